What follows belongs to an exercise in optimizing a design on an open flow for small area, a short achievable clock period and few clock cycles per item; a production flow would make more cautious choices.
RTL that was checked went through simulation tests only; none was proved equivalent to the original.
The runs stand in the order in which they began. Some may have run side by side, so a run need not build on the results above it, and the first need not be the original design.
The series may have gaps, and a smaller design here may also do less where the tests do not look.
Only the layout flow was run in run 4; the RTL was not checked for function there.

--- flow/run.sh ---
#!/bin/bash
# synth_recipe.tcl (not shown) runs the flow's synth.tcl, then flattens the netlist and writes it again
# the make line also repeats each setting of config.mk as NAME=value (left out here)
make -C /OpenROAD-flow-scripts/flow DESIGN_CONFIG=/design/flow/config.mk WORK_HOME=/design/flow/orfs CLKGATE_MAP_FILE= SYNTH_SCRIPT=/design/flow/synth_recipe.tcl finish
--- flow/config.mk ---
export PLATFORM = sky130hd
export DESIGN_NAME = kx_recover
export DESIGN_NICKNAME = kx_recover
export VERILOG_FILES = /design/flow/design.v
export SDC_FILE = /design/flow/constraint.sdc
export NUM_CORES = 4
export LEC_CHECK = 0
export CAP_MARGIN = 20
export CORE_MARGIN = 2
export CORE_UTILIZATION = 30
export PLACE_DENSITY = 0.5
export SLEW_MARGIN = 20
--- flow/constraint.sdc ---
create_clock -name core_clock -period 10.0 [get_ports {clk}]
set_input_delay 2.0000 -clock core_clock [delete_from_list [all_inputs] [get_ports {clk}]]
set_output_delay 2.0000 -clock core_clock [all_outputs]
set_load 0.01 [all_outputs]
--- flow/design.v ---
module kx_recover (
    input  wire        clk,
    input  wire        rst,
    input  wire        hdr_we,
    input  wire [5:0]  hdr_addr,
    input  wire [7:0]  hdr_wdata,
    input  wire        start,
    input  wire [6:0]  cfg_hdr_len,
    input  wire [19:0] cfg_ct_len,
    output wire        busy,
    input  wire        in_valid,
    output wire        in_ready,
    input  wire [31:0] in_data,
    output reg         out_valid,
    output reg  [31:0] out_data,
    output reg  [2:0]  out_count,
    output wire        done,
    output wire [3:0]  res_code,
    input  wire [5:0]  ks_addr,
    output wire [7:0]  ks_data
);
    localparam [1:0] S_IDLE = 2'd0, S_RUN = 2'd1, S_FINISH = 2'd2;
    localparam [3:0] E_NONE = 4'd0, E_EMPTY = 4'd2, E_SHORT = 4'd6;
    reg [1:0]  state;
    reg [3:0]  code_q;
    reg [7:0]  hdr [0:63];
    reg [7:0]  ks  [0:63];
    reg [6:0]  ks_len;        
    reg [6:0]  hlen_q;
    reg [19:0] ct_len_q;
    reg [31:0] wbuf;
    reg        wvalid;
    reg [1:0]  lane;
    reg [19:0] pos;           
    reg [5:0]  kidx;          
    wire       running   = (state == S_RUN);
    wire       all_read  = (pos == ct_len_q);
    wire [7:0] cur_byte  = wbuf[8*lane +: 8];
    wire       do_byte   = running && wvalid && !all_read;
    wire       last_byte = (pos + 20'd1 == ct_len_q);
    wire       deriving  = (pos < {13'd0, hlen_q});
    assign busy     = running;
    assign in_ready = running && !all_read &&
                      (!wvalid || (lane == 2'd3 && !last_byte));
    assign done     = (state == S_FINISH);
    assign res_code = code_q;
    assign ks_data  = ({1'b0, ks_addr} < ks_len) ? ks[ks_addr] : 8'd0;
    always @(posedge clk) begin
        if (hdr_we && !running)
            hdr[hdr_addr] <= hdr_wdata;
    end
    always @(posedge clk) begin
        if (do_byte && deriving)
            ks[kidx] <= hdr[kidx] ^ cur_byte;
    end
    always @(posedge clk) begin
        if (rst) begin
            state     <= S_IDLE;
            wvalid    <= 1'b0;
            out_valid <= 1'b0;
            ks_len    <= 7'd0;
            code_q    <= E_NONE;
        end else begin
            out_valid <= 1'b0;
            out_data  <= 32'd0;
            out_count <= 3'd0;
            case (state)
                S_IDLE, S_FINISH: begin
                    state <= S_IDLE;
                    if (start) begin
                        hlen_q   <= cfg_hdr_len;
                        ct_len_q <= cfg_ct_len;
                        pos      <= 20'd0;
                        kidx     <= 6'd0;
                        wvalid   <= 1'b0;
                        lane     <= 2'd0;
                        ks_len   <= 7'd0;
                        code_q   <= E_NONE;
                        if (cfg_ct_len == 20'd0) begin
                            code_q <= E_EMPTY;
                            state  <= S_FINISH;
                        end else if (cfg_ct_len < {13'd0, cfg_hdr_len}) begin
                            code_q <= E_SHORT;
                            state  <= S_FINISH;
                        end else begin
                            state  <= S_RUN;
                        end
                    end
                end
                S_RUN: begin
                    if (all_read) begin
                        ks_len <= hlen_q;
                        state  <= S_FINISH;
                    end else begin
                        if (do_byte) begin
                            out_valid <= 1'b1;
                            out_count <= 3'd1;
                            if (deriving)
                                out_data <= {24'd0, hdr[kidx]};
                            else
                                out_data <= {24'd0, ks[kidx] ^ cur_byte};
                            pos  <= pos + 20'd1;
                            kidx <= ({1'b0, kidx} + 7'd1 == hlen_q) ? 6'd0 : kidx + 6'd1;
                            lane <= lane + 2'd1;
                            if (lane == 2'd3 || last_byte)
                                wvalid <= 1'b0;
                        end
                        if (in_valid && in_ready) begin
                            wbuf   <= in_data;
                            wvalid <= 1'b1;
                            lane   <= 2'd0;
                        end
                    end
                end
                default: state <= S_IDLE;
            endcase
        end
    end
endmodule
==> results of run 1 <==
layout by cell type, fill, tap and decap left out, drive strengths merged, types with 10 or more instances in the layout:
cell           netlist  final
buf                119     57
nand3               17     17
inv                 29     41
a221oi              30     30
dfxtp               19     19
nand4               14     14
a22o                30     30
conb                 1     28
a21oi               50     50
nand2               32     32
nand2b              11     11
o22ai               24     24
edfxtp            1120   1120
nor4                18     18
mux4               436    436
clkdlybuf4s50        0     94
nor2b               10     10
o21ai               11     11
a22oi               60     60
xor2                28     28
and3                12     12
clkinv               0     41
ha                  20     20
nor3                24     24
nor2               180    180
xnor2               40     40
clkbuf              82    163
flip-flops by register name (all words and copies together), names as in the netlist, 6 cells and up, named ones only:
signal,cells
ct_len_q,20
hdr,512
hlen_q,7
kidx,6
ks,512
ks_len,7
out_data,8
pos,20
wbuf,32
routing by layer:
layer	track usage, %	vias up	part of all wire [%]	wire [um]
met4	6.21	0	3.5	4950
met5	0	-	0	0
met1	22.1	14000	41	58100
met3	2.95	206	5.8	8110
li1	-	10800	-	-
met2	27.3	990	49	69600
kinds of logic after synthesis:
kind of cell / synth area share, %
compound gates: 3.77
xor+xnor: 1.22
fa+ha+maj: 0.505
buf+inv: 2.38
flops: 68.6
mux: 19.9
other cells: 0.00757
simple gates: 3.56
cells in the mapped netlist, drive strengths merged, types with 4 or more instances:
cell type / n / area, um^2
a21boi: 9 / 67.6
nand3b: 5 / 37.5
clkbuf: 82 / 308
a221oi: 30 / 294
inv: 29 / 109
nand2: 32 / 120
nor2: 180 / 676
and3: 12 / 80.1
dfxtp: 19 / 380
a31oi: 7 / 43.8
a211oi: 8 / 65.1
xor2: 28 / 253
a21o: 9 / 67.6
or3: 5 / 31.3
nand2b: 11 / 68.8
a22oi: 60 / 450
or3b: 5 / 43.8
mux2: 5 / 56.3
a22o: 30 / 263
nor3: 24 / 160
edfxtp: 1120 / 33600
xnor2: 40 / 350
a21oi: 50 / 265
nor4: 18 / 131
buf: 119 / 764
nand4: 14 / 93.8
ha: 20 / 250
mux4: 436 / 9820
o22ai: 24 / 150
nand3: 17 / 95.1
or4: 4 / 30.0
nor2b: 10 / 62.6
o21ai: 11 / 55.1
and2: 6 / 37.5
layout make-up:
class | instances | area (um^2) | area share [%]
Antenna cell | 4 | 10.0 | 0.0176
Clock buffer | 163 | 3380 | 5.92
Clock inverter | 65 | 724 | 1.27
Inverter | 29 | 109 | 0.191
Multi-Input combinational cell | 1167 | 14600 | 25.6
Sequential cell | 1139 | 34000 | 59.7
Tap cell | 2189 | 2740 | 4.80
Timing Repair Buffer | 151 | 1420 | 2.50
critical path, cell delays in order:
cell	delay [ps]
buf_8	610
buf_4	490
mux4_2	550
mux4_2	530
mux4_2	500
a21boi_1	200
clkdlybuf4s50_1	540
worst min-delay path by stage:
| stage | end | cells past startpoint | from | slack, ps |
|---|---|---|---|---|
| 4_1_cts | code_q[1] | 2 | code_q[1] | 460 |
| 3_5_place_dp | code_q[1] | 2 | code_q[1] | 450 |
| 5_1_grt | code_q[1] | 2 | code_q[1] | 490 |
| 2_1_floorplan | ks_len[0] | 2 | ks_len[0] | 450 |
| 3_3_place_gp | code_q[2] | 2 | code_q[2] | 450 |
| 6_report | code_q[2] | 2 | code_q[2] | 460 |
per-stage QoR:
stage	cells	utilization [%]	setup WS, ps	hold WS (ps)
after detailed placement	4672	32.1	2220	449
after global placement	4670	32.1	2300	450
after global routing	4904	34.6	2150	486
final	4907	34.6	2380	464
after floorplan	2536	-	3920	448
after CTS	4900	34.6	2220	459
==> results.toml, run 1 <==
[run_status]
outcome = "no timing/DRC/antenna violations"

[logic_synthesis]
synth_seq_cells = 1139
syn_inst = 2509
ys_types = 72
synth_ff_type = "edfxtp_1"
avgSynthCellArea_um2 = 19.8
yosysSeqAreaShare_pct = 68.6
netlist_area_um2 = 49600
synthArstFlopShare_pct = 0
yosysWarnings = 1
synth-edff-count = 1120

[timing]
fmax_mhz = 131
timing.final.crit_share_pct = 76.2
final-hold-violation-count = 0
fin_tns_setup_ps = 0
fin_skew_ps = 44.6
relSlewSlack_pct = 20.9
report.final.slew_viol_count = 0
rsz0062_at_grt = "no"
tightest_slew_ps = 1180
finalCriticalPeriod_ps = 7620
setup_viol = 0

[route]
vias = 25900
drc_errors = 0
avgRoutedWirePerCell_um = 28.7
wl_um = 141000
dr.pass1.iters = 6
detailedRoute.firstIterationViolations = 2841
via_per_inst = 5.28
ant_nets = 0

[critical_path]
critPathKind = "input pin to output pin"
worst-path-max-fanout = 81
endpoint = "ks_data[6]"
rr_worst_depth = 8
reg2reg_to = "ks[40][7]"
worstPathRequired_ps = 8000
startpoint = "ks_addr[0]"
worstPathArrival_ps = 5620
cp-start-kind = "input pin"
worstSetupEndpointType = "output pin"
r2r_setup_slack_ps = 4790

[clock_network]
postCtsSetupRepairBufs = 0
ctsResizeCount = 0
worstSkewPairLatency_ps = 770
root_buffer = "clkbuf_16"
htree_levels = 4
cts_sinks = 1139
cts_buffer_depth = 3
ctsHoldBuffers = 0
cts_tree = "built"
numCtsBuffers = 130
clkTransAtPathRegs_ps = 50

[grt]
antenna_found_initial = 4
grt_pass1_wl_um = 200000
grtUsageTotal_pct = 16.7
gr-total-overflow = 0
grt_start_max_net_pins = 100
first_global_vias = 26900

[die]
die_w_um = 410
die_h_um = 410
core.rowCount = 149
fp.dieArea_um2 = 169000
initial_core_util_pct = 30.1
coreArea_um2 = 165000
ios = 135

[hold_path]
min_path_type = "flip-flop to flip-flop"

[layout]
final_layout_size_suffix_gt1_share_pct = 27.2
design_area_um2 = 57000
synthToLayoutAreaGrowth_pct = 15.0
fillers = 15300
nNetsFinal = 2722

[run]
cap_violations = 0

[placement]
gp_congestion = 0.854
placed_cell_area_um2 = 52900
post-dp-hpwl_um = 90500
portBuffers = 106
Testbench counts, summed over its fixed seeds: cycles 124,328, bytes 123,176.
Power of run 1 is not shown: the default activity estimate is doubtful for this run.
==> inputs of run 2 (changes only) <==
==> flow/design.v (replaced) <==
module kx_recover (
    input  wire        clk,
    input  wire        rst,
    input  wire        hdr_we,
    input  wire [5:0]  hdr_addr,
    input  wire [7:0]  hdr_wdata,
    input  wire        start,
    input  wire [6:0]  cfg_hdr_len,
    input  wire [19:0] cfg_ct_len,
    output wire        busy,
    input  wire        in_valid,
    output wire        in_ready,
    input  wire [31:0] in_data,
    output wire        out_valid,
    output wire [31:0] out_data,
    output wire [2:0]  out_count,
    output wire        done,
    output wire [3:0]  res_code,
    input  wire [5:0]  ks_addr,
    output wire [7:0]  ks_data
);
    localparam [3:0] E_NONE = 4'd0, E_EMPTY = 4'd2, E_SHORT = 4'd6;
    reg         busy_q;
    reg         done_q;
    reg         late_q;       
    reg  [3:0]  code_q;
    reg         rdy_q;
    reg         vq;           
    reg  [2:0]  cnt_q;        
    reg  [19:0] arem;         
    reg         lastder;      
    reg  [6:0]  ks_len;
    reg  [6:0]  hq;
    reg  [31:0] wbuf;
    reg  [7:0]  hdr [0:63];
    reg  [7:0]  ks  [0:63];
    reg  [6:0]  q4;           
    reg  [5:0]  p;            
    reg  [3:0]  dmask;        
    reg  [3:0]  umask;        
    reg  [7:0]  widx;         
    reg  [31:0] r0, r1;       
    reg  [4:0]  ra;           
    wire acc      = in_valid && rdy_q;
    wire start_ok = start && !busy_q;
    wire proc     = vq;
    assign busy      = busy_q;
    assign in_ready  = rdy_q;
    assign done      = done_q;
    assign res_code  = code_q;
    assign out_valid = vq;
    assign out_count = cnt_q;
    wire [3:0]  hsel = q4[5:2];
    wire [31:0] hdr_rd = {hdr[{hsel, 2'd3}], hdr[{hsel, 2'd2}],
                          hdr[{hsel, 2'd1}], hdr[{hsel, 2'd0}]};
    wire [3:0]  ksel = busy_q ? ra[3:0] : ks_addr[5:2];
    wire [31:0] ks_rd  = {ks[{ksel, 2'd3}], ks[{ksel, 2'd2}],
                          ks[{ksel, 2'd1}], ks[{ksel, 2'd0}]};
    assign ks_data = ({1'b0, ks_addr} < ks_len) ? ks_rd[8*ks_addr[1:0] +: 8] : 8'd0;
    wire [31:0] fresh = hdr_rd ^ wbuf;
    wire [31:0] ksw0  = {ks[3], ks[2], ks[1], ks[0]};
    wire [31:0] ksw1  = {ks[7], ks[6], ks[5], ks[4]};
    wire [31:0] z0    = (q4 == 7'd0) ? fresh : ksw0;
    wire [31:0] z1    = (q4 == 7'd4) ? fresh : ksw1;
    wire [63:0] win   = {r1, r0};
    genvar gj;
    generate
        for (gj = 0; gj < 4; gj = gj + 1) begin : lane
            wire [2:0] wsel = {1'b0, p[1:0]} + gj;
            wire [7:0] kw = win[8*wsel +: 8];
            wire [7:0] kz = z0[8*widx[2*gj +: 2] +: 8];
            wire [7:0] k  = umask[gj] ? kz : kw;
            assign out_data[8*gj +: 8] = dmask[gj] ? hdr_rd[8*gj +: 8]
                                                   : (k ^ wbuf[8*gj +: 8]);
        end
    endgenerate
    function [6:0] modh;
        input [6:0] x;
        input [6:0] h;
        begin
            if (h == 7'd1)               modh = 7'd0;
            else if (x >= {h[5:0], 1'b0}) modh = x - {h[5:0], 1'b0};
            else if (x >= h)              modh = x - h;
            else                          modh = x;
        end
    endfunction
    reg [3:0] dm_n, um_n;
    reg [7:0] wi_n;
    reg [6:0] qn, tn, pn7, hsel_h;
    reg [5:0] pn;
    reg       wrap;
    integer   j;
    always @(*) begin
        hsel_h = start_ok ? cfg_hdr_len : hq;
        tn = {1'b0, p} + 7'd4;
        wrap = (tn >= hq);
        pn7 = modh(tn, hq);
        if (start_ok) begin
            qn = 7'd0;
            pn = 6'd0;
        end else begin
            qn = q4[6] ? q4 : q4 + 7'd4;
            pn = pn7[5:0];
        end
        for (j = 0; j < 4; j = j + 1) begin
            dm_n[j] = (qn + j) < hsel_h;
            um_n[j] = !dm_n[j] && (({1'b0, pn} + j) >= hsel_h);
            pn7 = modh({1'b0, pn} + j, hsel_h);
            wi_n[2*j +: 2] = pn7[1:0];
        end
    end
    integer i;
    always @(posedge clk) begin
        for (i = 0; i < 64; i = i + 1)
            if (hdr_we && !busy_q && hdr_addr == i)
                hdr[i] <= hdr_wdata;
    end
    always @(posedge clk) begin
        for (i = 0; i < 64; i = i + 1)
            if (proc && dmask[i % 4] && q4[5:2] == (i / 4))
                ks[i] <= fresh[8*(i % 4) +: 8];
    end
    always @(posedge clk) begin
        if (acc)
            wbuf <= in_data;
        if (start_ok || proc) begin
            q4    <= qn;
            p     <= pn;
            dmask <= dm_n;
            umask <= um_n;
            widx  <= wi_n;
        end
        if (start_ok) begin
            hq <= cfg_hdr_len;
            ra <= 5'd2;
            arem <= cfg_ct_len;
            lastder <= (cfg_ct_len <= ({13'd0, cfg_hdr_len + 7'd3} & 20'hFFFFC));
        end else if (proc) begin
            if (wrap) begin
                r0 <= z0;
                r1 <= z1;
                ra <= 5'd2;
            end else begin
                r0 <= r1;
                r1 <= ks_rd;
                ra <= ra + 5'd1;
            end
        end
        if (acc) begin
            arem  <= arem - 20'd4;
            cnt_q <= (arem <= 20'd4) ? arem[2:0] : 3'd4;
        end
    end
    always @(posedge clk) begin
        if (rst) begin
            busy_q <= 1'b0;
            done_q <= 1'b0;
            late_q <= 1'b0;
            rdy_q  <= 1'b0;
            vq     <= 1'b0;
            ks_len <= 7'd0;
            code_q <= E_NONE;
        end else begin
            vq     <= acc;
            done_q <= 1'b0;
            late_q <= 1'b0;
            if (start_ok) begin
                code_q <= E_NONE;
                if (cfg_ct_len == 20'd0) begin
                    code_q <= E_EMPTY;
                    done_q <= 1'b1;
                    ks_len <= 7'd0;
                end else if (cfg_ct_len < {13'd0, cfg_hdr_len}) begin
                    code_q <= E_SHORT;
                    done_q <= 1'b1;
                    ks_len <= 7'd0;
                end else begin
                    busy_q <= 1'b1;
                    rdy_q  <= 1'b1;
                    ks_len <= cfg_hdr_len;
                end
            end else if (busy_q) begin
                if (acc && arem <= 20'd4) begin
                    rdy_q <= 1'b0;
                    if (lastder)
                        late_q <= 1'b1;
                    else begin
                        done_q <= 1'b1;
                        busy_q <= 1'b0;
                    end
                end
                if (late_q) begin
                    done_q <= 1'b1;
                    busy_q <= 1'b0;
                end
            end
        end
    end
endmodule
==> run 2 against run 1 <==
Effect of this change:
- synthesized cell count grew 60%
- wire length rose by 52%
- sequential cell count is 59 higher
- hold slack worse by 10 ps
- global-route usage up 6.0 points
- first-iteration DRC count rose by 76%
- worst setup slack worse by 1300 ps
- non-clock buffer count rose by 148
- still clean
- utilization rose by 0.38 points
- critical path depth grew 4
- sequential share of layout area decreased by 3.1 points
==> results.toml, run 2 <==
[run_status]
outcome = "no timing/DRC/antenna violations"

[logic_synthesis]
synthArstFlopShare_pct = 0
avgSynthCellArea_um2 = 13.5
synth_common_cells = "edfxtp_1 (1,173), nor2_1 (330), nand2_1 (325), a22oi_1 (140), a21oi_1 (138)"
yosys.area.top_type = "edfxtp_1"
synth-edff-count = 1173
synthTopCellsByArea = "edfxtp_1 (65%), ha_1 (2.6%), nor2_1 (2.3%)"
yosysSeqAreaShare_pct = 65.7
ys_types = 97
synth_top_area_share_pct = 64.8
synth_ff_type = "edfxtp_1"
synth.most_common_cell = "edfxtp_1"
synth_seq_cells = 1198
netlist_area_um2 = 54300
syn_inst = 4012
yosysWarnings = 3

[placement]
dpl.cell_count = 6443
placed_cell_area_um2 = 59000
gp_congestion = 0.965
portBuffers = 132
post-dp-hpwl_um = 150000

[route]
avgRoutedWirePerCell_um = 32.0
detailedRoute.firstIterationViolations = 5002
via_per_inst = 5.70
highest_layer = "met5"
vias = 38100
dr.pass1.iters = 9
wl_met3_um = 16700
drc_errors = 0
dr_wl_met2_um = 101000
ant_nets = 0
met1_length_um = 86300
wl_um = 214000

[timing]
fin_tns_setup_ps = 0
fmax_mhz = 113
report.final.slew_viol_count = 0
fin_skew_ps = 26.5
timing.final.crit_share_pct = 88.9
finalCriticalPeriod_ps = 8890
relSlewSlack_pct = 21.4
rsz0062_at_grt = "no"
setup_viol = 0
final-hold-violation-count = 0
tightest_slew_ps = 1170

[layout]
final_common_cell = "edfxtp_1"
nNetsFinal = 4412
design_area_um2 = 63100
layoutNonFillerInstCount = 6682
final_layout_size_suffix_gt1_share_pct = 12.0
synthToLayoutAreaGrowth_pct = 16.2
fillers = 17600
final_cell_mix = "edfxtp_1 (1,173), nand2_1 (321), nor2_1 (307)"
reg.largest.list = "hdr: 512 flops, ks: 512 flops"

[die]
die_h_um = 430
coreArea_um2 = 180000
die_w_um = 430
initial_core_util_pct = 30.1
fp.dieArea_um2 = 185000
core.rowCount = 156
ios = 135

[grt]
gr-total-overflow = 0
grt_start_max_net_pins = 65
grtUsageTotal_pct = 22.7
first_global_vias = 36700
antenna_found_initial = 7
grt_pass1_wl_um = 296000

[clock_network]
ctsResizeCount = 0
cts_tree = "built"
postCtsSetupRepairBufs = 0
root_buffer = "clkbuf_16"
ctsHoldBuffers = 0
cts_buffer_depth = 3
cts_sinks = 1198
worstSkewPairLatency_ps = 790
clkTransAtPathRegs_ps = 50
numCtsBuffers = 134
htree_levels = 4

[critical_path]
worstSetupEndpointType = "output pin"
worstPathRequired_ps = 8000
worst-path-max-fanout = 26
worstPathArrival_ps = 6890
cp-start-kind = "input pin"
critPathKind = "input pin to output pin"

[hold_path]
min_path_type = "flip-flop to flip-flop"

[run]
cap_violations = 0
-- run 2: final cells by class --
cell class              instances  area, um^2  area share (%)
flip-flops and latches       1198       35700            56.6
clock buffers                 168        3500            5.55
multi-input cells            2478       17400            27.5
diodes                          3        7.51          0.0119
repair buffers                299        2570            4.07
clock inverters                66         616           0.975
inverters                     100         375           0.594
well taps                    2370        2970            4.70
-- run 2: path summary, 6_finish.rpt --
kind	start	endpoint	slack (ps)	cells past startpoint
setup reg to reg	p[2]	widx[7]	3750	22
hold / removal	code_q[2]	code_q[2]	450	2
hold reg to reg	code_q[2]	code_q[2]	450	2
setup / recovery	ks_addr[5]	ks_data[5]	1110	11
-- run 2: stage by stage --
stage | util (%) | hold WS (ps) | setup WS [ps]
final | 35.0 | 454 | 1110
after global routing | 35.0 | 492 | 1090
after CTS | 35.0 | 456 | 1190
after detailed placement | 32.7 | 448 | 1200
after global placement | 32.7 | 443 | 1250
after floorplan | - | 445 | 3830
-- run 2: per-layer routing --
metal	vias up	global-route usage (%)
met1	19500	29.6
met3	371	4.14
met5	-	0
li1	16200	-
met2	1951	37.0
met4	2	9.46
-- run 2: worst max-delay path: stages --
cell and delay [ps]:
clkdlybuf4s50_1 710, mux2_4 550, nand2_1 530, nor2_1 1030, a222oi_1 270, nand3_1 160, nor4_1 70, a21oi_1 440
mux4_2 380, nor2b_1 150, clkdlybuf4s50_1 550
-- run 2: logic make-up (layout without fill, tap and decap cells) --
kind of cell	count (synthesis)	in the layout	synth area share [%]
fa+ha+maj	117	117	2.72
mux	179	179	4.23
compound gates	1023	1023	13.9
flops	1198	1198	65.7
simple gates	1059	1059	9.08
buf+inv	337	633	2.79
xor+xnor	98	98	1.59
other cells	1	5	0.00690
Testbench counts for the RTL of run 2, summed over its fixed seeds: cycles 31,315, bytes 123,176.
Power of run 2 is not shown: the default activity estimate is doubtful for this run.
==> inputs of run 3 (changes only) <==
==> flow/design.v (replaced) <==
module kx_recover (
    input  wire        clk,
    input  wire        rst,
    input  wire        hdr_we,
    input  wire [5:0]  hdr_addr,
    input  wire [7:0]  hdr_wdata,
    input  wire        start,
    input  wire [6:0]  cfg_hdr_len,
    input  wire [19:0] cfg_ct_len,
    output wire        busy,
    input  wire        in_valid,
    output wire        in_ready,
    input  wire [31:0] in_data,
    output wire        out_valid,
    output wire [31:0] out_data,
    output wire [2:0]  out_count,
    output wire        done,
    output wire [3:0]  res_code,
    input  wire [5:0]  ks_addr,
    output wire [7:0]  ks_data
);
    localparam [3:0] E_NONE = 4'd0, E_EMPTY = 4'd2, E_SHORT = 4'd6;
    reg         busy_q;
    reg         done_q;
    reg  [3:0]  code_q;
    reg  [19:0] arem;         
    reg         lastw;        
    reg  [6:0]  ks_len;
    reg  [6:0]  hq;
    reg  [7:0]  hdr [0:63];
    reg  [7:0]  ks  [0:63];
    reg         der;          
    reg  [5:0]  p;            
    reg  [3:0]  umask;        
    reg  [1:0]  zrot;         
    reg  [31:0] r0, r1;       
    reg  [4:0]  ra;           
    reg         h1;           
    wire acc      = in_valid && busy_q;
    wire start_ok = start && !busy_q;
    assign busy      = busy_q;
    assign in_ready  = busy_q;
    assign done      = done_q;
    assign res_code  = code_q;
    assign out_valid = acc;
    assign out_count = (lastw && arem[1:0] != 2'd0) ? {1'b0, arem[1:0]} : 3'd4;
    wire [3:0]  dmask = der ? ~umask : 4'b0000;
    wire [3:0]  hsel = p[5:2];
    wire [31:0] hdr_rd = {hdr[{hsel, 2'd3}], hdr[{hsel, 2'd2}],
                          hdr[{hsel, 2'd1}], hdr[{hsel, 2'd0}]};
    wire [3:0]  ksel = busy_q ? ra[3:0] : ks_addr[5:2];
    wire [31:0] ks_rd  = {ks[{ksel, 2'd3}], ks[{ksel, 2'd2}],
                          ks[{ksel, 2'd1}], ks[{ksel, 2'd0}]};
    assign ks_data = ({1'b0, ks_addr} < ks_len) ? ks_rd[8*ks_addr[1:0] +: 8] : 8'd0;
    wire [31:0] fresh = hdr_rd ^ in_data;
    wire [31:0] ksw0  = {ks[3], ks[2], ks[1], ks[0]};
    wire [31:0] ksw1  = {ks[7], ks[6], ks[5], ks[4]};
    wire        w0    = der && (hsel == 4'd0);
    wire        w1    = der && (hsel == 4'd1);
    wire [31:0] z0    = w0 ? fresh : ksw0;
    wire [31:0] z1    = w1 ? fresh : ksw1;
    wire [63:0] win   = {r1, r0};
    genvar gj;
    generate
        for (gj = 0; gj < 4; gj = gj + 1) begin : lane
            wire [2:0] wsel = {1'b0, p[1:0]} + gj;
            wire [1:0] zsel = h1 ? 2'd0 : zrot + gj;
            wire [7:0] kw = win[8*wsel +: 8];
            wire [7:0] kz = z0[8*zsel +: 8];
            wire [7:0] k  = umask[gj] ? kz : kw;
            assign out_data[8*gj +: 8] = dmask[gj] ? hdr_rd[8*gj +: 8]
                                                   : (k ^ in_data[8*gj +: 8]);
        end
    endgenerate
    wire [6:0] t    = {1'b0, p} + 7'd4;
    wire       wrap = (t >= hq);
    wire [6:0] u    = t - hq;
    wire [6:0] u2   = u - hq;
    wire [6:0] pn7  = h1 ? 7'd0 : !wrap ? t : (u >= hq) ? u2 : u;
    wire [6:0] hh   = start_ok ? cfg_hdr_len : hq;
    wire [6:0] pp   = start_ok ? 7'd0 : pn7;
    wire [6:0] e    = hh - pp;            
    reg  [3:0] um_n;
    integer j;
    always @(*)
        for (j = 0; j < 4; j = j + 1)
            um_n[j] = (e <= j);
    integer i;
    always @(posedge clk) begin
        for (i = 0; i < 64; i = i + 1)
            if (hdr_we && !busy_q && hdr_addr == i)
                hdr[i] <= hdr_wdata;
    end
    always @(posedge clk) begin
        for (i = 0; i < 64; i = i + 1)
            if (acc && dmask[i % 4] && hsel == (i / 4))
                ks[i] <= fresh[8*(i % 4) +: 8];
    end
    always @(posedge clk) begin
        if (start_ok || acc) begin
            p     <= pp[5:0];
            umask <= um_n;
            zrot  <= 2'd0 - e[1:0];
        end
        if (start_ok) begin
            der  <= 1'b1;
            hq   <= cfg_hdr_len;
            h1   <= (cfg_hdr_len == 7'd1);
            ra   <= 5'd2;
            arem <= cfg_ct_len;
            lastw <= (cfg_ct_len <= 20'd4);
        end else if (acc) begin
            if (wrap) begin
                der <= 1'b0;
                r0  <= z0;
                r1  <= z1;
                ra  <= 5'd2;
            end else begin
                r0  <= r1;
                r1  <= ks_rd;
                ra  <= ra + 5'd1;
            end
            arem  <= arem - 20'd4;
            lastw <= (arem <= 20'd8);
        end
    end
    always @(posedge clk) begin
        if (rst) begin
            busy_q <= 1'b0;
            done_q <= 1'b0;
            ks_len <= 7'd0;
            code_q <= E_NONE;
        end else begin
            done_q <= 1'b0;
            if (start_ok) begin
                code_q <= E_NONE;
                if (cfg_ct_len == 20'd0) begin
                    code_q <= E_EMPTY;
                    done_q <= 1'b1;
                    ks_len <= 7'd0;
                end else if (cfg_ct_len < {13'd0, cfg_hdr_len}) begin
                    code_q <= E_SHORT;
                    done_q <= 1'b1;
                    ks_len <= 7'd0;
                end else begin
                    busy_q <= 1'b1;
                    ks_len <= cfg_hdr_len;
                end
            end else if (acc && lastw) begin
                done_q <= 1'b1;
                busy_q <= 1'b0;
            end
        end
    end
endmodule
==> run 3 against run 2 <==
Effect of this change:
- final area fell by 4.3%
- hold slack better by 5.2 ps
- sequential share of layout area fell by 0.085 points
- cell count decreased by 4.3%
- clock skew is 13 ps higher
- worst setup slack improved by 330 ps
- global-route usage rose by 0.87 points
- first-iteration DRC count grew 11%
- via count shrank 3.0%
- non-clock buffer count shrank 6
- sequential cell count shrank 53
- synthesized cell count down 5.1%
- critical path type is now flip-flop to output pin
- largest cell class unchanged
==> results.toml, run 3 <==
[timing]
rsz0062_at_grt = "no"
fmax_mhz = 117
setup_viol = 0
relSlewSlack_pct = 17.0
timing.final.crit_share_pct = 85.6
fin_tns_setup_ps = 0
fin_skew_ps = 39.5
tightest_slew_ps = 1240
report.final.slew_viol_count = 0
finalCriticalPeriod_ps = 8560
final-hold-violation-count = 0

[logic_synthesis]
yosys.area_share.xor_xnor_pct = 1.76
synth_fa_ha_area_share_pct = 1.13
yosys.area.top_type = "edfxtp_1"
synth_top_area_share_pct = 65.2
yosysWarnings = 3
yosysSeqAreaShare_pct = 66.1
synth.area.mux_share_pct = 4.19
ys_types = 107
synth_compound_area_share_pct = 15.1
syn_inst = 3809
synth_ff_type = "edfxtp_1"
synth-edff-count = 1122
synth_seq_cells = 1145
netlist_area_um2 = 51700
avgSynthCellArea_um2 = 13.6
synthArstFlopShare_pct = 0
synthTopCellsByArea = "edfxtp_1 (65%), a22oi_1 (3.2%), nor2_1 (2.2%)"
synth_comb_area_leader = "compound AO/OA/AOI/OAI gates"
synth_simple_gate_area_share_pct = 8.90
synth_common_cells = "edfxtp_1 (1,122), nor2_1 (307), nand2_1 (299), a22oi_1 (217), o21ai_0 (147)"
synth.most_common_cell = "edfxtp_1"

[critical_path]
critPathKind = "flip-flop to output pin"
crit_family = "compound AO/OA/AOI/OAI gates"
cp-start-kind = "flip-flop"
worstSetupEndpointType = "output pin"
worstPathRequired_ps = 8000
crit_slowest_cell = "nor3b_2"
path_cells = "inv_1 -> ha_4 -> buf_4 -> nor3b_2 -> a222oi_1 -> o2111ai_1 -> o21ai_0 -> a31oi_1 -> o22ai_1 -> o21a_1 -> o31ai_1 -> buf_4 -> clkdlybuf4s50_1"
worstPathArrival_ps = 6560
worst-path-max-fanout = 40
slowest_delay_ps = 770
cp_common_cell = "buf_4"
path_buf_inv = 4

[clock_network]
cts_sinks = 1145
root_buffer = "clkbuf_16"
numCtsBuffers = 130
ctsResizeCount = 0
clkTransAtPathRegs_ps = 60
worstSkewPairLatency_ps = 810
postCtsSetupRepairBufs = 0
htree_levels = 4
cts_tree = "built"
cts_buffer_depth = 3
ctsHoldBuffers = 0

[die]
core.rowCount = 152
die_w_um = 419
initial_core_util_pct = 30.2
die_h_um = 419
coreArea_um2 = 171000
ios = 135
fp.dieArea_um2 = 176000

[placement]
post-dp-hpwl_um = 147000
gp_congestion = 0.952
portBuffers = 132

[layout]
final_layout_size_suffix_gt1_share_pct = 12.0
final_common_cell = "edfxtp_1"
synthToLayoutAreaGrowth_pct = 17.0
reg.largest.list = "hdr: 512 flops, ks: 512 flops"
nNetsFinal = 4104
final_util_pct = 35.3
final_cell_mix = "edfxtp_1 (1,122), nand2_1 (299), nor2_1 (294)"

[run]
cap_violations = 0

[grt]
antenna_found_initial = 14
grt_pass1_wl_um = 287000
grt_start_max_net_pins = 66
first_global_vias = 34600
grtUsageTotal_pct = 23.5
gr-total-overflow = 0

[route]
ant_nets = 0
dr.pass1.iters = 9
avgRoutedWirePerCell_um = 33.0
drc_errors = 0
via_per_inst = 5.78
vias = 36900
wl_um = 211000
detailedRoute.firstIterationViolations = 5536

[run_status]
outcome = "no timing/DRC/antenna violations"

[hold_path]
min_path_type = "flip-flop to flip-flop"
run 3: through the flow:
step / setup WS (ps) / cells / cell area, um^2 / hold WS, ps
after floorplan: 3880 / 3810 / 51700 / 445
after global placement: 1500 / 6148 / 56000 / 453
after detailed placement: 1690 / 6151 / 56000 / 455
after CTS: 1430 / 6381 / 60400 / 463
after global routing: 1250 / 6386 / 60400 / 500
final: 1440 / 6395 / 60500 / 459
run 3: worst register-to-register path, stage by stage, from the launching register on:
cell and delay, ps:
edfxtp_1 580, buf_4 630, and2_1 480, nand2_2 320, inv_2 430, ha_1 410
nor3b_1 180, a31oi_1 130, o21ai_0 100, a311oi_1 310, inv_1 110, ha_1 330
o31a_1 170, nor2_1 370, mux2i_1 200, a211oi_1 450, fa_1 290, nor2b_1 60
o21ai_0 160, nand2b_1 110, a21o_1 180, a21oi_1 180, xor2_1 110, nor4_1 570
nor3_1 130
run 3: cells by family after synthesis:
family,Yosys count
multiplexers,156
flip-flops,1145
other,1
buffers and inverters,329
XOR/XNOR,103
AO/OA/AOI/OAI,1057
adder cells (fa/ha/maj),45
AND/OR/NAND/NOR,973
run 3: per-layer routing:
layer	up-vias	part of all wire (%)	GRT usage, %
li1	15500	-	-
met1	18800	40	31.0
met2	2124	45	36.4
met3	431	8.1	4.14
met4	2	6.5	13.7
met5	-	0.0052	0
run 3: final timing paths:
path	depth (start not counted)	endpoint	from	slack, ps
max reg2reg	24	umask[3]	p[4]	2750
min	2	code_q[2]	code_q[2]	460
max	13	out_data[27]	p[3]	1440
min reg2reg	2	code_q[2]	code_q[2]	460
run 3: final cells by class:
| type | instances | area, um^2 |
|---|---|---|
| Clock inverter | 76 | 1030 |
| Tap cell | 2310 | 2890 |
| Inverter | 69 | 260 |
| Timing Repair Buffer | 293 | 2520 |
| Multi-Input combinational cell | 2336 | 16200 |
| Clock buffer | 154 | 3340 |
| Sequential cell | 1145 | 34200 |
| Fill cell | 16500 | 111000 |
| Antenna cell | 12 | 30.0 |
Testbench counts for the RTL of run 3, summed over its fixed seeds: cycles 31,315, bytes 123,176.
Power of run 3 is not shown: the default activity estimate is doubtful for this run.
==> inputs of run 4 (changes only) <==
--- a/flow/design.v
+++ b/flow/design.v
@@ -62,2 +62,4 @@
     wire [63:0] win   = {r1, r0};
+    wire [3:0] bsel = 4'b0001 << p[1:0];
+    wire [3:0] zsel = h1 ? 4'b0000 : (4'b0001 << zrot);   
     genvar gj;
@@ -65,9 +67,14 @@
         for (gj = 0; gj < 4; gj = gj + 1) begin : lane
-            wire [2:0] wsel = {1'b0, p[1:0]} + gj;
-            wire [1:0] zsel = h1 ? 2'd0 : zrot + gj;
-            wire [7:0] kw = win[8*wsel +: 8];
-            wire [7:0] kz = z0[8*zsel +: 8];
-            wire [7:0] k  = umask[gj] ? kz : kw;
-            assign out_data[8*gj +: 8] = dmask[gj] ? hdr_rd[8*gj +: 8]
-                                                   : (k ^ in_data[8*gj +: 8]);
+            wire       uw = !umask[gj] && !dmask[gj];
+            wire       uz = umask[gj] && !dmask[gj];
+            wire [7:0] kw = ({8{bsel[0] & uw}} & win[8*(gj+0) +: 8]) |
+                            ({8{bsel[1] & uw}} & win[8*(gj+1) +: 8]) |
+                            ({8{bsel[2] & uw}} & win[8*(gj+2) +: 8]) |
+                            ({8{bsel[3] & uw}} & win[8*(gj+3) +: 8]);
+            wire [7:0] kz = ({8{(zsel[(4-gj)%4] | h1) & uz}} & z0[ 7: 0]) |
+                            ({8{zsel[(5-gj)%4] & uz}} & z0[15: 8]) |
+                            ({8{zsel[(6-gj)%4] & uz}} & z0[23:16]) |
+                            ({8{zsel[(7-gj)%4] & uz}} & z0[31:24]);
+            wire [7:0] kd = {8{dmask[gj]}} & fresh[8*gj +: 8];
+            assign out_data[8*gj +: 8] = (kw | kz | kd) ^ in_data[8*gj +: 8];
         end
--- a/flow/config.mk
+++ b/flow/config.mk
@@ -11,2 +11,3 @@
 export PLACE_DENSITY = 0.5
+export SETUP_SLACK_MARGIN = 5
 export SLEW_MARGIN = 20
==> run 4 against run 3 <==
Effect of this change:
- worst setup slack better by 1900 ps
- clock skew is 12 ps lower
- via count is 6.0% higher
- die area is 1.1% lower
- utilization is 4.0 points higher
- critical endpoint is now ks_data[2]
==> results.toml, run 4 <==
[run_status]
outcome = "no timing/DRC/antenna violations"

[critical_path]
worstPathRequired_ps = 8000
startpoint = "ks_addr[4]"
worst-path-max-fanout = 5
cp-start-kind = "input pin"
rr_worst_depth = 26
worstSetupEndpointType = "output pin"
regToRegStartpoint = "p[3]"
critPathKind = "input pin to output pin"
worstPathArrival_ps = 4670

[layout]
synthToLayoutAreaGrowth_pct = 30.2
nNetsFinal = 4388
final_common_cell = "edfxtp_1"
final_layout_size_suffix_gt1_share_pct = 28.2
reg.largest.list = "hdr: 512 flops, ks: 512 flops"
final_cell_mix = "edfxtp_1 (1,122), buf_4 (314), nand2_1 (263)"
fillers = 15900

[grt]
first_global_vias = 37300
grt_pass1_wl_um = 307000
grt_start_max_net_pins = 65
antenna_found_initial = 14
gr-total-overflow = 0
grtUsageTotal_pct = 25.3

[logic_synthesis]
synth.most_common_cell = "edfxtp_1"
yosysSeqAreaShare_pct = 66.8
avgSynthCellArea_um2 = 13.6
synth_seq_cells = 1145
netlist_area_um2 = 51100
yosys.area.top_type = "edfxtp_1"
synth-edff-count = 1122
synth_ff_type = "edfxtp_1"
ys_types = 100
synth_top_area_share_pct = 65.9
yosysWarnings = 3
syn_inst = 3763
synthTopCellsByArea = "edfxtp_1 (66%), a22oi_1 (2.7%), nor2_1 (2.1%)"
synthArstFlopShare_pct = 0
synth_common_cells = "edfxtp_1 (1,122), nor2_1 (291), nand2_1 (275), a22oi_1 (182), clkbuf_1 (142)"

[route]
via_per_inst = 5.95
detailedRoute.firstIterationViolations = 5889
drc_errors = 0
wl_um = 226000
vias = 39100
dr.pass1.iters = 10
avgRoutedWirePerCell_um = 34.4
ant_nets = 0

[hold_path]
hp-start = "ks_len[2]"
min_path_type = "flip-flop to flip-flop"
hold_path_depth = 2

[placement]
gp_congestion = 0.967
portBuffers = 132
post-dp-hpwl_um = 142000

[die]
initial_core_util_pct = 30.2
ios = 135
die_h_um = 417
core.rowCount = 151
die_w_um = 417
coreArea_um2 = 169000
fp.dieArea_um2 = 174000

[timing]
report.final.slew_viol_count = 0
timing.final.crit_share_pct = 66.7
rsz0062_at_grt = "yes"
setup_viol = 0
final-hold-violation-count = 0
fin_skew_ps = 27.9
fmax_mhz = 150
finalCriticalPeriod_ps = 6670
tightest_slew_ps = 1250
relSlewSlack_pct = 16.4
fin_tns_setup_ps = 0

[clock_network]
cts_buffer_depth = 3
root_buffer = "clkbuf_16"
cts_tree = "built"
clkTransAtPathRegs_ps = 60
htree_levels = 4
numCtsBuffers = 132
ctsHoldBuffers = 0
cts_sinks = 1145
worstSkewPairLatency_ps = 790

[run]
cap_violations = 0
run 4: cell types whose count changed after synthesis, moves of 16 or more:
cell	previous run	this run
mux2i_1	88	109
a22o_1	29	66
mux2_2	22	42
a22oi_1	217	182
a221oi_1	26	61
buf_2	76	58
nor2_1	307	291
nand3_1	80	101
nor2b_1	25	42
nand2_1	299	275
xor2_1	42	26
o21ai_0	147	127
mux4_2	46	23
run 4: cells by family (layout without fill, tap and decap cells):
group           count (synthesis)  count (layout)  synth area share [%]
flops                        1145            1145                  66.8
compound gates               1012            1012                  14.6
simple gates                  974             977                  9.06
buf+inv                       321             914                  2.71
mux                           176             176                  4.13
xor+xnor                       89              89                  1.53
fa+ha+maj                      45              45                  1.15
other cells                     1               5               0.00734
run 4: metrics by stage:
step	worst slack, ps	area (um^2)	util [%]	std cells	hold WS, ps
after floorplan	4020	51800	-	3764	445
after global placement	1880	55700	32.9	5988	460
after detailed placement	1840	55700	32.9	5989	464
after CTS	3280	65200	38.5	6506	478
after global routing	3300	66500	39.3	6581	501
final	3330	66500	39.3	6581	472
run 4: critical path, stage by stage:
cell and delay (ps):
buf_12 110, and3b_2 240, buf_6 130, or2_4 310
a222oi_1 490, o22ai_1 160, o32a_1 410, mux4_2 540
nor2b_4 150, buf_6 110
run 4: area by class of cell:
class,instances,area (um^2),area share [%]
clock inverters,66,682,1.02
clock buffers,169,3540,5.31
diodes,3,7.51,0.0113
repair buffers,616,6610,9.93
repair inverters,1,5.00,0.00752
inverters,62,290,0.436
multi-input cells,2301,18500,27.8
flip-flops and latches,1145,34200,51.3
well taps,2218,2780,4.17
run 4: per-layer routing:
layer,GRT usage (%),up-vias,part of all wire [%]
met1,32.5,20000,38
met3,5.68,573,10
li1,-,16000,-
met5,0,-,0.013
met2,39.2,2544,45
met4,14.9,4,7.1
run 4: what timing repair did:
item                       CTS  global route
resized for setup          727           141
setup endpoints to repair  185            44
pin swaps                  193           129
cloned                      31             5
setup buffers              251            64
run 4: final timing paths:
kind,to,slack (ps)
worst max-delay path,ks_data[2],3330
worst min-delay path,ks_len[2],470
worst max register to register,umask[1],4780
worst min register to register,ks_len[2],470
Power of run 4 is not shown: the default activity estimate is doubtful for this run.
==> inputs of run 5 (changes only) <==
==> flow/design.v (replaced) <==
module kx_recover (
    input  wire        clk,
    input  wire        rst,
    input  wire        hdr_we,
    input  wire [5:0]  hdr_addr,
    input  wire [7:0]  hdr_wdata,
    input  wire        start,
    input  wire [6:0]  cfg_hdr_len,
    input  wire [19:0] cfg_ct_len,
    output wire        busy,
    input  wire        in_valid,
    output wire        in_ready,
    input  wire [31:0] in_data,
    output reg         out_valid,
    output reg  [31:0] out_data,
    output reg  [2:0]  out_count,
    output wire        done,
    output wire [3:0]  res_code,
    input  wire [5:0]  ks_addr,
    output wire [7:0]  ks_data
);
    localparam [3:0] E_NONE = 4'd0, E_EMPTY = 4'd2, E_SHORT = 4'd6;
    reg         busy_q;
    reg         done_q;
    reg  [3:0]  code_q;
    reg  [19:0] arem;         
    reg         lastw;        
    reg  [6:0]  ks_len;
    reg  [6:0]  hq;           
    reg         s1, s2, s3;   
    reg         fixq;         
    reg  [7:0]  hdr [0:63];
    reg  [7:0]  ks  [0:63];
    reg  [7:0]  kx  [0:1];    
    reg         der;          
    reg         wpost;        
    reg         first;        
    reg  [5:0]  p;            
    reg  [1:0]  b;            
    reg  [3:0]  dmask;        
    reg  [4:0]  ws;           
    reg  [31:0] r0;           
    reg  [4:0]  ra;           
    wire acc      = in_valid && busy_q && !fixq;
    wire start_ok = start && !busy_q;
    assign busy      = busy_q;
    assign in_ready  = busy_q && !fixq;
    assign done      = done_q;
    assign res_code  = code_q;
    wire [3:0]  hsel   = ws[3:0];
    wire [31:0] hdr_rd = {hdr[{hsel, 2'd3}], hdr[{hsel, 2'd2}],
                          hdr[{hsel, 2'd1}], hdr[{hsel, 2'd0}]};
    wire [3:0]  kl     = busy_q ? ra[3:0] : ks_addr[5:2];
    wire [31:0] ks_rd  = {ks[{kl, 2'd3}], ks[{kl, 2'd2}], ks[{kl, 2'd1}], ks[{kl, 2'd0}]};
    assign ks_data = ({1'b0, ks_addr} < ks_len) ? ks_rd[8*ks_addr[1:0] +: 8] : 8'd0;
    wire [31:0] fresh = hdr_rd ^ in_data;
    wire [31:0] fp;
    assign fp[ 7: 0] = fresh[7:0];
    assign fp[15: 8] = s1 ? fresh[7:0] : fresh[15:8];
    assign fp[23:16] = (s1 || s2) ? fresh[7:0] : fresh[23:16];
    assign fp[31:24] = s2 ? fresh[15:8] : (s1 || s3) ? fresh[7:0] : fresh[31:24];
    wire [63:0] win = {ra[4] ? {16'd0, kx[1], kx[0]} : ks_rd, r0};
    wire [31:0] kw  = win[8*b +: 32];
    wire [31:0] kk;
    genvar gj;
    generate
        for (gj = 0; gj < 4; gj = gj + 1) begin : lane
            assign kk[8*gj +: 8] = dmask[gj] ? fp[8*gj +: 8] : kw[8*gj +: 8];
        end
    endgenerate
    wire [31:0] ksw0 = {ks[3], ks[2], ks[1], ks[0]};
    wire [6:0] t    = {1'b0, p} + 7'd4;
    wire       wrap = (t >= hq);
    wire [6:0] u    = t - hq;
    wire [6:0] pn   = !wrap ? t : (u >= hq) ? u - hq : u;
    wire [6:0] en   = hq - t;
    reg  [3:0] dm_n;
    integer j;
    always @(*)
        for (j = 0; j < 4; j = j + 1)
            dm_n[j] = (en > j);
    integer i;
    always @(posedge clk) begin
        for (i = 0; i < 64; i = i + 1)
            if (hdr_we && !busy_q && hdr_addr == i)
                hdr[i] <= hdr_wdata;
    end
    wire wr_k = (acc && (der || wpost)) || fixq;
    always @(posedge clk) begin
        for (i = 0; i < 64; i = i + 1)
            if (wr_k && ws == (i / 4))
                ks[i] <= kk[8*(i % 4) +: 8];
        for (i = 0; i < 2; i = i + 1)
            if (wr_k && ws == 5'd16)
                kx[i] <= kk[8*i +: 8];
    end
    always @(posedge clk) begin
        out_data  <= kk ^ in_data;
        out_count <= (lastw && arem[1:0] != 2'd0) ? {1'b0, arem[1:0]} : 3'd4;
        if (start_ok) begin
            hq    <= (cfg_hdr_len < 7'd3) ? 7'd4 : cfg_hdr_len;
            s1    <= (cfg_hdr_len == 7'd1);
            s2    <= (cfg_hdr_len == 7'd2);
            s3    <= (cfg_hdr_len == 7'd3);
            der   <= 1'b1;
            wpost <= 1'b0;
            first <= 1'b1;
            p     <= 6'd0;
            b     <= 2'd0 - cfg_hdr_len[1:0];
            dmask <= 4'b1111;
            ws    <= 5'd0;
            ra    <= 5'd0;
            arem  <= cfg_ct_len;
            lastw <= (cfg_ct_len <= 20'd4);
        end else if (acc) begin
            first <= 1'b0;
            p     <= pn[5:0];
            der   <= der && !wrap;
            wpost <= der && wrap;
            ws    <= ws + 5'd1;
            dmask <= (der && !wrap) ? dm_n : 4'b0000;
            if (wrap) begin
                r0 <= first ? kk : ksw0;
                ra <= (first && s3) ? 5'd0 : 5'd1;
                b  <= pn[1:0];
            end else begin
                r0 <= win[63:32];
                ra <= der ? 5'd0 : ra + 5'd1;
                b  <= der ? b : pn[1:0];
            end
            arem  <= arem - 20'd4;
            lastw <= (arem <= 20'd8);
        end else if (fixq) begin
            ra <= 5'd1;
        end
    end
    always @(posedge clk) begin
        if (rst) begin
            busy_q    <= 1'b0;
            done_q    <= 1'b0;
            out_valid <= 1'b0;
            fixq      <= 1'b0;
            ks_len    <= 7'd0;
            code_q    <= E_NONE;
        end else begin
            done_q    <= 1'b0;
            out_valid <= acc;
            fixq      <= acc && first && s3 && !lastw;
            if (start_ok) begin
                code_q <= E_NONE;
                if (cfg_ct_len == 20'd0) begin
                    code_q <= E_EMPTY;
                    done_q <= 1'b1;
                    ks_len <= 7'd0;
                end else if (cfg_ct_len < {13'd0, cfg_hdr_len}) begin
                    code_q <= E_SHORT;
                    done_q <= 1'b1;
                    ks_len <= 7'd0;
                end else begin
                    busy_q <= 1'b1;
                    ks_len <= cfg_hdr_len;
                end
            end else if (acc && lastw) begin
                done_q <= 1'b1;
                busy_q <= 1'b0;
            end
        end
    end
endmodule
--- a/flow/config.mk
+++ b/flow/config.mk
@@ -9,5 +9,6 @@
 export CORE_MARGIN = 2
-export CORE_UTILIZATION = 30
-export PLACE_DENSITY = 0.5
-export SETUP_SLACK_MARGIN = 5
+export CORE_UTILIZATION = 45
+export PLACE_DENSITY = 0.6
+export SETUP_SLACK_MARGIN = 4
 export SLEW_MARGIN = 20
+export TNS_END_PERCENT = 10
==> run 5 against run 4 <==
Effect of this change:
- first-iteration DRC count up 7.7%
- final area down 11%
- via count down 7.8%
- sequential cell count up 31
- synthesized cell count down 4.9%
- global-route usage up 6.1 points
- critical path type unchanged
- critical endpoint is now ks_data[6]
==> results.toml, run 5 <==
[logic_synthesis]
yosys.area.top_type = "edfxtp_1"
avgSynthCellArea_um2 = 14.0
synth_common_cells = "edfxtp_1 (1,105), nand2_1 (219), nor2_1 (211), o21ai_0 (147)"
synthTopCellsByArea = "edfxtp_1 (66%), dfxtp_1 (2.8%), a22oi_1 (2.0%)"
ys_types = 105
syn_inst = 3580
yosysWarnings = 4
netlist_area_um2 = 50200
synth_seq_cells = 1176
synth_top_area_share_pct = 66.0
synth.most_common_cell = "edfxtp_1"
synth-edff-count = 1105
yosysSeqAreaShare_pct = 68.9
synth_ff_type = "edfxtp_1"
synthArstFlopShare_pct = 0

[timing]
report.final.slew_viol_count = 0
fin_tns_setup_ps = 0
fmax_mhz = 148
tightest_slew_ps = 1200
relSlewSlack_pct = 19.4
final-hold-violation-count = 0
finalCriticalPeriod_ps = 6750
timing.final.crit_share_pct = 67.5
setup_viol = 0
fin_skew_ps = 69.2
rsz0062_at_grt = "yes"

[clock_network]
worstSkewPairLatency_ps = 760
ctsHoldBuffers = 0
cts_buffer_depth = 3
numCtsBuffers = 121
clkTransAtPathRegs_ps = 60
cts_tree = "built"
cts_sinks = 1176
root_buffer = "clkbuf_16"
htree_levels = 3

[grt]
gr-total-overflow = 0
grtUsageTotal_pct = 31.4
grt_pass1_wl_um = 257000
first_global_vias = 33700
grt_start_max_net_pins = 71
antenna_found_initial = 3

[run_status]
outcome = "no timing/DRC/antenna violations"

[die]
die_w_um = 338
coreArea_um2 = 111000
initial_core_util_pct = 45.4
fp.dieArea_um2 = 114000
core.rowCount = 122
ios = 135
die_h_um = 338

[run]
cap_violations = 0

[critical_path]
crit_slowest_cell = "or3_4"
worst-path-max-fanout = 8
cp-start-kind = "input pin"
worstPathRequired_ps = 8000
worstSetupEndpointType = "output pin"
critPathKind = "input pin to output pin"
slowest_delay_ps = 450
worstPathArrival_ps = 4750
path_cells = "buf_12 -> buf_4 -> or3_4 -> a211oi_4 -> buf_6 -> buf_6 -> a22o_1 -> a221oi_1 -> and3_1 -> nand2_1 -> o21ai_0 -> a211oi_2 -> dlygate4sd2_1"
r2r_setup_slack_ps = 4280
cp_common_cell = "buf_6"

[layout]
seqCellArea_um2 = 34600
final_common_cell = "edfxtp_1"
final_cell_mix = "edfxtp_1 (1,105), nand2_1 (212), nor2_1 (197)"
final_layout_size_suffix_gt1_share_pct = 16.1
multi_input_area_um2 = 15100
reg.largest.list = "hdr: 512 flops, ks: 512 flops"
layoutNonFillerInstCount = 5440
synthToLayoutAreaGrowth_pct = 17.7
nNetsFinal = 3976
design_area_um2 = 59200
fillers = 9095

[route]
wl_um = 185000
vias = 36100
dr.pass1.iters = 9
via_per_inst = 6.63
avgRoutedWirePerCell_um = 34.0
ant_nets = 0
drc_errors = 0
detailedRoute.firstIterationViolations = 6341

[placement]
dpl.cell_count = 5105
gp_congestion = 1.01
portBuffers = 132
post-dp-hpwl_um = 116000
placed_cell_area_um2 = 53600

[hold_path]
min_path_type = "flip-flop to flip-flop"
run 5: final cells by class:
class / count / share of cell area (%)
multi-input combinational: 2102 / 25.5
antenna: 2 / 0.00846
sequential: 1176 / 58.5
clock inverter: 71 / 1.03
clock buffer: 156 / 5.46
inverter: 79 / 0.503
tap: 1488 / 3.15
timing repair buffer: 366 / 5.82
run 5: path summary, 6_finish.rpt:
check | start | to | cells after the start
min reg2reg | ks_len[2] | ks_len[2] | 2
max reg2reg | ws[3] | ks[21][4] | 9
max | ks_addr[2] | ks_data[6] | 13
min | ks_len[2] | ks_len[2] | 2
run 5: worst max-delay path, delay by kind of cell:
kind | cells | cell delay [ps]
AOI/OAI and AO/OA | 5 | 1040
and+or+nand+nor | 3 | 720
buffers and inverters | 5 | 970
run 5: logic make-up after synthesis:
kind of cell | count (synthesis) | synth area share [%]
and+or+nand+nor | 889 | 8.97
muxes | 133 | 3.07
DFF | 1176 | 68.9
xor gates and xnor gates | 82 | 1.43
other | 1 | 0.00746
buffers and inverters | 309 | 2.60
AOI/OAI and AO/OA | 944 | 13.9
adders and majority gates | 46 | 1.19
run 5: layer usage:
| metal | wire, um | GRT usage, % |
|---|---|---|
| met4 | 10200 | 14.9 |
| met3 | 23900 | 8.66 |
| met2 | 79300 | 46.0 |
| met1 | 71400 | 43.5 |
| met5 | 28 | 0 |
run 5: what timing repair did:
action / CTS / global route
gates resized for setup: 219 / 9
endpoints found under the setup margin: 85 / 8
setup buffers: 87 / 8
gates cloned: 10 / 0
pin swaps: 47 / 3
run 5: stage by stage:
stage	worst slack, ps	hold slack, ps	utilization [%]
after floorplan	3860	426	-
final	3250	453	53.5
after global placement	1630	444	48.4
after CTS	3340	454	53.3
after detailed placement	1610	446	48.4
after global routing	3260	471	53.4
Testbench counts for the RTL of run 5, summed over its fixed seeds: cycles 31,315, bytes 123,176.
Power of run 5 is not shown: the default activity estimate is doubtful for this run.
==> inputs of run 6 (changes only) <==
--- a/flow/config.mk
+++ b/flow/config.mk
@@ -10,2 +10,5 @@
 export CORE_UTILIZATION = 45
+export CTS_BUF_LIST = sky130_fd_sc_hd__clkbuf_16
+export CTS_CLUSTER_DIAMETER = 60
+export CTS_CLUSTER_SIZE = 24
 export PLACE_DENSITY = 0.6
==> run 6 against run 5 <==
Effect of this change:
- still clean on timing, DRC and antenna
- final area down 0.73%
- worst setup slack got worse by 23 ps
- wire length shrank 0.43%
- critical path type unchanged
- critical endpoint is now ks_data[3]
- largest cell class unchanged
==> results.toml, run 6 <==
[run_status]
outcome = "no timing/DRC/antenna violations"

[critical_path]
regToRegStartpoint = "ws[3]"
startpoint = "ks_addr[2]"
critPathKind = "input pin to output pin"
worstPathArrival_ps = 4770
cp-start-kind = "input pin"
worstSetupEndpointType = "output pin"
worstPathRequired_ps = 8000
worst-path-max-fanout = 10
rr_worst_depth = 9

[clock_network]
worstSkewPairLatency_ps = 730
cts_tree = "built"
clkTransAtPathRegs_ps = 80
cts_sinks = 1176
numCtsBuffers = 96
cts_buffer_depth = 3
root_buffer = "clkbuf_16"
htree_levels = 3

[logic_synthesis]
netlist_area_um2 = 50200
synth_top_area_share_pct = 66.0
synthTopCellsByArea = "edfxtp_1 (66%), dfxtp_1 (2.8%), a22oi_1 (2.0%)"
synth_seq_cells = 1176
synth.most_common_cell = "edfxtp_1"
ys_types = 105
yosys.area.top_type = "edfxtp_1"
avgSynthCellArea_um2 = 14.0
syn_inst = 3580
synthArstFlopShare_pct = 0
synth-edff-count = 1105
yosysSeqAreaShare_pct = 68.9
yosysWarnings = 4
synth_common_cells = "edfxtp_1 (1,105), nand2_1 (219), nor2_1 (211), o21ai_0 (147)"
synth_ff_type = "edfxtp_1"

[layout]
fillers = 9089
n_antenna_cell = 0
nNetsFinal = 3949
synthToLayoutAreaGrowth_pct = 16.9
final_common_cell = "edfxtp_1"
final_layout_size_suffix_gt1_share_pct = 16.2
final_cell_mix = "edfxtp_1 (1,105), nand2_1 (212), nor2_1 (197)"
reg.largest.list = "hdr: 512 flops, ks: 512 flops"

[route]
via_per_inst = 6.68
wl_um = 184000
vias = 36000
detailedRoute.firstIterationViolations = 6387
dr.pass1.iters = 8
avgRoutedWirePerCell_um = 34.2
drc_errors = 0
ant_nets = 0

[timing]
fin_skew_ps = 49.8
final-hold-violation-count = 0
rsz0062_at_grt = "yes"
timing.final.crit_share_pct = 67.7
setup_viol = 0
relSlewSlack_pct = 19.9
fmax_mhz = 148
fin_tns_setup_ps = 0
tightest_slew_ps = 1200
report.final.slew_viol_count = 0
finalCriticalPeriod_ps = 6770

[die]
die_w_um = 338
initial_core_util_pct = 45.4
fp.dieArea_um2 = 114000
ios = 135
core.rowCount = 122
coreArea_um2 = 111000
die_h_um = 338

[hold_path]
hp-start = "ks_len[2]"
min_path_type = "flip-flop to flip-flop"
hold_path_depth = 2

[grt]
grtUsageTotal_pct = 31.3
gr-total-overflow = 0
grt_start_max_net_pins = 71
antenna_found_initial = 2
first_global_vias = 33500
grt_pass1_wl_um = 256000

[placement]
portBuffers = 132
gp_congestion = 1.01
post-dp-hpwl_um = 116000

[run]
cap_violations = 0
[run 6: cell count changes in the layout (fill, tap and decap cells not counted), moves of 13 or more]
cell       before  now
clkbuf_1       29    0
clkbuf_16     123   98
clkinv_1       29    6
clkinv_2       26    6
clkinv_8        1   21
inv_6           2   15
[run 6: critical path, cell delays in order]
cell,delay (ps)
clkbuf_16,140
and3b_1,180
buf_4,180
o21ai_1,670
o32ai_1,230
a2111oi_2,370
nand2_1,150
mux4_2,560
nor2b_4,160
buf_6,110
[run 6: layer usage]
metal / GRT usage (%) / part of all wire (%)
met1: 44.0 / 39
met2: 45.7 / 43
met3: 7.70 / 13
met4: 14.8 / 5.7
met5: 0 / 0.0076
[run 6: what timing repair did]
item,4_1_cts,5_1_grt
setup buffers,87,6
gates resized for setup,211,6
cloned,9,1
endpoints found under the setup margin,87,8
pin swaps,46,3
hold buffers,0,0
[run 6: final cells by class]
type	instances	area, um^2	area share, %
flip-flops and latches	1176	34600	58.9
multi-input cells	2101	15100	25.6
clock inverters	82	1030	1.75
repair buffers	365	3450	5.87
well taps	1488	1860	3.17
clock buffers	97	2430	4.13
inverters	79	297	0.505
[run 6: final timing paths]
kind         slack, ps          to
max               3230  ks_data[3]
min                460   ks_len[2]
max reg2reg       4260   ks[37][4]
min reg2reg        460   ks_len[2]
[run 6: cells by family (layout without fill, tap and decap cells)]
family | count (synthesis) | after routing | share of synthesized area, %
DFF | 1176 | 1176 | 68.9
AOI/OAI and AO/OA | 944 | 944 | 13.9
and+or+nand+nor | 889 | 889 | 8.97
buffers and inverters | 309 | 623 | 2.60
muxes | 133 | 138 | 3.07
xor gates and xnor gates | 82 | 82 | 1.43
adders and majority gates | 46 | 46 | 1.19
other | 1 | 2 | 0.00746
[run 6: metrics by stage]
step	area (um^2)	util (%)	instances	hold slack (ps)	worst slack, ps
2_1_floorplan	50300	-	3581	426	3860
3_3_place_gp	53600	48.4	5105	444	1630
3_5_place_dp	53600	48.4	5105	446	1610
4_1_cts	58600	53.0	5380	457	3340
5_1_grt	58700	53.1	5388	475	3260
6_report	58700	53.1	5388	456	3230
Power of run 6 is not shown: the default activity estimate is doubtful for this run.
==> inputs of run 7 (changes only) <==
==> flow/flow/run.sh (new file) <==
#!/bin/bash
# The standard layout, with two changes: ports are buffered with buf_2 cells,
# and clock tree synthesis inserts no dummy loads. The make output goes to
# flow_make.log in this folder; each step's own log is under orfs/logs.
set -euo pipefail
bash standard.sh \
  "BUFFER_PORTS_ARGS=-buffer_cell sky130_fd_sc_hd__buf_2" \
  "CTS_ARGS=-sink_clustering_enable -repair_clock_nets -sink_clustering_size 24 -sink_clustering_max_diameter 60 -buf_list sky130_fd_sc_hd__clkbuf_16 -dont_use_dummy_load" \
  finish > flow_make.log 2>&1
==> flow/standard.sh (new file) <==
#!/bin/bash
# synth_recipe.tcl (not shown) runs the flow's synth.tcl, then flattens the netlist and writes it again
# the make line also repeats each setting of config.mk as NAME=value (left out here)
make -C /OpenROAD-flow-scripts/flow DESIGN_CONFIG=/design/flow/config.mk WORK_HOME=/design/flow/orfs CLKGATE_MAP_FILE= SYNTH_SCRIPT=/design/flow/synth_recipe.tcl "${@:-finish}"
removed: flow/run.sh
==> run 7 against run 6 <==
Effect of this change:
- still clean on timing, DRC and antenna
- global-route usage down 0.33 points
- maximum frequency down 1.8%
- synthesized cell count unchanged
- sequential share of layout area up 2.2 points
- clock-buffer cell count up 4
- critical path type unchanged
- critical endpoint unchanged
- highest routed layer unchanged
==> results.toml, run 7 <==
[run_status]
outcome = "no timing/DRC/antenna violations"

[grt]
first_global_vias = 33000
grtUsageTotal_pct = 31.0
grt_start_max_net_pins = 71
grt_pass1_wl_um = 254000
antenna_found_initial = 7
gr-total-overflow = 0

[timing]
final-hold-violation-count = 0
timing.final.crit_share_pct = 68.9
fin_tns_setup_ps = 0
rsz0062_at_grt = "yes"
setup_viol = 0
finalCriticalPeriod_ps = 6890
fin_skew_ps = 120
fmax_mhz = 145
report.final.slew_viol_count = 0
tightest_slew_ps = 1190
relSlewSlack_pct = 20.5

[critical_path]
worstSetupEndpointType = "output pin"
worst-path-max-fanout = 22
worstPathArrival_ps = 4890
cp-start-kind = "input pin"
worstPathRequired_ps = 8000
r2r_setup_slack_ps = 4530
critPathKind = "input pin to output pin"

[clock_network]
htree_levels = 3
clkTransAtPathRegs_ps = 60
worstSkewPairLatency_ps = 730
cts_buffer_depth = 3
numCtsBuffers = 101
cts_sinks = 1176
root_buffer = "clkbuf_16"
cts_tree = "built"
ctsHoldBuffers = 0

[layout]
nNetsFinal = 3897
fillers = 9314
seqCellArea_um2 = 34600
final_layout_size_suffix_gt1_share_pct = 16.0
final_common_cell = "edfxtp_1"
synthToLayoutAreaGrowth_pct = 12.6
reg.largest.list = "hdr: 512 flops, ks: 512 flops"
design_area_um2 = 56600
final_util_pct = 51.1
multi_input_area_um2 = 14900
final_cell_mix = "edfxtp_1 (1,105), nand2_1 (213), nor2_1 (197)"

[logic_synthesis]
netlist_area_um2 = 50200
synth-edff-count = 1105
synth_ff_type = "edfxtp_1"
avgSynthCellArea_um2 = 14.0
yosys.area.top_type = "edfxtp_1"
synth_common_cells = "edfxtp_1 (1,105), nand2_1 (219), nor2_1 (211), o21ai_0 (147)"
ys_types = 105
synth.most_common_cell = "edfxtp_1"
yosysWarnings = 4
yosysSeqAreaShare_pct = 68.9
synth_top_area_share_pct = 66.0
synth_seq_cells = 1176
synthTopCellsByArea = "edfxtp_1 (66%), dfxtp_1 (2.8%), a22oi_1 (2.0%)"
syn_inst = 3580
synthArstFlopShare_pct = 0

[placement]
portBuffers = 132
placed_cell_area_um2 = 52900
post-dp-hpwl_um = 115000
gp_congestion = 0.998

[die]
die_w_um = 338
fp.dieArea_um2 = 114000
initial_core_util_pct = 45.4
coreArea_um2 = 111000
core.rowCount = 122
ios = 135
die_h_um = 338

[route]
drc_errors = 0
via_per_inst = 6.83
ant_nets = 0
wl_um = 183000
vias = 35900
detailedRoute.firstIterationViolations = 6291
dr.pass1.iters = 9
avgRoutedWirePerCell_um = 34.8

[run]
cap_violations = 0

[hold_path]
min_path_type = "flip-flop to flip-flop"
-- run 7: cell counts after synthesis --
Identical to the previous run, type by type.
-- run 7: cell families after synthesis --
kind of cell | count (synthesis) | share of synthesized area, %
xor gates and xnor gates | 82 | 1.43
AOI/OAI and AO/OA | 944 | 13.9
DFF | 1176 | 68.9
adders and majority gates | 46 | 1.19
buffers and inverters | 309 | 2.60
and+or+nand+nor | 889 | 8.97
muxes | 133 | 3.07
other | 1 | 0.00746
-- run 7: final timing paths --
path,depth (start not counted),start,endpoint
setup / recovery,11,ks_addr[4],ks_data[3]
hold / removal,2,ks_len[2],ks_len[2]
hold reg to reg,2,ks_len[2],ks_len[2]
setup reg to reg,10,busy_q,ks[5][1]
-- run 7: timing repair --
item                       CTS  global route
setup endpoints to repair   25             8
cloned                       7             2
setup buffers               34            13
resized for setup           64            37
pin swaps                   10            17
-- run 7: area by class of cell --
cell class,count,share of cell area [%]
tap,1488,3.29
multi-input combinational,2101,26.4
antenna,4,0.0177
clock buffer,101,4.47
timing repair buffer,308,4.15
inverter,79,0.524
sequential,1176,61.2
-- run 7: stage by stage --
stage	cells	hold slack [ps]	setup slack (ps)
floorplan	3581	426	3860
global placement	5094	444	2320
detailed placement	5095	446	2310
CTS	5237	454	3210
global route	5254	476	3070
finish	5257	454	3110
-- run 7: worst max-delay path: stages --
cell and delay (ps):
buf_8 150, mux2i_4 280, buf_12 220, nor2_2 40
buf_4 250, o2bb2ai_1 210, a222oi_1 520, a31oi_2 300
mux4_2 560, nor2b_1 150, buf_2 180
-- run 7: routing by layer --
layer,vias up,routed length [um],GRT usage (%)
met4,12,9720,14.1
met3,537,24600,8.14
met1,17900,69600,43.3
met2,2851,78800,45.4
li1,14600,-,-
met5,-,84,0
Power of run 7 is not shown: the default activity estimate is doubtful for this run.
==> inputs of run 8 (changes only) <==
--- a/flow/config.mk
+++ b/flow/config.mk
@@ -9,7 +9,4 @@
 export CORE_MARGIN = 2
-export CORE_UTILIZATION = 45
-export CTS_BUF_LIST = sky130_fd_sc_hd__clkbuf_16
-export CTS_CLUSTER_DIAMETER = 60
-export CTS_CLUSTER_SIZE = 24
-export PLACE_DENSITY = 0.6
+export CORE_UTILIZATION = 60
+export PLACE_DENSITY = 0.72
 export SETUP_SLACK_MARGIN = 4
==> run 8 against run 7 <==
Effect of this change:
- die area is 25% lower
- largest cell class unchanged
- critical path depth did not move
- critical path type unchanged
- synthesized cell count unchanged
- highest routed layer unchanged
==> results.toml, run 8 <==
[die]
fp.dieArea_um2 = 86100
ios = 135
coreArea_um2 = 83300
die_w_um = 293
initial_core_util_pct = 60.3
die_h_um = 293
core.rowCount = 106

[clock_network]
clkTransAtPathRegs_ps = 90
cts_tree = "built"
root_buffer = "clkbuf_16"
cts_sinks = 1176
cts_buffer_depth = 3
ctsHoldBuffers = 0
htree_levels = 3
numCtsBuffers = 83
worstSkewPairLatency_ps = 690

[grt]
grt_start_max_net_pins = 71
gr-total-overflow = 0
grtUsageTotal_pct = 41.6
antenna_found_initial = 8
first_global_vias = 35100
grt_pass1_wl_um = 254000

[timing]
setup_viol = 0
fmax_mhz = 148
setup_slack_ps = 3260
fin_skew_ps = 97.6
fin_tns_setup_ps = 0
report.final.slew_viol_count = 0
finalCriticalPeriod_ps = 6740
final-hold-violation-count = 0
tightest_slew_ps = 1230
timing.final.crit_share_pct = 67.4
relSlewSlack_pct = 17.9
rsz0062_at_grt = "yes"

[hold_path]
min_path_type = "flip-flop to flip-flop"

[critical_path]
startpoint = "ks_addr[2]"
rr_worst_depth = 12
cp-start-kind = "input pin"
endpoint = "ks_data[1]"
regToRegStartpoint = "ws[1]"
worstSetupEndpointType = "output pin"
reg2reg_to = "ks[45][1]"
worstPathArrival_ps = 4740
critPathKind = "input pin to output pin"
worst-path-max-fanout = 18
worstPathRequired_ps = 8000
r2r_setup_slack_ps = 4390

[route]
detailedRoute.firstIterationViolations = 6421
avgRoutedWirePerCell_um = 37.1
via_per_inst = 7.54
dr.pass1.iters = 10
wl_um = 180000
drc_errors = 0
vias = 36600
ant_nets = 0

[layout]
final_common_cell = "edfxtp_1"
reg.largest.list = "hdr: 512 flops, ks: 512 flops"
final_layout_size_suffix_gt1_share_pct = 16.3
synthToLayoutAreaGrowth_pct = 11.6
final_util_pct = 67.3
final_cell_mix = "edfxtp_1 (1,105), nand2_1 (214), nor2_1 (195)"
nNetsFinal = 3899
layoutNonFillerInstCount = 4855

[logic_synthesis]
synth-edff-count = 1105
synthArstFlopShare_pct = 0
yosysSeqAreaShare_pct = 68.9
synth.most_common_cell = "edfxtp_1"
avgSynthCellArea_um2 = 14.0
synthTopCellsByArea = "edfxtp_1 (66%), dfxtp_1 (2.8%), a22oi_1 (2.0%)"
synth_common_cells = "edfxtp_1 (1,105), nand2_1 (219), nor2_1 (211), o21ai_0 (147)"
yosys.area.top_type = "edfxtp_1"
synth_top_area_share_pct = 66.0
yosysWarnings = 4
netlist_area_um2 = 50200
syn_inst = 3580
synth_ff_type = "edfxtp_1"
synth_seq_cells = 1176
ys_types = 105

[placement]
portBuffers = 132
dpl.cell_count = 4675
dp_slack_ps = 2340
gp_congestion = 0.986
post-dp-hpwl_um = 113000

[run]
cap_violations = 0

[run_status]
outcome = "no timing/DRC/antenna violations"
-- run 8: cell types whose count changed in the layout (fill, tap and decap cells not counted), moves of 4 or more --
cell       delta
a2111oi_4     +4
buf_16        +4
bufbuf_16     +4
diode_2       +4
a22oi_2       -4
clkbuf_16    -19
buf_4        +18
nand2_2       -4
buf_2         -4
a22oi_1       +4
-- run 8: cell families (layout without fill, tap and decap cells) --
family          Yosys count  in the layout  share of synthesized area, %
xor+xnor                 82             82                          1.43
buf+inv                 309            493                          2.60
other cells               1             10                       0.00746
compound gates          944            944                          13.9
fa+ha+maj                46             46                          1.19
mux                     133            135                          3.07
flops                  1176           1176                          68.9
simple gates            889            889                          8.97
-- run 8: metrics by stage --
step	instance area, um^2	hold slack [ps]
5_1_grt	56100	483
3_3_place_gp	52300	447
6_report	56100	456
4_1_cts	55800	457
3_5_place_dp	52300	444
2_1_floorplan	50300	426
-- run 8: timing repair --
item                                   CTS  global route
resized for setup                      125             8
cloned                                  12             0
setup buffers                           64            10
setup endpoints to repair               25             8
pin swaps                               37            13
endpoints found under the hold margin    0             0
-- run 8: layer usage --
metal	routed length [um]	track usage (%)	vias up
li1	-	-	14600
met3	26400	12.7	783
met2	78900	62.4	3299
met1	61400	54.1	17900
met4	13200	24.2	4
met5	27	0	-
-- run 8: how the worst min path moves through the flow --
stage,depth (start not counted),to,from
after floorplan,2,ks_len[0],ks_len[0]
final,2,code_q[1],code_q[1]
after detailed placement,2,code_q[1],code_q[1]
after CTS,2,code_q[1],code_q[1]
after global placement,2,code_q[1],code_q[1]
after global routing,2,code_q[1],code_q[1]
-- run 8: layout make-up --
type,count,area (um^2)
inverters,79,297
multi-input cells,2098,15000
repair buffers,331,2700
fillers,5812,27200
diodes,8,20.0
well taps,1080,1350
flip-flops and latches,1176,34600
clock buffers,83,2080
-- run 8: critical path, stage by stage --
cell      delay (ps)
buf_8            140
or3b_1           240
o22ai_1          120
buf_6            180
a22o_1           250
a221oi_4         210
nand3_1          150
or4_4            570
mux4_2           560
nor2b_4          160
buf_6            160
Power of run 8 is not shown: the default activity estimate is doubtful for this run.
==> inputs of run 9 (changes only) <==
--- a/flow/design.v
+++ b/flow/design.v
@@ -52,5 +52,5 @@
                           hdr[{hsel, 2'd1}], hdr[{hsel, 2'd0}]};
-    wire [3:0]  kl     = busy_q ? ra[3:0] : ks_addr[5:2];
+    wire [3:0]  kl     = ra[3:0];
     wire [31:0] ks_rd  = {ks[{kl, 2'd3}], ks[{kl, 2'd2}], ks[{kl, 2'd1}], ks[{kl, 2'd0}]};
-    assign ks_data = ({1'b0, ks_addr} < ks_len) ? ks_rd[8*ks_addr[1:0] +: 8] : 8'd0;
+    assign ks_data = ({1'b0, ks_addr} < ks_len) ? ks[ks_addr] : 8'd0;
     wire [31:0] fresh = hdr_rd ^ in_data;
==> run 9 against run 8 <==
Effect of this change:
- synthesized area is 3.4% higher
- synthesized cell count is 7.1% higher
- maximum frequency is 9.1% higher
- first-iteration DRC count is 24% higher
- final area is 4.6% higher
- register-to-register slack worse by 340 ps
- wire length is 22% higher
- cell count is 7.2% higher
==> results.toml, run 9 <==
[critical_path]
regToRegStartpoint = "ra[0]"
cp-start-kind = "input pin"
critPathKind = "input pin to output pin"
worstSetupEndpointType = "output pin"
worst-path-max-fanout = 8
worstPathRequired_ps = 8000
path_cells = "clkbuf_16 -> nor2_1 -> nand3_4 -> nor2_4 -> a22oi_1 -> nand4_1 -> nor4_2 -> nand2_1 -> o211a_1 -> buf_6"
crit_slowest_cell = "nor2_4"
worstPathArrival_ps = 4180
startpoint = "ks_addr[1]"
slowest_delay_ps = 570

[clock_network]
ctsHoldBuffers = 0
cts_buffer_depth = 3
root_buffer = "clkbuf_16"
clkTransAtPathRegs_ps = 90
cts_sinks = 1176
htree_levels = 3
worstSkewPairLatency_ps = 710
cts_tree = "built"
numCtsBuffers = 86

[layout]
final_common_cell = "edfxtp_1"
reg.largest.list = "hdr: 512 flops, ks: 512 flops"
fillers = 5830
nNetsFinal = 4184
synthToLayoutAreaGrowth_pct = 13.0
final_util_pct = 68.7
final_layout_size_suffix_gt1_share_pct = 16.6
final_cell_mix = "edfxtp_1 (1,105), a22oi_1 (378), nand2_1 (208)"

[timing]
report.final.slew_viol_count = 0
fin_tns_setup_ps = 0
fin_skew_ps = 100
rsz0062_at_grt = "yes"
timing.final.crit_share_pct = 61.8
fmax_mhz = 162
tightest_slew_ps = 1300
setup_viol = 0
relSlewSlack_pct = 13.3
final-hold-violation-count = 0
finalCriticalPeriod_ps = 6180
holdWs_ps = 467

[route]
via_per_inst = 7.91
detailedRoute.firstIterationViolations = 7933
vias = 41200
wl_um = 220000
dr.pass1.iters = 9
drc_errors = 0
ant_nets = 0
avgRoutedWirePerCell_um = 42.3

[logic_synthesis]
synth-edff-count = 1105
yosysWarnings = 4
avgSynthCellArea_um2 = 13.5
synth_simple_gate_area_share_pct = 8.49
synth_top_area_share_pct = 63.9
synth_common_cells = "edfxtp_1 (1,105), a22oi_1 (387), nor2_1 (261), nand2_1 (212), a21oi_1 (138)"
synthArstFlopShare_pct = 0
synth.most_common_cell = "edfxtp_1"
syn_inst = 3833
synth_fa_ha_area_share_pct = 1.22
synthTopCellsByArea = "edfxtp_1 (64%), a22oi_1 (5.6%), dfxtp_1 (2.7%)"
yosys.area.top_type = "edfxtp_1"
synth.area.mux_share_pct = 2.56
synth_compound_area_share_pct = 16.8
synth_seq_cells = 1176
netlist_area_um2 = 51900
ys_types = 96
yosysSeqAreaShare_pct = 66.6
synth_comb_area_leader = "compound AO/OA/AOI/OAI gates"
yosys.area_share.xor_xnor_pct = 1.55
synth_ff_type = "edfxtp_1"

[die]
die_w_um = 298
ios = 135
initial_core_util_pct = 60.8
coreArea_um2 = 85400
core.rowCount = 107
fp.dieArea_um2 = 88900
die_h_um = 298

[grt]
grt_start_max_net_pins = 104
grtUsageTotal_pct = 48.4
antenna_found_initial = 14
grt_pass1_wl_um = 298000
first_global_vias = 37800
gr-total-overflow = 0

[run_status]
outcome = "no timing/DRC/antenna violations"

[hold_path]
min_path_type = "flip-flop to flip-flop"
hp-start = "code_q[2]"

[run]
cap_violations = 0

[placement]
portBuffers = 132
post-dp-hpwl_um = 138000
gp_congestion = 1.06
[run 9: logic make-up (layout without fill, tap and decap cells)]
family                   count (synthesis)  in the layout
AO/OA/AOI/OAI                         1182           1182
XOR/XNOR                                91             91
adder cells (fa/ha/maj)                 49             49
buffers and inverters                  318            531
flip-flops                            1176           1176
multiplexers                           124            124
other                                    1             13
AND/OR/NAND/NOR                        892            894
[run 9: metrics by stage]
step	setup WS [ps]	instances	instance area [um^2]
2_1_floorplan	4370	3834	51900
3_3_place_gp	3160	4989	54200
3_5_place_dp	3170	4989	54200
4_1_cts	3990	5161	57900
5_1_grt	3870	5194	58600
6_report	3820	5204	58700
[run 9: path summary, 6_finish.rpt]
check,to,slack (ps),depth (start not counted)
worst max-delay path,ks_data[7],3820,10
worst min-delay path,code_q[2],470,2
worst max register to register,ks[39][2],4050,11
worst min register to register,code_q[2],470,2
[run 9: area by class of cell]
class | count | area (um^2) | share of cell area (%)
Multi-Input combinational cell | 2342 | 16800 | 28.6
Sequential cell | 1176 | 34600 | 59.0
Inverter | 77 | 289 | 0.493
Timing Repair Buffer | 368 | 3360 | 5.72
Clock buffer | 86 | 2150 | 3.67
Tap cell | 1144 | 1430 | 2.44
Antenna cell | 11 | 27.5 | 0.0469
[run 9: repair_timing]
item / 4_1_cts / 5_1_grt
setup endpoints to repair: 8 / 8
setup buffers: 85 / 24
endpoints found under the hold margin: 0 / 0
gates resized for setup: 96 / 58
pin swaps: 48 / 31
gates cloned: 1 / 7
[run 9: worst max-delay path: cells and delay by family]
kind | cells | cell delay, ps
simple gates | 6 | 1420
compound gates | 2 | 460
buf+inv | 2 | 290
[run 9: routing by layer]
layer  up-vias  wire (um)  GRT usage [%]
met2      4360      92400           69.8
li1      15800          -              -
met1     19900      71500           60.1
met3      1104      34600           17.8
met4        12      21500           35.5
met5         -         75              0
Testbench counts for the RTL of run 9, summed over its fixed seeds: cycles 31,315, bytes 123,176.
Power of run 9 is not shown: the default activity estimate is doubtful for this run.

==> what the ideal ports hide <==
No port has a modelled driver above. Below, the same layouts with a new extraction and two added sets of constraints.
Step 1: set_driving_cell puts a clkbuf_16 on clk and a buf_2 on each other input, an assumption about the parent block.
Step 2, shift: input delay + t, output delay - t, t = (earliest + latest rising clock arrival at the registers) / 2. This alone moves slack from input paths to output paths.
Three values: ideal, step 1, step 2; two values: the first two.
| run | t (ns) | slack for setup (ns) | worst data-port slew with drivers (ns) |
|---|---|---|---|
| run 1 | 0.824 | 2.376 / 2.309 / 2.309 | 0.14 |
| run 2 | 0.852 | 1.114 / 1.087 / 1.087 | 0.32 |
| run 3 | 0.859 | 1.442 / 1.371 / 1.564 | 0.19 |
| run 4 | 0.861 | 3.334 / 3.247 / 3.247 | 0.17 |
| run 5 | 0.796 | 3.255 / 3.206 / 3.206 | 0.12 |
| run 6 | 0.781 | 3.231 / 3.136 / 3.136 | 0.14 |
| run 7 | 0.749 | 3.110 / 3.067 / 3.067 | 0.16 |
| run 8 | 0.707 | 3.258 / 3.128 / 3.128 | 0.20 |
| run 9 | 0.739 | 3.823 / 3.704 / 3.704 | 0.19 |
After both steps every run listed still meets setup and hold. The setup slack of run 8, which loses most, moves by -0.130 ns with the drivers and by -0.130 ns with both steps.
